Background: an optimization exercise with open tools, aiming at small area, a short achievable clock period and few clock cycles. Do not read the settings as production practice.
In this exercise RTL edits were held to simulation tests only and were not proved equivalent to the original.
Order is by start time. A run may have started before the one above it ended, and the first run may already hold edits.
Not every run is shown, and edits may drop behaviour that the tests do not exercise.

[run.sh]
#!/bin/bash
# synth_recipe.tcl (not shown) runs the flow's synth.tcl, then flattens the netlist and writes it again
# the make line also repeats each setting of config.mk as NAME=value (left out here)
make -C /OpenROAD-flow-scripts/flow DESIGN_CONFIG=/design/flow/config.mk WORK_HOME=/design/flow/orfs CLKGATE_MAP_FILE= SYNTH_SCRIPT=/design/flow/synth_recipe.tcl finish
[config.mk]
export PLATFORM = sky130hd
export DESIGN_NAME = codex32_lagw
export DESIGN_NICKNAME = codex32_lagw
export VERILOG_FILES = /design/flow/design.v
export SDC_FILE = /design/flow/constraint.sdc
export NUM_CORES = 4
export LEC_CHECK = 0
export CAP_MARGIN = 20
export CORE_MARGIN = 2
export CORE_UTILIZATION = 40
export SLEW_MARGIN = 20
[constraint.sdc]
create_clock -name core_clock -period 5.0 [get_ports {clk}]
set_input_delay 1.0000 -clock core_clock [delete_from_list [all_inputs] [get_ports {clk}]]
set_output_delay 1.0000 -clock core_clock [all_outputs]
set_load 0.01 [all_outputs]
[design.v]
module codex32_lagw (
    input  wire        clk,
    input  wire        rst,           
    input  wire        cmd_valid,
    output wire        cmd_ready,
    input  wire [15:0] cmd_word,
    input  wire        cmd_empty,     
    input  wire        in_valid,
    output wire        in_ready,
    input  wire [7:0]  in_data,
    input  wire        in_last,
    output wire        out_valid,
    input  wire        out_ready,
    output wire [7:0]  out_data,
    output wire        out_last,
    output wire [3:0]  out_status
);
    localparam [3:0] ST_OK       = 4'd0;
    localparam [3:0] ST_ILLEGAL  = 4'd1;
    localparam [3:0] ST_RANGE    = 4'd2;
    localparam [3:0] ST_BADFRAME = 4'd4;
    localparam [3:0] ST_DUP      = 4'd5;
    localparam [3:0] ST_TARGET   = 4'd6;
    localparam [3:0] ST_INVZERO  = 4'd7;
    localparam [1:0] OP_ILLEGAL = 2'd0;
    localparam [1:0] OP_GFMUL   = 2'd1;
    localparam [1:0] OP_GFINV   = 2'd2;
    localparam [1:0] OP_LAGW    = 2'd3;
    localparam [2:0] S_IDLE  = 3'd0;
    localparam [2:0] S_RECV  = 3'd1;
    localparam [2:0] S_CHECK = 3'd2;
    localparam [2:0] S_LN    = 3'd3;
    localparam [2:0] S_LM    = 3'd4;
    localparam [2:0] S_EMIT  = 3'd5;
    localparam [2:0] S_RESP  = 3'd6;
    reg  [4:0] mul_a, mul_b;
    reg  [8:0] mul_raw;
    reg  [4:0] mul_p;
    integer    mi;
    always @(*) begin
        mul_raw = 9'd0;
        for (mi = 0; mi < 5; mi = mi + 1)
            if (mul_b[mi]) mul_raw = mul_raw ^ ({4'd0, mul_a} << mi);
        for (mi = 8; mi >= 5; mi = mi - 1)
            if (mul_raw[mi]) mul_raw = mul_raw ^ (9'b000101001 << (mi - 5));
        mul_p = mul_raw[4:0];
    end
    reg  [4:0] inv_in, inv_out;
    always @(*) begin
        case (inv_in)
            5'd0:  inv_out = 5'd0;   5'd1:  inv_out = 5'd1;   5'd2:  inv_out = 5'd20;  5'd3:  inv_out = 5'd24;
            5'd4:  inv_out = 5'd10;  5'd5:  inv_out = 5'd8;   5'd6:  inv_out = 5'd12;  5'd7:  inv_out = 5'd29;
            5'd8:  inv_out = 5'd5;   5'd9:  inv_out = 5'd11;  5'd10: inv_out = 5'd4;   5'd11: inv_out = 5'd9;
            5'd12: inv_out = 5'd6;   5'd13: inv_out = 5'd28;  5'd14: inv_out = 5'd26;  5'd15: inv_out = 5'd31;
            5'd16: inv_out = 5'd22;  5'd17: inv_out = 5'd18;  5'd18: inv_out = 5'd17;  5'd19: inv_out = 5'd23;
            5'd20: inv_out = 5'd2;   5'd21: inv_out = 5'd25;  5'd22: inv_out = 5'd16;  5'd23: inv_out = 5'd19;
            5'd24: inv_out = 5'd3;   5'd25: inv_out = 5'd21;  5'd26: inv_out = 5'd14;  5'd27: inv_out = 5'd30;
            5'd28: inv_out = 5'd13;  5'd29: inv_out = 5'd7;   5'd30: inv_out = 5'd27;  default: inv_out = 5'd15;
        endcase
    end
    reg  [2:0]  state;
    reg  [1:0]  op;
    reg  [4:0]  opa;          
    reg  [4:0]  opb;          
    reg         bad;          
    reg         dup;          
    reg         hit;          
    reg  [31:0] seen;         
    reg  [4:0]  xs [0:30];    
    reg  [5:0]  kcnt;         
    reg  [4:0]  ln;           
    reg  [4:0]  lm;           
    reg  [4:0]  wi;           
    reg  [4:0]  wj;           
    reg  [4:0]  wt;           
    reg  [3:0]  ostatus;
    reg  [4:0]  odata;
    reg [1:0] dec_op;
    always @(*) begin
        if (cmd_word[15:10] == 6'b001000)
            dec_op = OP_GFMUL;
        else if (cmd_word[15:5] == 11'h180)
            dec_op = OP_GFINV;
        else if (cmd_word[15:5] == 11'h380)
            dec_op = OP_LAGW;
        else
            dec_op = OP_ILLEGAL;
    end
    wire [4:0] xi = xs[wi];
    wire [4:0] xj = xs[wj];
    wire [4:0] kk = kcnt[4:0];    
    always @(*) begin
        inv_in = opa;
        mul_a  = opa;
        mul_b  = opb;
        case (state)
            S_LN: begin
                mul_a = ln;
                mul_b = xi ^ opa;
            end
            S_LM: begin
                mul_a = lm;
                mul_b = (wi == wj) ? (opa ^ xj) : (xi ^ xj);
            end
            S_EMIT: begin
                inv_in = lm;
                mul_a  = ln;
                mul_b  = inv_out;
            end
            default: ;
        endcase
    end
    assign cmd_ready  = (state == S_IDLE);
    assign in_ready   = (state == S_RECV);
    assign out_valid  = (state == S_RESP);
    assign out_data   = {3'b000, odata};
    assign out_status = ostatus;
    assign out_last   = (ostatus != ST_OK) || (op != OP_LAGW) || (wi == kk - 5'd1);
    wire cmd_fire = cmd_valid && cmd_ready;
    wire in_fire  = in_valid  && in_ready;
    wire out_fire = out_valid && out_ready;
    integer k;
    always @(posedge clk) begin
        if (rst) begin
            state   <= S_IDLE;
            op      <= OP_ILLEGAL;
            opa     <= 5'd0;
            opb     <= 5'd0;
            bad     <= 1'b0;
            dup     <= 1'b0;
            hit     <= 1'b0;
            seen    <= 32'd0;
            kcnt    <= 6'd0;
            ln      <= 5'd0;
            lm      <= 5'd0;
            wi      <= 5'd0;
            wj      <= 5'd0;
            wt      <= 5'd0;
            ostatus <= ST_OK;
            odata   <= 5'd0;
            for (k = 0; k < 31; k = k + 1)
                xs[k] <= 5'd0;
        end else begin
            case (state)
                S_IDLE: begin
                    if (cmd_fire) begin
                        op    <= dec_op;
                        opa   <= cmd_word[4:0];
                        opb   <= cmd_word[9:5];
                        bad   <= 1'b0;
                        dup   <= 1'b0;
                        hit   <= 1'b0;
                        seen  <= 32'd0;
                        kcnt  <= 6'd0;
                        state <= cmd_empty ? S_CHECK : S_RECV;
                    end
                end
                S_RECV: begin
                    if (in_fire) begin
                        if (in_data[7:5] != 3'b000)
                            bad <= 1'b1;
                        if (seen[in_data[4:0]])
                            dup <= 1'b1;
                        if (in_data[4:0] == opa)
                            hit <= 1'b1;
                        seen[in_data[4:0]] <= 1'b1;
                        if (kcnt < 6'd31)
                            xs[kcnt[4:0]] <= in_data[4:0];
                        if (kcnt != 6'd32)
                            kcnt <= kcnt + 6'd1;
                        if (in_last)
                            state <= S_CHECK;
                    end
                end
                S_CHECK: begin
                    odata <= 5'd0;
                    wi    <= 5'd0;
                    wj    <= 5'd0;
                    ln    <= 5'd1;
                    state <= S_RESP;
                    case (op)
                        OP_ILLEGAL: ostatus <= ST_ILLEGAL;
                        OP_GFMUL: begin
                            if (kcnt != 6'd0) ostatus <= ST_BADFRAME;
                            else begin
                                ostatus <= ST_OK;
                                odata   <= mul_p;
                            end
                        end
                        OP_GFINV: begin
                            if (kcnt != 6'd0)      ostatus <= ST_BADFRAME;
                            else if (opa == 5'd0)  ostatus <= ST_INVZERO;
                            else begin
                                ostatus <= ST_OK;
                                odata   <= inv_out;
                            end
                        end
                        default: begin  
                            if (kcnt == 6'd0)  ostatus <= ST_BADFRAME;
                            else if (bad)      ostatus <= ST_RANGE;
                            else if (dup)      ostatus <= ST_DUP;
                            else if (hit)      ostatus <= ST_TARGET;
                            else begin
                                ostatus <= ST_OK;
                                state   <= S_LN;
                            end
                        end
                    endcase
                end
                S_LN: begin
                    ln <= mul_p;
                    if (wi == kk - 5'd1) begin
                        wi    <= 5'd0;
                        wj    <= 5'd0;
                        lm    <= 5'd1;
                        state <= S_LM;
                    end else begin
                        wi <= wi + 5'd1;
                    end
                end
                S_LM: begin
                    lm <= mul_p;
                    if (wj == kk - 5'd1)
                        state <= S_EMIT;
                    else
                        wj <= wj + 5'd1;
                end
                S_EMIT: begin
                    odata <= mul_p;           
                    state <= S_RESP;
                end
                S_RESP: begin
                    if (out_fire) begin
                        if (out_last) begin
                            state <= S_IDLE;
                        end else begin
                            wi    <= wi + 5'd1;
                            wj    <= 5'd0;
                            lm    <= 5'd1;
                            state <= S_LM;
                        end
                    end
                end
                default: state <= S_IDLE;
            endcase
        end
    end
endmodule
==> results of run 1 <==
final cells by class:
class | instances | area (sq um) | share of cell area, %
clock inverter | 21 | 155 | 0.942
clock buffer | 33 | 762 | 4.62
inverter | 27 | 101 | 0.615
multi-input combinational | 979 | 7480 | 45.4
tap | 468 | 586 | 3.55
timing repair buffer | 76 | 701 | 4.25
sequential | 254 | 6690 | 40.6
cells by family (layout without fill, tap and decap cells):
| logic type | Yosys count | after routing | synth area share (%) |
|---|---|---|---|
| flip-flops | 254 | 254 | 45.4 |
| XOR/XNOR | 69 | 69 | 4.54 |
| AO/OA/AOI/OAI | 229 | 229 | 9.95 |
| multiplexers | 154 | 154 | 17.6 |
| AND/OR/NAND/NOR | 497 | 497 | 16.7 |
| buffers and inverters | 138 | 157 | 4.00 |
| adder cells (fa/ha/maj) | 21 | 21 | 1.78 |
| other | 1 | 9 | 0.0255 |
critical path, delay by kind of cell (launching register included):
family          cells  cell delay (ns)
compound gates      6             1.52
mux                 4             0.93
simple gates        3             0.86
flops               1             0.57
fa+ha+maj           1             0.27
xor+xnor            1             0.22
buf+inv             1             0.16
routing by layer:
| metal | vias to the layer above | track usage (%) |
|---|---|---|
| li1 | 5055 | - |
| met5 | - | 0 |
| met2 | 484 | 35.3 |
| met3 | 100 | 3.61 |
| met1 | 5511 | 30.6 |
| met4 | 0 | 7.97 |
synthesized netlist by cell type, types with 9 or more instances:
master                     count
sky130_fd_sc_hd__o211ai_1      9
sky130_fd_sc_hd__buf_2         9
sky130_fd_sc_hd__nand2_1      80
sky130_fd_sc_hd__a31oi_1      27
sky130_fd_sc_hd__a22oi_1      26
sky130_fd_sc_hd__and2_1       99
sky130_fd_sc_hd__o21ai_0      52
sky130_fd_sc_hd__nor3_1       81
sky130_fd_sc_hd__mux4_2       83
sky130_fd_sc_hd__dfxtp_1      94
sky130_fd_sc_hd__buf_1        13
sky130_fd_sc_hd__o22ai_1      12
sky130_fd_sc_hd__xor2_1       35
sky130_fd_sc_hd__inv_1        26
sky130_fd_sc_hd__ha_1         21
sky130_fd_sc_hd__clkbuf_1     79
sky130_fd_sc_hd__mux2i_1      63
sky130_fd_sc_hd__a21oi_1      53
sky130_fd_sc_hd__nor2b_1       9
sky130_fd_sc_hd__nand3_1      23
sky130_fd_sc_hd__xnor2_1      29
sky130_fd_sc_hd__edfxtp_1    160
sky130_fd_sc_hd__nor2_1      150
sky130_fd_sc_hd__nand2b_1     13
per-stage QoR:
step	hold slack [ns]	setup slack, ns	instances	area (sq um)	util, %
4_1_cts	0.468	0.245	1858	16500	45.2
2_1_floorplan	0.431	0.880	1371	14800	-
5_1_grt	0.496	0.0646	1858	16500	45.2
3_5_place_dp	0.454	0.271	1804	15600	42.7
3_3_place_gp	0.443	0.385	1804	15600	42.7
6_report	0.463	0.400	1858	16500	45.2
final timing paths:
| check | from | endpoint | slack, ns |
|---|---|---|---|
| max | state[1]$_SDFFE_PP0P_ | lm[4]$_SDFFE_PP0P_ | 0.40 |
| min | seen[6]$_SDFFE_PP0P_ | seen[6]$_SDFFE_PP0P_ | 0.46 |
| max reg2reg | state[1]$_SDFFE_PP0P_ | lm[4]$_SDFFE_PP0P_ | 0.40 |
| min reg2reg | seen[6]$_SDFFE_PP0P_ | seen[6]$_SDFFE_PP0P_ | 0.46 |
repair_timing:
action                     in CTS  in global routing
setup endpoints to repair       0                 12
hold buffers                    0                  0
resized for setup               0                  4
==> notes.md, run 1 <==
Setup repair after global routing left no endpoint under its margin. The synthesis-stage register bit count is 254. The initial antenna violation count is 1. TritonCTS created 29 clock buffers. The top layer used by detailed routing is met4. The height of the die came out at 196 um. In the detailed route, the total length drawn on met2 is 19600 um.

After legalization and detailed placement, the total HPWL measured 29800 um. The setup TNS is 0 ns. The kind of critical path is flop to flop. The most flop-heavy register is xs. After synthesis, flip-flops and latches occupy 45.4% of the total area.

The flow ran to the end and the layout has no timing, DRC or antenna violations. The setup violation total in the final timing report came out at 0. The horizontal die dimension is 196 um. The register with the most flip-flops in the layout has 160 of them. The time the final worst path needs with I/O delays and setup is 4.60 ns. The data arrival time at the worst-slack endpoint came out at 5.09 ns.

For the worst flop-to-flop path, the logic depth is 16. The number of clock sinks seen by CTS came out at 254. The required time reported for the critical path endpoint came out at 5.48 ns. In this run the count of I/O pins placed on the die edge is 47. The die covers 38400 sq um. The area of the core is 36400 sq um. The worst-case headroom to the max-slew limit came out at 27.7%. The post-layout net count came out at 1419. TritonCTS built the clock tree. The aggregate global routing overflow came out at 0.

The slew at the pin closest to its max-slew limit is 1.08 ns. The number of buffers inserted to repair setup after CTS is 0. Each instance of the synthesized netlist takes up on average 10.8 sq um. The H-tree depth is 1. The top cell types in the final layout, fill and taps aside, are 160 x sky130_fd_sc_hd__edfxtp_1, 150 x sky130_fd_sc_hd__nor2_1, 99 x sky130_fd_sc_hd__and2_1, 90 x sky130_fd_sc_hd__dfxtp_1, 83 x sky130_fd_sc_hd__mux4_2. The maximum clock rate is 0.217 GHz. The clock latency on the worst-skew pair came out at 0.57 ns. The slowest stage of the critical path is the sky130_fd_sc_hd__dfxtp_1 cell. After clock tree synthesis, the clock-pin slew on the worst setup and hold paths is 0.06 ns. The routed metal-1 wire length came out at 17900 um. For this run, the leading register cell type out of synthesis is sky130_fd_sc_hd__edfxtp_1. The final critical-path share of the clock period came out at 92.0%. CTS placed an instance of sky130_fd_sc_hd__clkbuf_16 at the clock tree root. The count of unique library cells instantiated by Yosys is 73.

The total number of vias came out at 11150. The share of cells above drive strength 1 came out at 13.5%. The summed instance area of the synthesized netlist is 14700 sq um. In this run the biggest area consumer among cell types represents 32.6% of the synthesized area.

The diode insertion count for antenna repair came out at 0. The largest registers in the layout are xs: 160 flops, seen: 32 flops, kcnt: 6 flops. The number of warnings reported in the yosys synthesis log is 1.

Once the floorplan was initialized, standard cells occupied 40.4% of the core. The cell that appears most often on the critical path is sky130_fd_sc_hd__mux2i_1. The tightest min-delay check is of the flop to flop type. The number of global-route vias before repair was 10869. The clock tree skew after final layout is 0.0127 ns. From synthesis to final layout, the design area changed by 11.9%.

The hold violation total from the final report is 0. Dividing the detail-routed wire length by the instance count gives 22.8 um. The met3 wire length came out at 3320 um. In this run the core area contains 70 standard-cell rows.

The quantity of I/O buffers inserted on ports came out at 42. The proportion of register bits with asynchronous set or reset after synthesis came out at 0%. Across the run, the number of max-cap violations was 0. The residual antenna-violating net count after detailed routing came out at 0. The largest total area in the synthesized netlist belongs to sky130_fd_sc_hd__edfxtp_1. Traced cell by cell, the critical path runs through and3b_1 -> mux2i_2 -> inv_1 -> ha_1 -> mux2i_1 -> mux2i_1 -> a2bb2oi_1 -> nor3_1 -> a221oi_1 -> o31ai_1 -> a21oi_1 -> mux2i_1 -> o22ai_1 -> xnor2_2 -> or4b_1 -> o211ai_1. The max-slew violation total from the final report came out at 0.

The library cell used most frequently in the layout, excluding fill and tap cells, is sky130_fd_sc_hd__edfxtp_1. Along the worst hold path, the cell count comes to 2. Fill cells in the final layout number 3391. The average via count per standard cell came out at 6.00. The overall global routing resource usage came out at 22.1%. No sink is reached through more buffers than the 3 on the longest clock path.

The count of flip-flops with a built-in enable after synthesis came out at 160. The first-pass GRT wire length is 65700 um. In this design, the stage delay of the slowest critical-path cell is 0.57 ns. Synthesis produced a netlist whose cell count is 1363. By area the synthesized netlist is led by sky130_fd_sc_hd__edfxtp_1 33%, sky130_fd_sc_hd__dfxtp_1 13%, sky130_fd_sc_hd__mux4_2 13%.

STA classifies the critical path endpoint as a flop. The routed wire length came out at 42400 um. Entering global routing, the biggest net connects 42 pins. The final weighted congestion of routability-driven global placement came out at 0.911. Of all nets on the critical path, the largest fanout is 15. After the first detailed-routing iteration, the DRC count stood at 1018.

The total iterations of the first detailed-routing run is 5. The worst setup path is launched from a flop. In the routed design, unresolved DRC markers number 0.
Testbench counts, summed over its fixed seeds: cycles 40,199.
Power of run 1 is not shown: the default activity estimate is doubtful for this run.
==> inputs of run 2 (changes only) <==
==> design.v (replaced) <==
module gf32_mul (
    input  wire [4:0] a,
    input  wire [4:0] b,
    output wire [4:0] p
);
    wire [8:0] r;
    assign r[0] = a[0]&b[0];
    assign r[1] = a[1]&b[0] ^ a[0]&b[1];
    assign r[2] = a[2]&b[0] ^ a[1]&b[1] ^ a[0]&b[2];
    assign r[3] = a[3]&b[0] ^ a[2]&b[1] ^ a[1]&b[2] ^ a[0]&b[3];
    assign r[4] = a[4]&b[0] ^ a[3]&b[1] ^ a[2]&b[2] ^ a[1]&b[3] ^ a[0]&b[4];
    assign r[5] = a[4]&b[1] ^ a[3]&b[2] ^ a[2]&b[3] ^ a[1]&b[4];
    assign r[6] = a[4]&b[2] ^ a[3]&b[3] ^ a[2]&b[4];
    assign r[7] = a[4]&b[3] ^ a[3]&b[4];
    assign r[8] = a[4]&b[4];
    assign p[0] = r[0] ^ r[5] ^ r[7];
    assign p[1] = r[1] ^ r[6] ^ r[8];
    assign p[2] = r[2] ^ r[7];
    assign p[3] = r[3] ^ r[5] ^ r[7] ^ r[8];
    assign p[4] = r[4] ^ r[6] ^ r[8];
endmodule
module gf32_inv (
    input  wire [4:0] a,
    output reg  [4:0] y
);
    always @(*) begin
        case (a)
            5'd0:  y = 5'd0;   5'd1:  y = 5'd1;   5'd2:  y = 5'd20;  5'd3:  y = 5'd24;
            5'd4:  y = 5'd10;  5'd5:  y = 5'd8;   5'd6:  y = 5'd12;  5'd7:  y = 5'd29;
            5'd8:  y = 5'd5;   5'd9:  y = 5'd11;  5'd10: y = 5'd4;   5'd11: y = 5'd9;
            5'd12: y = 5'd6;   5'd13: y = 5'd28;  5'd14: y = 5'd26;  5'd15: y = 5'd31;
            5'd16: y = 5'd22;  5'd17: y = 5'd18;  5'd18: y = 5'd17;  5'd19: y = 5'd23;
            5'd20: y = 5'd2;   5'd21: y = 5'd25;  5'd22: y = 5'd16;  5'd23: y = 5'd19;
            5'd24: y = 5'd3;   5'd25: y = 5'd21;  5'd26: y = 5'd14;  5'd27: y = 5'd30;
            5'd28: y = 5'd13;  5'd29: y = 5'd7;   5'd30: y = 5'd27;  default: y = 5'd15;
        endcase
    end
endmodule
module codex32_lagw (
    input  wire        clk,
    input  wire        rst,           
    input  wire        cmd_valid,
    output wire        cmd_ready,
    input  wire [15:0] cmd_word,
    input  wire        cmd_empty,     
    input  wire        in_valid,
    output wire        in_ready,
    input  wire [7:0]  in_data,
    input  wire        in_last,
    output wire        out_valid,
    input  wire        out_ready,
    output wire [7:0]  out_data,
    output wire        out_last,
    output wire [3:0]  out_status
);
    localparam integer NS = 31;      
    localparam integer QD = 8;       
    localparam integer QW = 3;       
    localparam [2:0] ST_OK       = 3'd0;
    localparam [2:0] ST_ILLEGAL  = 3'd1;
    localparam [2:0] ST_RANGE    = 3'd2;
    localparam [2:0] ST_BADFRAME = 3'd4;
    localparam [2:0] ST_DUP      = 3'd5;
    localparam [2:0] ST_TARGET   = 3'd6;
    localparam [2:0] ST_INVZERO  = 3'd7;
    localparam [1:0] OP_ILLEGAL = 2'd0;
    localparam [1:0] OP_GFMUL   = 2'd1;
    localparam [1:0] OP_GFINV   = 2'd2;
    localparam [1:0] OP_LAGW    = 2'd3;
    integer i;
    reg        cq0v, cq1v;
    reg  [1:0] cq0op, cq1op;
    reg  [9:0] cq0ab, cq1ab;       
    reg        cq0e, cq1e;         
    reg  [4:0] aidx;               
    reg        in_rdy;
    reg  [1:0] dec_op;
    always @(*) begin
        if (cmd_word[15:10] == 6'b001000)      dec_op = OP_GFMUL;
        else if (cmd_word[15:5] == 11'h180)    dec_op = OP_GFINV;
        else if (cmd_word[15:5] == 11'h380)    dec_op = OP_LAGW;
        else                                   dec_op = OP_ILLEGAL;
    end
    assign cmd_ready = !cq1v;
    assign in_ready  = in_rdy;
    wire cmd_fire = cmd_valid && !cq1v;
    wire in_fire  = in_valid && in_rdy;
    reg  [QW:0] desc_res;          
    reg  [5:0]  slot_res;          
    wire a_tok    = cq0v && cq0e && (desc_res != QD);
    wire a_fwd    = a_tok || in_fire;
    wire a_lag    = in_fire && (cq0op == OP_LAGW);
    wire a_slot   = a_lag && (aidx != 5'd31);
    wire a_pushes = a_tok || (in_fire && in_last);
    wire cq0_pop  = a_pushes;
    wire [4:0] a_prod, a_inv;
    gf32_mul u_amul (.a(cq0ab[4:0]), .b(cq0ab[9:5]), .p(a_prod));
    gf32_inv u_ainv (.a(cq0ab[4:0]), .y(a_inv));
    reg  [2:0] a_tst;
    reg  [4:0] a_tres;
    always @(*) begin
        a_tres = 5'd0;
        case (cq0op)
            OP_ILLEGAL: a_tst = ST_ILLEGAL;
            OP_GFMUL:   begin a_tst = ST_OK; a_tres = a_prod; end
            OP_GFINV:   begin
                a_tres = a_inv;
                a_tst  = (cq0ab[4:0] == 5'd0) ? ST_INVZERO : ST_OK;
            end
            default:    a_tst = ST_BADFRAME;
        endcase
    end
    reg        n_cq0v, n_cq1v, n_cq0e;
    reg  [1:0] n_cq0op;
    reg  [4:0] n_aidx;
    always @(*) begin
        n_cq0v = cq0v; n_cq1v = cq1v; n_cq0e = cq0e; n_cq0op = cq0op;
        if (cq0_pop) begin
            if (cq1v) begin
                n_cq0v = 1'b1; n_cq0e = cq1e; n_cq0op = cq1op;
                n_cq1v = cmd_fire;
            end else begin
                n_cq0v = cmd_fire; n_cq0e = cmd_empty; n_cq0op = dec_op;
                n_cq1v = 1'b0;
            end
        end else if (cmd_fire) begin
            if (cq0v) n_cq1v = 1'b1;
            else begin
                n_cq0v = 1'b1; n_cq0e = cmd_empty; n_cq0op = dec_op;
            end
        end
        if (cq0_pop)                        n_aidx = 5'd0;
        else if (in_fire && aidx != 5'd31)  n_aidx = aidx + 5'd1;
        else                                n_aidx = aidx;
    end
    reg        bv, btok, blast, bfirst, blag, bslot;
    reg  [1:0] bop;
    reg  [4:0] bx5;                
    reg  [4:0] bxe;                
    reg        bhi;                
    reg        bhx;                
    reg  [2:0] btst;               
    reg  [4:0] btres;              
    reg  [5:0] bk;                 
    reg        brange, bdup, bhit;
    reg  [4:0] bln;
    wire bl   = bv && blag;        
    wire ins  = bl && bslot;       
    wire fclr = bv && !btok && blast;
    reg  [NS-1:0] occ, sf, sb;
    reg  [4:0]    sx [0:NS-1];
    reg  [4:0]    sd [0:NS-1];
    reg  [4:0]    so [0:NS-1];
    wire [4:0]    sm [0:NS-1];
    genvar g;
    generate
        for (g = 0; g < NS; g = g + 1) begin : slot
            gf32_mul u_mul (.a(sd[g]), .b(so[g]), .p(sm[g]));
        end
    endgenerate
    reg  [NS-1:0] dupv;
    always @(*) begin
        for (i = 0; i < NS; i = i + 1)
            dupv[i] = sf[i] && (so[i] == 5'd0);
    end
    wire any_dup = |dupv;
    wire [4:0] ln_p;
    gf32_mul u_lnmul (.a(bln), .b(bxe), .p(ln_p));
    wire       f_range = (bfirst ? 1'b0 : brange) | bhi;
    wire       f_dup   = (bfirst ? 1'b0 : bdup) | any_dup | (bk == 6'd32 && !bfirst);
    wire       f_hit   = (bfirst ? 1'b0 : bhit) | bhx;
    wire [5:0] k_prev  = bfirst ? 6'd0 : bk;
    wire [5:0] f_k     = (k_prev == 6'd32) ? 6'd32 : k_prev + 6'd1;
    wire [4:0] f_ln    = bfirst ? bxe : ln_p;
    reg        cv, cok;
    reg  [2:0] cst;
    reg  [4:0] cd, cn;
    reg  [2:0] b_st;
    reg  [4:0] b_d, b_n;
    always @(*) begin
        b_d = 5'd0;
        b_n = 5'd0;
        if (btok) begin
            b_st = btst;
            b_d  = btres;
        end else if (bop == OP_LAGW) begin
            b_n = (f_k[5] || f_k[4:0] == 5'd31) ? 5'd31 : f_k[4:0];
            b_d = f_ln;
            if (f_range)     b_st = ST_RANGE;
            else if (f_dup)  b_st = ST_DUP;
            else if (f_hit)  b_st = ST_TARGET;
            else             b_st = ST_OK;
        end else if (bop == OP_ILLEGAL) begin
            b_st = ST_ILLEGAL;
        end else begin
            b_st = ST_BADFRAME;
        end
    end
    wire b_push = bv && (btok || blast);
    reg  [QD-1:0] qv, qok;
    reg  [2:0]    qst [0:QD-1];
    reg  [4:0]    qd  [0:QD-1];
    reg  [4:0]    qn  [0:QD-1];
    reg  [4:0] bc;                 
    reg        hw;                 
    reg        hf;                 
    reg        he;                 
    reg        hl;                 
    reg        cp;                 
    wire pop  = (hw && cp) || hf;
    wire push = (hw || he) && cp;
    wire deq  = ((hw && hl) || he) && cp;
    reg        s1v, s1w, s1l;
    reg  [4:0] s1inv, s1d;
    reg  [2:0] s1st;
    reg  [2:0] obv;
    reg  [4:0] obd [0:2];
    reg        obl [0:2];
    reg  [2:0] obs [0:2];
    wire [4:0] d0inv;
    gf32_inv u_oinv (.a(sd[0]), .y(d0inv));
    wire [4:0] s1p;
    gf32_mul u_omul (.a(s1d), .b(s1inv), .p(s1p));
    wire [4:0] s1val = s1w ? s1p : s1d;
    assign out_valid  = obv[0];
    assign out_data   = {3'b000, obd[0]};
    assign out_last   = obl[0];
    assign out_status = {1'b0, obs[0]};
    wire out_fire = obv[0] && out_ready;
    reg  [QD-1:0] nqv, nqok, sqv;
    reg  [2:0]    nqst [0:QD-1];
    reg  [4:0]    nqd  [0:QD-1];
    reg  [4:0]    nqn  [0:QD-1];
    reg  [4:0]    n_bc;
    reg           newhead;         
    reg  [4:0]    newhead_n;
    always @(*) begin
        for (i = 0; i < QD; i = i + 1) begin
            if (deq && i + 1 < QD) begin
                nqv[i]  = qv[(i+1)%QD];  nqok[i] = qok[(i+1)%QD];
                nqst[i] = qst[(i+1)%QD]; nqd[i]  = qd[(i+1)%QD]; nqn[i] = qn[(i+1)%QD];
            end else if (deq) begin
                nqv[i]  = 1'b0; nqok[i] = 1'b0;
                nqst[i] = 3'd0; nqd[i]  = 5'd0; nqn[i] = 5'd0;
            end else begin
                nqv[i]  = qv[i];  nqok[i] = qok[i];
                nqst[i] = qst[i]; nqd[i]  = qd[i]; nqn[i] = qn[i];
            end
        end
        sqv = nqv;
        for (i = 0; i < QD; i = i + 1) begin
            if (cv && !sqv[i] && (i == 0 || sqv[(i+QD-1)%QD])) begin
                nqv[i]  = 1'b1; nqok[i] = cok;
                nqst[i] = cst;  nqd[i]  = cd; nqn[i] = cn;
            end
        end
        n_bc = deq ? 5'd0 : (pop ? bc + 5'd1 : bc);
        newhead   = (deq && qv[1]) || (cv && (!qv[0] || (deq && !qv[1])));
        newhead_n = (deq && qv[1]) ? qn[1] : cn;
    end
    wire n_hw = nqv[0] && nqok[0];
    wire n_hf = nqv[0] && !nqok[0] && (n_bc != nqn[0]);
    wire n_he = nqv[0] && !nqok[0] && (n_bc == nqn[0]);
    wire n_hl = (n_bc == nqn[0] - 5'd1);
    wire [2:0] ocnt = {2'b00, s1v} + {2'b00, obv[0]} + {2'b00, obv[1]} + {2'b00, obv[2]};
    wire n_cp = (ocnt + {2'b00, push}) <= 3'd3;
    wire n_popw = n_hw && n_cp;
    reg  [NS-1:0] tgt, nocc, nsf, nsb;
    reg  [4:0]    nsx [0:NS-1];
    reg  [NS:0]   occx;
    always @(*) begin
        occx = {1'b0, occ};
        for (i = 0; i < NS; i = i + 1) begin
            if (pop)
                tgt[i] = ins && occx[i] && !occx[i+1];
            else
                tgt[i] = ins && !occx[i] && ((i == 0) || occx[(i+NS-1)%NS]);
        end
        for (i = 0; i < NS; i = i + 1) begin
            if (tgt[i]) begin
                nocc[i] = 1'b1;
                nsf[i]  = !blast;
                nsx[i]  = bx5;
            end else if (pop) begin
                nocc[i] = occx[i+1];
                nsf[i]  = (i + 1 < NS) ? (sf[(i+1)%NS] && !fclr) : 1'b0;
                nsx[i]  = sx[(i+1)%NS];
            end else begin
                nocc[i] = occ[i];
                nsf[i]  = sf[i] && !fclr;
                nsx[i]  = sx[i];
            end
            if (newhead)
                nsb[i] = (i < newhead_n);
            else if (pop)
                nsb[i] = (i + 1 < NS) ? sb[(i+1)%NS] : 1'b0;
            else
                nsb[i] = sb[i];
        end
    end
    always @(posedge clk) begin
        if (rst) begin
            cq0v <= 1'b0; cq1v <= 1'b0;
            aidx <= 5'd0;
            in_rdy <= 1'b0;
            desc_res <= 0;
            slot_res <= 6'd0;
            bv <= 1'b0;
            cv <= 1'b0;
            qv <= 0;
            occ <= 0; sf <= 0; sb <= 0;
            bc <= 5'd0;
            hw <= 1'b0; hf <= 1'b0; he <= 1'b0; hl <= 1'b0;
            cp <= 1'b0;
            s1v <= 1'b0;
            obv <= 3'b000;
        end else begin
            if (cq0_pop) begin
                if (cq1v) begin
                    cq0op <= cq1op; cq0ab <= cq1ab; cq0e <= cq1e;
                    cq1op <= dec_op; cq1ab <= cmd_word[9:0]; cq1e <= cmd_empty;
                end else begin
                    cq0op <= dec_op; cq0ab <= cmd_word[9:0]; cq0e <= cmd_empty;
                end
            end else if (cmd_fire) begin
                if (cq0v) begin
                    cq1op <= dec_op; cq1ab <= cmd_word[9:0]; cq1e <= cmd_empty;
                end else begin
                    cq0op <= dec_op; cq0ab <= cmd_word[9:0]; cq0e <= cmd_empty;
                end
            end
            cq0v <= n_cq0v;
            cq1v <= n_cq1v;
            aidx <= n_aidx;
            desc_res <= desc_res + {{QW{1'b0}}, a_pushes} - {{QW{1'b0}}, deq};
            slot_res <= slot_res + {5'd0, a_slot} - {5'd0, pop};
            in_rdy <= n_cq0v && !n_cq0e &&
                      (desc_res + {{QW{1'b0}}, a_pushes} != QD) &&
                      (!((n_cq0op == OP_LAGW) && (n_aidx != 5'd31)) ||
                       (slot_res + {5'd0, a_slot} < NS));
            bv <= a_fwd;
            if (a_fwd) begin
                btok   <= a_tok;
                blast  <= in_last;
                blag   <= a_lag;
                bslot  <= a_slot;
                bop    <= cq0op;
                bfirst <= (aidx == 5'd0);
                bx5    <= in_data[4:0];
                bxe    <= in_data[4:0] ^ cq0ab[4:0];
                bhi    <= (in_data[7:5] != 3'b000);
                bhx    <= (in_data[4:0] == cq0ab[4:0]);
                btst   <= a_tst;
                btres  <= a_tres;
            end
            if (bl) begin
                brange <= f_range;
                bdup   <= f_dup;
                bhit   <= f_hit;
                bk     <= f_k;
                bln    <= f_ln;
            end
            cv <= b_push;
            if (b_push) begin
                cst <= b_st;
                cd  <= b_d;
                cn  <= b_n;
                cok <= (b_st == ST_OK) && (b_n != 5'd0);
            end
            qv  <= nqv;
            qok <= nqok;
            for (i = 0; i < QD; i = i + 1) begin
                qst[i] <= nqst[i];
                qd[i]  <= nqd[i];
                qn[i]  <= nqn[i];
            end
            bc <= n_bc;
            hw <= n_hw;
            hf <= n_hf;
            he <= n_he;
            hl <= n_hl;
            cp <= n_cp;
            occ <= nocc;
            sf  <= nsf;
            sb  <= nsb;
            for (i = 0; i < NS; i = i + 1) begin
                sx[i] <= nsx[i];
                if (tgt[i])
                    sd[i] <= bxe;
                else if (pop)
                    sd[i] <= (i + 1 < NS) ? sm[(i+1)%NS] : 5'd1;
                else
                    sd[i] <= sm[i];
                if (nsf[i])
                    so[i] <= a_lag ? (nsx[i] ^ in_data[4:0]) : 5'd1;
                else if (nsb[i])
                    so[i] <= n_popw ? (nsx[i] ^ nsx[0]) : 5'd1;
                else
                    so[i] <= 5'd1;
            end
            if (push) begin
                s1w   <= hw;
                s1inv <= d0inv;
                s1d   <= (qst[0] == ST_OK) ? qd[0] : 5'd0;
                s1l   <= hw ? hl : 1'b1;
                s1st  <= qst[0];
            end
            begin : obq
                reg [2:0] v;
                reg [4:0] d [0:2];
                reg       l [0:2];
                reg [2:0] s [0:2];
                reg       s1go;
                v = obv;
                for (i = 0; i < 3; i = i + 1) begin
                    d[i] = obd[i]; l[i] = obl[i]; s[i] = obs[i];
                end
                if (out_fire) begin
                    v = {1'b0, obv[2:1]};
                    d[0] = obd[1]; l[0] = obl[1]; s[0] = obs[1];
                    d[1] = obd[2]; l[1] = obl[2]; s[1] = obs[2];
                end
                s1go = s1v && !v[2];
                if (s1go) begin
                    if (!v[0]) begin
                        v[0] = 1'b1; d[0] = s1val; l[0] = s1l; s[0] = s1st;
                    end else if (!v[1]) begin
                        v[1] = 1'b1; d[1] = s1val; l[1] = s1l; s[1] = s1st;
                    end else begin
                        v[2] = 1'b1; d[2] = s1val; l[2] = s1l; s[2] = s1st;
                    end
                end
                obv <= v;
                for (i = 0; i < 3; i = i + 1) begin
                    obd[i] <= d[i]; obl[i] <= l[i]; obs[i] <= s[i];
                end
                s1v <= push || (s1v && !s1go);
            end
        end
    end
endmodule
==> notes.md, run 2 <==
After synthesis, the cell types taking the most area are sky130_fd_sc_hd__edfxtp_1 39%, sky130_fd_sc_hd__xnor2_1 12%, sky130_fd_sc_hd__nand2_1 9.5%. In the layout the commonest cells are 1385 x sky130_fd_sc_hd__nand2_1, 772 x sky130_fd_sc_hd__xnor2_1, 700 x sky130_fd_sc_hd__edfxtp_1, 229 x sky130_fd_sc_hd__o21ai_0, 205 x sky130_fd_sc_hd__a21oi_1. The data arrival time at the worst-slack endpoint came out at 4.29 ns. Relative to the synthesized area, the layout overhead comes to 10.3%. The number of max-cap violations is 0. The worst setup path is launched from a flop.

The count of unique library cells instantiated by Yosys came out at 79. The clock reaches the later pin of the worst-skew pair after 0.71 ns. The top-level I/O count came out at 47. The largest net degree at the start of global routing is 130. The cell row count is 135. Summed over all layers, the routed wires come to 166000 um. The total iterations of the first detailed-routing run came out at 9. The worst setup path is captured at a flop.

The post-layout net count came out at 5789. The first global-routing pass estimated 253000 um of wire. The number of buffers added by the clock tree synthesis step is 97. The flow ran to the end and the layout has no timing, DRC or antenna violations.

The slew at the pin closest to its max-slew limit is 1.23 ns. The number of setup buffers added after CTS is 0. The number of warnings reported in the yosys synthesis log came out at 34. The setup violation total in the final timing report is 0. The average cell area after synthesis is 9.43 sq um.

The maximum clock rate is 0.259 GHz. The overall global routing resource usage is 23.1%. For this run, asynchronously set or reset flops after synthesis account for 0%. The clock slew at the register clock pins of the worst setup and hold paths is 0.06 ns. The type of the tightest min-delay check is flop to flop.

The most frequent standard cell in the layout excluding fill and tap cells is sky130_fd_sc_hd__nand2_1. The endpoint of the lowest-slack register-to-register path is so[28][0]$_DFFE_PN_. The number of buffers inserted by hold repair at cts is 0. The setup check on the worst reg-to-reg path leaves a slack of 1.14 ns. The summed instance area of the synthesized netlist is 54600 sq um.

The HPWL after detailed placement is 112000 um. The worst hold path begins at qst[0][2]$_DFFE_PP_. TritonCTS built the clock tree. Setup repair after global routing left no endpoint under its margin. The worst setup path is of the flop to flop kind. The quantity of I/O buffers inserted on ports came out at 42. The number of buffers between clock root and the deepest sink came out at 3. The first routing iteration left 4955 violations. The synthesis-stage register bit count is 840. The final critical-path share of the clock period is 77.1%. After synthesis, the largest area contributor takes up 38.5% of total cell area. The setup TNS is 0 ns. Between clock sinks in the finished design, the worst skew comes to 0.0279 ns. The largest driver fanout on the critical path came out at 14.

The total number of vias came out at 44187. In this run the remaining antenna-violating nets after routing total 0. The diode insertion count for antenna repair is 0. The final hold slack came out at 0.453 ns. The depth of the most critical reg-to-reg path is 8.

The number of design rule violations left after detail routing is 0. The most common cell in the synthesized netlist is sky130_fd_sc_hd__nand2_1. In the synthesized netlist the dominant register cell turns out to be sky130_fd_sc_hd__edfxtp_1.

Counting flops with a built-in enable in the synthesized netlist gives 700. The area of the core came out at 135000 sq um. Ranked by instance count, the synthesized netlist is headed by 1385 x sky130_fd_sc_hd__nand2_1, 772 x sky130_fd_sc_hd__xnor2_1, 700 x sky130_fd_sc_hd__edfxtp_1, 259 x sky130_fd_sc_hd__clkbuf_1, 231 x sky130_fd_sc_hd__o21ai_0. The time the final worst path needs with I/O delays and setup came out at 3.86 ns. The required time reported for the critical path endpoint is 5.43 ns. The H-tree depth is 3. The worst hold path terminates at s1st[2]$_DFFE_PP_. The height of the die is 373 um. The initial antenna violation count came out at 0. In the final layout, the registers with the most flip-flops are sd: 155 flops, so: 155 flops, sx: 155 flops. The count of instances resized after the clock tree is built is 0. For this run the aggregate overflow at the end of global routing stands at 0. The share of cells above drive strength 1 came out at 7.68%. The average wire per cell in the routed design came out at 22.0 um.

The floorplan step defined a die boundary enclosing 139000 sq um. The worst-case headroom to the max-slew limit is 17.4%. The final weighted congestion of routability-driven global placement is 0.887. After technology mapping, the gate count stands at 5789. The horizontal die dimension is 373 um. The library cell with the largest summed area after synthesis is sky130_fd_sc_hd__edfxtp_1. The hold violation total from the final report is 0. The max-slew violation total from the final report is 0. The cell sitting at the root of the clock tree is a sky130_fd_sc_hd__clkbuf_16. After detailed routing, the number of vias per cell comes to 5.83. For this run, the register share of the synthesized area comes to 43.7%. Once the floorplan was initialized, standard cells occupied 40.3% of the core.

The number of cells on the worst hold path came out at 0. The worst register-to-register path begins at hw$_SDFF_PP0_. The number of clock sinks seen by CTS came out at 840.

The number of global-route vias before repair is 41305.
## run 2: logic make-up (layout without fill, tap and decap cells)
group                      count (synthesis)  in the layout  synth area share [%]
other                                      1              4               0.00687
DFF                                      840            840                  43.7
AOI/OAI and AO/OA                       1266           1266                  15.8
muxes                                    312            312                  6.05
adders and majority gates                 49             49                  1.16
xor gates and xnor gates                 928            928                  15.1
and+or+nand+nor                         1904           1904                  14.7
buffers and inverters                    489            491                  3.56
## run 2: through the flow
step           instances  setup WS, ns  util [%]  area (sq um)
6_report            7575          1.14      44.4         60200
5_1_grt             7575         0.765      44.4         60200
4_1_cts             7575         0.930      44.4         60200
3_5_place_dp        7391         0.842      42.0         56900
3_3_place_gp        7391         0.865      42.0         56900
2_1_floorplan       5792         0.635         -         54600
## run 2: worst max-delay path: stages, from the launching register on
cell	delay (ns)
sky130_fd_sc_hd__dfxtp_1	0.38
sky130_fd_sc_hd__a21oi_1	0.82
sky130_fd_sc_hd__o21ai_1	0.46
sky130_fd_sc_hd__a222oi_1	0.48
sky130_fd_sc_hd__buf_4	0.22
sky130_fd_sc_hd__a21boi_0	0.37
sky130_fd_sc_hd__o211ai_1	0.44
sky130_fd_sc_hd__o221ai_1	0.31
sky130_fd_sc_hd__o21ai_0	0.10
## run 2: area by class of cell
| type | instances | area (sq um) |
|---|---|---|
| Timing Repair Buffer | 174 | 1460 |
| Clock inverter | 48 | 505 |
| Clock buffer | 136 | 2780 |
| Sequential cell | 840 | 23800 |
| Tap cell | 1781 | 2230 |
| Fill cell | 12896 | 75300 |
| Multi-Input combinational cell | 4463 | 28900 |
| Inverter | 133 | 514 |
## run 2: worst max-delay path by stage
stage | startpoint | endpoint | depth (start not counted)
after floorplan | rst | cd[0]$_DFFE_PP_ | 4
after global placement | in_valid | a_inv[1]$_DFF_P_ | 12
after detailed placement | in_valid | a_inv[1]$_DFF_P_ | 12
after CTS | hw$_SDFF_PP0_ | so[28][0]$_DFFE_PN_ | 8
after global routing | hw$_SDFF_PP0_ | so[28][0]$_DFFE_PN_ | 8
final | hw$_SDFF_PP0_ | so[28][0]$_DFFE_PN_ | 8
## run 2: per-layer routing
layer  up-vias  track usage, %  part of all wire, %  wire, um
met1     21510            31.9                   43     71300
li1      20488               -                    -         -
met5         -               0                    0         0
met3       298            3.32                  8.1     13500
met2      1891            36.8                   46     76200
met4         0            8.50                  3.2      5370
Testbench counts for the RTL of run 2, summed over its fixed seeds: cycles 3,017.
Power of run 2 is not shown: the default activity estimate is doubtful for this run.
==> inputs of run 3 (changes only) <==
--- a/config.mk
+++ b/config.mk
@@ -7,2 +7,3 @@
 export LEC_CHECK = 0
+export ABC_CLOCK_PERIOD_IN_PS = 2500
 export CAP_MARGIN = 20
@@ -10,2 +11,4 @@
 export CORE_UTILIZATION = 40
+export SETUP_SLACK_MARGIN = 2.5
 export SLEW_MARGIN = 20
+export TNS_END_PERCENT = 100
==> notes.md, run 3 <==
The initial core utilization is 40.3%. STA puts the critical path data required time at 5.62 ns. The summed instance area of the synthesized netlist is 54600 sq um. The largest registers in the layout are sd: 155 flops, so: 155 flops, sx: 155 flops. The number of design rule violations left after detail routing came out at 0. The die is 373 um tall. At the pin with the least slew margin, the transition time is 1.06 ns.

The area of the die is 139000 sq um. In this run the horizontal extent of the chip is 373 um. The final weighted congestion of routability-driven global placement is 0.873. The critical path in this run is classified as flop to flop. The proportion of register bits with asynchronous set or reset after synthesis came out at 0%. The total number of vias is 45931. The type of the tightest min-delay check is flop to flop. The number of buffers added by the clock tree synthesis step came out at 97. The overall global routing resource usage came out at 24.9%. By count the netlist is led by 1385 x sky130_fd_sc_hd__nand2_1, 772 x sky130_fd_sc_hd__xnor2_1, 700 x sky130_fd_sc_hd__edfxtp_1, 259 x sky130_fd_sc_hd__clkbuf_1, 231 x sky130_fd_sc_hd__o21ai_0. The count of flip-flops with a built-in enable after synthesis is 700. Static timing analysis puts the maximum clock frequency at 0.310 GHz. The setup TNS came out at 0 ns. Yosys attributes the largest share of cell area to sky130_fd_sc_hd__edfxtp_1 39%, sky130_fd_sc_hd__xnor2_1 12%, sky130_fd_sc_hd__nand2_1 9.5%. The critical hold path startpoint is s1st[2]$_DFFE_PP_. The time the final worst path needs with I/O delays and setup came out at 3.23 ns.

In this run the most used layer during global routing was met2. The routed wire length came out at 182000 um. The top-level I/O count came out at 47. The layout-stage area growth over the synthesis result came out at 19.1%. TritonCTS built the clock tree. The most frequent standard cell in the layout excluding fill and tap cells is sky130_fd_sc_hd__nand2_1.

The worst-case headroom to the max-slew limit came out at 29.6%. In this run the critical register-to-register path is captured at so[23][2]$_DFFE_PN_. The sum of net half-perimeters after detailed placement came out at 110000 um. The largest net degree at the start of global routing is 150. The largest driver fanout on the critical path came out at 11.

The post-layout net count came out at 5975. The number of warnings reported in the yosys synthesis log is 34. The final critical-path share of the clock period is 64.6%. The met1 global-route usage is 33.7%.

The number of DRC markers after the initial detailed-route iteration came out at 5384. The max-slew violation total from the final report is 0. The kind of capture point of the worst setup path is a flop. For this run, the leading register cell type out of synthesis is sky130_fd_sc_hd__edfxtp_1.

Of the cells placed in the final design, the portion with a size suffix greater than 1 is 16.4%. The worst register-to-register path has a depth of 14. The average via count per standard cell came out at 5.92. Setup repair after global routing could not meet its margin everywhere. The worst setup slack for register-to-register paths is 1.77 ns.

The met2 usage came out at 39.7%. In this run the deepest clock path goes through 3 buffers. The clock tree skew after final layout is 0.0721 ns. The quantity of I/O buffers inserted on ports came out at 42. The count of unique library cells instantiated by Yosys came out at 79. For this run, global-route usage on met3 was measured as 3.66%.

Clock tree synthesis selected as its root buffer the cell sky130_fd_sc_hd__clkbuf_16. The number of max-cap violations came out at 0. For this run, the register share of the synthesized area comes to 43.7%. The run finished with no timing, DRC or antenna violations. The area share of the leading cell type in the synthesized netlist came out at 38.5%. STA classifies the critical path startpoint as a flop.

The first-pass GRT wire length is 270000 um. The clock slew at the register clock pins of the worst setup and hold paths came out at 0.06 ns. The library cells used most frequently in the layout, excluding fill and tap cells, are 1373 x sky130_fd_sc_hd__nand2_1, 766 x sky130_fd_sc_hd__xnor2_1, 700 x sky130_fd_sc_hd__edfxtp_1, 196 x sky130_fd_sc_hd__o21ai_0, 195 x sky130_fd_sc_hd__buf_4. By instance count, the leading cell after synthesis is sky130_fd_sc_hd__nand2_1.

The initial antenna violation count is 3. The total iterations of the first detailed-routing run is 20. The number of fill cells in the layout is 12486. The total area inside the core boundary comes to 135000 sq um.

The number of global-route vias before repair came out at 43267. The average cell area after synthesis is 9.43 sq um. The library cell with the largest summed area after synthesis is sky130_fd_sc_hd__edfxtp_1. The H-tree was split into 3 levels. The number of clock sinks seen by CTS came out at 840. The number of cells on the worst hold path came out at 0. The average wire per cell in the routed design is 23.4 um. In this run the critical register-to-register path is launched from he$_SDFF_PP0_. The synthesis-stage register bit count came out at 840.

The aggregate global routing overflow is 0. In this run the remaining antenna-violating nets after routing total 0. The cell row count came out at 135.

The path with the worst hold slack has its endpoint at obs[2][2]$_DFFE_PP_. Setup violations remaining at the end of the flow were counted as 0. The hold violation total from the final report was 0. The data arrival time at the worst-slack endpoint is 3.85 ns. The clock latency on the worst-skew pair came out at 0.75 ns. In the synthesized netlist, the number of instances is 5789.
[run 3: area by class of cell]
type | count | area, sq um | area share [%]
clock buffer | 128 | 2680 | 4.12
tap | 1781 | 2230 | 3.43
clock inverter | 56 | 681 | 1.05
timing repair inverter | 2 | 28.8 | 0.0443
antenna | 1 | 2.50 | 0.00385
timing repair buffer | 337 | 3620 | 5.57
sequential | 840 | 23900 | 36.7
multi-input combinational | 4484 | 31300 | 48.2
inverter | 133 | 574 | 0.883
[run 3: metrics by stage]
step / hold WS [ns] / std cells / util [%] / setup WS (ns) / area, sq um
3_5_place_dp: 0.440 / 7379 / 42.5 / 0.829 / 57600
5_1_grt: 0.505 / 7761 / 48.0 / 1.65 / 65000
3_3_place_gp: 0.436 / 7379 / 42.5 / 0.725 / 57600
4_1_cts: 0.488 / 7693 / 47.0 / 1.80 / 63700
6_report: 0.489 / 7762 / 48.0 / 1.77 / 65000
2_1_floorplan: 0.427 / 5792 / - / 1.62 / 55600
[run 3: worst max-delay path by stage]
stage / to / slack, ns / cells after the start / from
6_report: so[23][2]$_DFFE_PN_ / 1.77 / 14 / he$_SDFF_PP0_
5_1_grt: so[22][2]$_DFFE_PN_ / 1.65 / 14 / he$_SDFF_PP0_
4_1_cts: so[22][2]$_DFFE_PN_ / 1.80 / 14 / he$_SDFF_PP0_
3_5_place_dp: a_inv[2]$_DFF_P_ / 0.83 / 11 / in_valid
3_3_place_gp: a_inv[0]$_DFF_P_ / 0.73 / 8 / cmd_valid
2_1_floorplan: cd[0]$_DFFE_PP_ / 1.62 / 4 / rst
[run 3: cell families after synthesis]
| kind of cell | synth area share (%) |
|---|---|
| AOI/OAI and AO/OA | 15.8 |
| other | 0.00687 |
| muxes | 6.05 |
| and+or+nand+nor | 14.7 |
| xor gates and xnor gates | 15.1 |
| adders and majority gates | 1.16 |
| buffers and inverters | 3.56 |
| DFF | 43.7 |
[run 3: worst max-delay path: stages (launching register included)]
cell and delay [ns]:
sky130_fd_sc_hd__dfxtp_4 0.35, sky130_fd_sc_hd__o21ai_4 0.16, sky130_fd_sc_hd__inv_2 0.05, sky130_fd_sc_hd__fa_1 0.43, sky130_fd_sc_hd__ha_1 0.28, sky130_fd_sc_hd__a21o_1 0.17, sky130_fd_sc_hd__nand2_2 0.09, sky130_fd_sc_hd__o31ai_4 0.08
sky130_fd_sc_hd__a211o_4 0.38, sky130_fd_sc_hd__buf_6 0.14, sky130_fd_sc_hd__buf_12 0.15, sky130_fd_sc_hd__buf_4 0.15, sky130_fd_sc_hd__or3_4 0.40, sky130_fd_sc_hd__o221ai_2 0.17, sky130_fd_sc_hd__o21a_1 0.15
[run 3: timing repair]
action	CTS	global route
setup buffers	96	61
gates cloned	34	7
endpoints found under the setup margin	714	464
pin swaps	79	65
hold buffers	0	0
gates resized for setup	339	144
[run 3: layer usage]
metal / wire, um / vias up
li1: - / 20950
met1: 75500 / 22454
met2: 82900 / 2107
met3: 15400 / 418
met4: 7880 / 2
met5: 13 / -
Power of run 3 is not shown: the default activity estimate is doubtful for this run.
==> inputs of run 4 (changes only) <==
--- a/design.v
+++ b/design.v
@@ -149,6 +149,5 @@
     wire fclr = bv && !btok && blast;
-    reg  [NS-1:0] occ, sf, sb;
-    reg  [4:0]    sx [0:NS-1];
+    reg  [NS-1:0] occ, sf, sb, sen;
+    reg  [4:0]    su [0:NS-1];     
     reg  [4:0]    sd [0:NS-1];
-    reg  [4:0]    so [0:NS-1];
     wire [4:0]    sm [0:NS-1];
@@ -157,3 +156,3 @@
         for (g = 0; g < NS; g = g + 1) begin : slot
-            gf32_mul u_mul (.a(sd[g]), .b(so[g]), .p(sm[g]));
+            gf32_mul u_mul (.a(sd[g]), .b(sen[g] ? su[g] : 5'd1), .p(sm[g]));
         end
@@ -163,3 +162,3 @@
         for (i = 0; i < NS; i = i + 1)
-            dupv[i] = sf[i] && (so[i] == 5'd0);
+            dupv[i] = sf[i] && (su[i] == 5'd0);
     end
@@ -203,3 +202,3 @@
     reg  [4:0]    qn  [0:QD-1];
-    reg  [4:0] bc;                 
+    reg  [4:0] rem;                
     reg        hw;                 
@@ -235,2 +234,3 @@
     reg           newhead;         
+    reg           newhead_ok;
     reg  [4:0]    newhead_n;
@@ -256,10 +256,13 @@
         end
-        n_bc = deq ? 5'd0 : (pop ? bc + 5'd1 : bc);
-        newhead   = (deq && qv[1]) || (cv && (!qv[0] || (deq && !qv[1])));
-        newhead_n = (deq && qv[1]) ? qn[1] : cn;
+        newhead    = (deq && qv[1]) || (cv && (!qv[0] || (deq && !qv[1])));
+        newhead_n  = (deq && qv[1]) ? qn[1] : cn;
+        newhead_ok = (deq && qv[1]) ? qok[1] : cok;
+        n_bc = newhead ? newhead_n : (pop ? rem - 5'd1 : rem);
     end
-    wire n_hw = nqv[0] && nqok[0];
-    wire n_hf = nqv[0] && !nqok[0] && (n_bc != nqn[0]);
-    wire n_he = nqv[0] && !nqok[0] && (n_bc == nqn[0]);
-    wire n_hl = (n_bc == nqn[0] - 5'd1);
+    wire n_hv = newhead || (qv[0] && !deq);
+    wire n_ok = newhead ? newhead_ok : qok[0];
+    wire n_hw = n_hv && n_ok;
+    wire n_hf = n_hv && !n_ok && (n_bc != 5'd0);
+    wire n_he = n_hv && !n_ok && (n_bc == 5'd0);
+    wire n_hl = (n_bc == 5'd1);
     wire [2:0] ocnt = {2'b00, s1v} + {2'b00, obv[0]} + {2'b00, obv[1]} + {2'b00, obv[2]};
@@ -267,5 +270,14 @@
     wire n_popw = n_hw && n_cp;
-    reg  [NS-1:0] tgt, nocc, nsf, nsb;
-    reg  [4:0]    nsx [0:NS-1];
+    reg  [NS-1:0] tgt, nocc, nsf, nsb, nsen;
+    reg  [4:0]    nsu [0:NS-1];
     reg  [NS:0]   occx;
+    reg           bf, bb;
+    reg  [4:0]    bu;
+    wire [4:0]    bx5_n = a_fwd ? in_data[4:0] : bx5;
+    wire [4:0]    dfr   = bx5 ^ bx5_n;
+    wire [4:0]    hbx   = pop ? su[1] : su[0];
+    wire [4:0]    fdel  = fclr ? bx5 : dfr;
+    wire [4:0]    gdel  = newhead ? hbx : (pop ? su[1] : 5'd0);
+    wire [4:0]    tval  = blast ? bx5 : (bx5 ^ bx5_n);
+    reg           isb;
     always @(*) begin
@@ -279,2 +291,14 @@
         for (i = 0; i < NS; i = i + 1) begin
+            if (pop) begin
+                bu = (i + 1 < NS) ? su[(i+1)%NS] : 5'd0;
+                bf = (i + 1 < NS) ? sf[(i+1)%NS] : 1'b0;
+                bb = (i + 1 < NS) ? sb[(i+1)%NS] : 1'b0;
+                nocc[i] = occx[i+1];
+            end else begin
+                bu = su[i];
+                bf = sf[i];
+                bb = sb[i];
+                nocc[i] = occ[i];
+            end
+            isb = newhead ? (i < newhead_n) : bb;
             if (tgt[i]) begin
@@ -282,18 +306,9 @@
                 nsf[i]  = !blast;
-                nsx[i]  = bx5;
-            end else if (pop) begin
-                nocc[i] = occx[i+1];
-                nsf[i]  = (i + 1 < NS) ? (sf[(i+1)%NS] && !fclr) : 1'b0;
-                nsx[i]  = sx[(i+1)%NS];
+                nsu[i]  = tval;
             end else begin
-                nocc[i] = occ[i];
-                nsf[i]  = sf[i] && !fclr;
-                nsx[i]  = sx[i];
+                nsf[i]  = bf && !fclr;
+                nsu[i]  = bu ^ (({5{bf}} & fdel) | ({5{isb}} & gdel));
             end
-            if (newhead)
-                nsb[i] = (i < newhead_n);
-            else if (pop)
-                nsb[i] = (i + 1 < NS) ? sb[(i+1)%NS] : 1'b0;
-            else
-                nsb[i] = sb[i];
+            nsb[i]  = isb && !tgt[i];
+            nsen[i] = nsf[i] ? a_lag : (nsb[i] && n_popw);
         end
@@ -310,4 +325,4 @@
             qv <= 0;
-            occ <= 0; sf <= 0; sb <= 0;
-            bc <= 5'd0;
+            occ <= 0; sf <= 0; sb <= 0; sen <= 0;
+            rem <= 5'd0;
             hw <= 1'b0; hf <= 1'b0; he <= 1'b0; hl <= 1'b0;
@@ -337,5 +352,5 @@
             in_rdy <= n_cq0v && !n_cq0e &&
-                      (desc_res + {{QW{1'b0}}, a_pushes} != QD) &&
+                      (a_pushes ? (desc_res < QD - 1) : (desc_res < QD)) &&
                       (!((n_cq0op == OP_LAGW) && (n_aidx != 5'd31)) ||
-                       (slot_res + {5'd0, a_slot} < NS));
+                       (a_slot ? (slot_res < NS - 1) : (slot_res < NS)));
             bv <= a_fwd;
@@ -376,3 +391,3 @@
             end
-            bc <= n_bc;
+            rem <= n_bc;
             hw <= n_hw;
@@ -385,4 +400,5 @@
             sb  <= nsb;
+            sen <= nsen;
             for (i = 0; i < NS; i = i + 1) begin
-                sx[i] <= nsx[i];
+                su[i] <= nsu[i];
                 if (tgt[i])
@@ -393,8 +409,2 @@
                     sd[i] <= sm[i];
-                if (nsf[i])
-                    so[i] <= a_lag ? (nsx[i] ^ in_data[4:0]) : 5'd1;
-                else if (nsb[i])
-                    so[i] <= n_popw ? (nsx[i] ^ nsx[0]) : 5'd1;
-                else
-                    so[i] <= 5'd1;
             end
==> notes.md, run 4 <==
The run finished with no timing, DRC or antenna violations. The largest registers in the layout are sd: 155 flops, su: 155 flops, qd: 40 flops. The hold violation total from the final report was 0. The maximum single-stage delay on the critical path is 0.41 ns. The proportion of register bits with asynchronous set or reset after synthesis is 0%. The cell sitting at the root of the clock tree is a sky130_fd_sc_hd__clkbuf_16. Before CTS, the worst setup slack after placement is 0.848 ns. The critical path contains buffers and inverters numbering 5 combined. The summed instance area of the synthesized netlist came out at 52600 sq um. Summed over all failing endpoints, the final setup total negative slack is 0 ns. Cells with a size suffix above 1 make up 20.7% of the layout. In this run the register-to-register setup slack is 2.22 ns. STA puts the critical path data required time at 5.61 ns. The worst hold path belongs to the class flop to flop. The synthesis-stage register bit count is 711. The kind of critical path is flop to flop.

For the worst setup path, the data arrival time is 3.39 ns. The commonest cells after synthesis are 1236 x sky130_fd_sc_hd__nand2_1, 564 x sky130_fd_sc_hd__xnor2_1, 540 x sky130_fd_sc_hd__edfxtp_1, 449 x sky130_fd_sc_hd__nor2_1, 445 x sky130_fd_sc_hd__a21oi_1. Setup repair after global routing could not meet its margin everywhere.

The number of buffers added by the clock tree synthesis step is 83. The H-tree depth is 3. STA classifies the critical path startpoint as a flop. The area of the core came out at 131000 sq um.

The final critical-path share of the clock period is 55.6%. The clock tree skew after final layout is 0.0453 ns. The area share of the leading cell type in the synthesized netlist is 30.8%. The first detailed-routing pass took 11 iterations. The cell total after placement is 7566. The sequential cell area is 19700 sq um. Ranked by total cell area, the synthesized netlist is headed by sky130_fd_sc_hd__edfxtp_1 31%, sky130_fd_sc_hd__xnor2_1 9.4%, sky130_fd_sc_hd__nand2_1 8.8%. The clock passes through at most 3 buffers. The count of unique library cells instantiated by Yosys came out at 94.

The initial antenna violation count is 4. The initial core utilization came out at 40.1%. The number of clock sinks seen by CTS came out at 711. The number of buffers inserted by hold repair at cts came out at 0. The most common cell in the synthesized netlist is sky130_fd_sc_hd__nand2_1.

Across all setup checks in the final design, the least slack found is 2.22 ns. The number of design rule violations left after detail routing came out at 0. The largest driver fanout on the critical path came out at 8. The share of the Yosys chip area taken by registers is 37.4%.

Setup violations remaining at the end of the flow were counted as 0. The horizontal die dimension is 367 um. The number of warnings reported in the yosys synthesis log is 32.

The average cell area after synthesis came out at 8.48 sq um. Counting stages on the worst path, the most repeated cell is sky130_fd_sc_hd__buf_4. The finished layout holds 8197 standard cells, fillers aside. Buffers placed on the I/O ports in this run total 42.

The routed wire length is 185000 um. The multi-input logic area came out at 33800 sq um. The first-pass GRT wire length is 269000 um. The cell family contributing the most delay on the critical path is compound AO/OA/AOI/OAI gates. The total number of vias came out at 48970. The depth of the most critical reg-to-reg path came out at 12. The number of global-route vias before repair came out at 44267. Synthesis produced 6200 cells.

The average via count per standard cell came out at 5.97. Traced cell by cell, the critical path runs through buf_12 -> buf_4 -> and2_4 -> a21oi_1 -> a21oi_1 -> buf_4 -> o31a_1 -> buf_6 -> buf_4 -> a211oi_2 -> a311oi_2 -> a21oi_2. The post-layout net count came out at 6443. Clock-pin slew was measured on the worst setup and hold paths at 0.06 ns. The layout-stage area growth over the synthesis result came out at 23.6%.

In this run the count of I/O pins placed on the die edge is 47. The worst hold path terminates at s1st[1]$_DFFE_PP_. Leaving out fill and tap cells, the most frequent cell in the layout is sky130_fd_sc_hd__nand2_1. The synthesized design contains 540 enable-type register cells. The aggregate global routing overflow came out at 0. The worst path in the final design needs a cycle of 2.78 ns, including I/O delays and setup. Static timing analysis puts the maximum clock frequency at 0.360 GHz. The startpoint of the lowest-slack register-to-register path is cp$_SDFF_PP0_. The worst register-to-register path ends at sen[24]$_SDFF_PP0_. Dividing the detail-routed wire length by the instance count gives 22.6 um. The library cell with the largest summed area after synthesis is sky130_fd_sc_hd__edfxtp_1. The number of fill cells in the layout came out at 11847. The max-slew violation total from the final report came out at 0. The final hold slack came out at 0.447 ns.

TritonCTS built the clock tree. The overall global routing resource usage is 25.4%. The most used flip-flop cell after synthesis is sky130_fd_sc_hd__edfxtp_1. The area of the die came out at 134000 sq um.

In the layout the commonest cells are 1145 x sky130_fd_sc_hd__nand2_1, 554 x sky130_fd_sc_hd__xnor2_1, 540 x sky130_fd_sc_hd__edfxtp_1, 422 x sky130_fd_sc_hd__nor2_1, 415 x sky130_fd_sc_hd__a21oi_1. On the critical path, the stage with the largest delay is an instance of sky130_fd_sc_hd__a21oi_1. The number of cells on the worst hold path is 0. The number of DRC markers after the initial detailed-route iteration is 6253. The slew at the pin closest to its max-slew limit came out at 0.946 ns.

In this run the remaining antenna-violating nets after routing total 0. STA classifies the critical path endpoint as a flop. Entering global routing, the biggest net connects 143 pins. The clock latency on the worst-skew pair came out at 0.71 ns. The congestion estimate from routability-driven global placement came to 0.896. The height of the die is 367 um. The number of max-cap violations is 0. Row generation in the floorplan step produced 133 rows. The sum of net half-perimeters after detailed placement is 110000 um. The worst-case headroom to the max-slew limit is 37.0%. In this run the most critical hold path is launched from qst[0][1]$_DFFE_PP_.
run 4: cell count changes after synthesis, moves of 79 or more:
cell / delta
sky130_fd_sc_hd__clkbuf_1: +133
sky130_fd_sc_hd__edfxtp_1: -160
sky130_fd_sc_hd__xnor2_1: -208
sky130_fd_sc_hd__nor2_1: +256
sky130_fd_sc_hd__xor2_1: +118
sky130_fd_sc_hd__a21oi_1: +239
sky130_fd_sc_hd__o22ai_1: -90
sky130_fd_sc_hd__nand2_1: -149
sky130_fd_sc_hd__o221ai_1: -79
sky130_fd_sc_hd__a221oi_1: -99
sky130_fd_sc_hd__o21ai_0: +85
run 4: kinds of logic after synthesis:
family,share of synthesized area [%]
AND/OR/NAND/NOR,17.6
adder cells (fa/ha/maj),1.04
AO/OA/AOI/OAI,17.3
buffers and inverters,4.83
multiplexers,7.39
XOR/XNOR,14.4
other,0.00713
flip-flops,37.4
run 4: routing by layer:
layer	GRT usage, %	wire length [um]	part of all wire (%)	up-vias
met1	33.2	73000	39	23554
met3	6.58	20400	11	614
li1	-	-	-	22185
met4	10.8	9510	5.1	8
met2	39.8	82100	44	2609
met5	0	79	0.043	-
run 4: layout make-up:
type,count,area share (%)
tap,1755,3.38
antenna,3,0.0116
sequential,711,30.3
multi-input combinational,4869,52.0
clock inverter,43,0.938
clock buffer,111,3.48
inverter,121,0.809
timing repair inverter,4,0.0481
timing repair buffer,580,9.02
run 4: worst max path at each step:
stage                         endpoint  slack (ns)  depth (start not counted)                   start
global route          a_inv[3]$_DFF_P_        2.16                         14  desc_res[2]$_SDFF_PP0_
global placement      a_inv[2]$_DFF_P_        0.94                         10                in_valid
CTS                   a_inv[3]$_DFF_P_        2.35                         13  desc_res[2]$_SDFF_PP0_
finish              sen[24]$_SDFF_PP0_        2.22                         12           cp$_SDFF_PP0_
detailed placement    a_inv[2]$_DFF_P_        0.85                         10                in_valid
floorplan             a_inv[0]$_DFF_P_        1.99                         12                in_valid
run 4: metrics by stage:
step | area (sq um) | utilization, %
after detailed placement | 54300 | 41.4
final | 65000 | 49.6
after global routing | 65000 | 49.6
after global placement | 54200 | 41.4
after floorplan | 53000 | -
after CTS | 61500 | 46.9
run 4: repair_timing:
action	CTS	global route
gates cloned	28	6
setup buffers	231	209
pin swaps	182	305
gates resized for setup	425	435
setup endpoints to repair	564	364
Testbench counts for the RTL of run 4, summed over its fixed seeds: cycles 3,017.
Power of run 4 is not shown: the default activity estimate is doubtful for this run.
==> inputs of run 5 (changes only) <==
--- a/config.mk
+++ b/config.mk
@@ -10,3 +10,3 @@
 export CORE_MARGIN = 2
-export CORE_UTILIZATION = 40
+export CORE_UTILIZATION = 60
 export SETUP_SLACK_MARGIN = 2.5
==> notes.md, run 5 <==
The flow ran to the end and the layout has no timing, DRC or antenna violations. The mapped netlist covers 52600 sq um. The path class of the tightest hold or removal check is flop to flop. Of all nets on the critical path, the largest fanout is 7. The detailed router placed 48968 vias in this run. The average via count per standard cell came out at 6.50. The number of warnings reported in the yosys synthesis log came out at 32. In the layout the commonest cells are 1163 x sky130_fd_sc_hd__nand2_1, 559 x sky130_fd_sc_hd__xnor2_1, 540 x sky130_fd_sc_hd__edfxtp_1, 424 x sky130_fd_sc_hd__nor2_1, 412 x sky130_fd_sc_hd__a21oi_1. The setup violation total in the final timing report came out at 0. The top-level I/O count is 47. The clock tree root buffer cell is sky130_fd_sc_hd__clkbuf_16. The worst-case headroom to the max-slew limit came out at 31.4%. The tool flagged a number of max-cap violations equal to 0. The slew at the pin closest to its max-slew limit came out at 1.03 ns. The horizontal die dimension came out at 300 um. The number of global-route vias before repair came out at 43755. Setup repair after global routing could not meet its margin everywhere. At the end of the flow, the number of nets in the layout was 6384. The setup TNS is 0 ns.

On the worst path, the slowest cell contributes a delay of 0.44 ns. The largest net degree at the start of global routing is 125. In this run, synthesis produced a sequential element count of 711. Summed over all layers, the global routing overflow is 0. The final critical path takes up 55.2% of the cycle. The die covers 90000 sq um. The initial core utilization came out at 60.6%. Counting I/O delays and the setup requirement, the final critical path takes 2.76 ns. The number of buffers added by the clock tree synthesis step is 82. The area share of the leading cell type in the synthesized netlist came out at 30.8%. The synthesized design contains 540 enable-type register cells. The hold violation total from the final report was 0. The clock slew at the register clock pins of the worst setup and hold paths came out at 0.06 ns. The kind of critical path is flop to flop. The HPWL after detailed placement is 106000 um. For this block, the initial DRC count from the detailed router was 6841. The layout-stage area growth over the synthesis result came out at 21.2%. The signal on the critical path passes through o21ai_4 -> inv_2 -> fa_1 -> ha_1 -> a21oi_2 -> nor2b_4 -> nand3b_1 -> buf_12 -> a211oi_2 -> a311oi_1 -> a21oi_1. The total iterations of the first detailed-routing run is 10.

The main flop type after synthesis is sky130_fd_sc_hd__edfxtp_1. The number of design rule violations left after detail routing came out at 0. The number of clock sinks seen by CTS came out at 711. The residual antenna-violating net count after detailed routing came out at 0. Dividing the synthesized area by the synthesized cell count gives 8.48 sq um.

Across the whole layout, storage elements account for 19700 sq um. The height of the die came out at 300 um. Across every metal layer, demand over resource in global routing totals 38.1%. The largest registers in the layout are sd: 155 flops, su: 155 flops, qd: 40 flops. Counting every instance in the synthesized netlist gives 6200. The required time reported for the critical path endpoint is 5.52 ns. sky130_fd_sc_hd__nand2_1 is the most common cell in the netlist. The largest individual stage delay along the critical path comes from the cell sky130_fd_sc_hd__fa_1. The multi-input logic area is 33800 sq um.

The H-tree depth came out at 3. The startpoint type of the worst setup path is a flop. The maximum clock rate is 0.362 GHz. The most frequent standard cell in the layout excluding fill and tap cells is sky130_fd_sc_hd__nand2_1.

STA puts the critical path data arrival time at 3.28 ns. The proportion of register bits with asynchronous set or reset after synthesis is 0%. The portion of the post-synthesis area used by sequential elements came out at 37.4%. The final weighted congestion of routability-driven global placement is 0.932. The quantity of I/O buffers inserted on ports is 42.

The area of the core came out at 86800 sq um. The commonest cells after synthesis are 1236 x sky130_fd_sc_hd__nand2_1, 564 x sky130_fd_sc_hd__xnor2_1, 540 x sky130_fd_sc_hd__edfxtp_1, 449 x sky130_fd_sc_hd__nor2_1, 445 x sky130_fd_sc_hd__a21oi_1. The number of fill cells in the layout came out at 6385. The CTS tree is built. The first global-routing pass estimated 265000 um of wire.

The clock tree skew after final layout came out at 0.0258 ns. Summed over all instances, the cell type with the most area after synthesis is sky130_fd_sc_hd__edfxtp_1. The post-route netlist has 19.7% of its cells at a drive strength greater than 1. The kind of capture point of the worst setup path is a flop. The average wire per cell in the routed design came out at 24.5 um.

The max-slew violation total from the final report is 0. The cell row count came out at 108. The routed wire length is 184000 um.

In the post-synthesis netlist, the biggest area contributors are sky130_fd_sc_hd__edfxtp_1 31%, sky130_fd_sc_hd__xnor2_1 9.4%, sky130_fd_sc_hd__nand2_1 8.8%. The number of buffers between clock root and the deepest sink came out at 3. The initial antenna violation count is 5. The netlist uses 94 different library cells. The later pin in the worst-skew pair is clocked with a latency of 0.70 ns.
run 5: final cells by class:
| type | count | share of cell area (%) |
|---|---|---|
| Multi-Input combinational cell | 4864 | 53.0 |
| Timing Repair Buffer | 528 | 8.74 |
| Inverter | 121 | 0.813 |
| Clock buffer | 118 | 3.67 |
| Clock inverter | 35 | 0.628 |
| Antenna cell | 1 | 0.00393 |
| Tap cell | 1155 | 2.27 |
| Sequential cell | 711 | 30.9 |
| Timing Repair inverter | 3 | 0.0452 |
run 5: worst max-delay path: cells and delay by family, from the launching register on:
kind | cells | cell delay, ns
AO/OA/AOI/OAI | 5 | 0.76
AND/OR/NAND/NOR | 2 | 0.44
adder cells (fa/ha/maj) | 2 | 0.74
flip-flops | 1 | 0.37
buffers and inverters | 2 | 0.26
run 5: layer usage:
| metal | GRT usage [%] | vias to the layer above | wire length (um) |
|---|---|---|---|
| met5 | 0 | - | 36 |
| met4 | 19.3 | 6 | 12100 |
| met3 | 10.3 | 736 | 23100 |
| met2 | 57.7 | 2893 | 78600 |
| met1 | 50.3 | 23286 | 70400 |
| li1 | - | 22047 | - |
run 5: kinds of logic (layout without fill, tap and decap cells):
family / count (synthesis) / count (layout) / synth area share, %
simple gates: 2150 / 2152 / 17.6
compound gates: 1439 / 1450 / 17.3
xor+xnor: 844 / 844 / 14.4
flops: 711 / 711 / 37.4
buf+inv: 641 / 805 / 4.83
mux: 372 / 372 / 7.39
fa+ha+maj: 42 / 42 / 1.04
other cells: 1 / 5 / 0.00713
run 5: worst paths after layout:
path,slack [ns],end,depth (start not counted),start
max reg2reg,2.24,sen[13]$_SDFF_PP0_,11,hw$_SDFF_PP0_
max,2.24,sen[13]$_SDFF_PP0_,11,hw$_SDFF_PP0_
min,0.45,s1st[0]$_DFFE_PP_,0,qst[0][0]$_DFFE_PP_
min reg2reg,0.45,s1st[0]$_DFFE_PP_,0,qst[0][0]$_DFFE_PP_
run 5: per-stage QoR:
stage / std cells / hold slack, ns / area, sq um / utilization [%] / setup slack, ns
floorplan: 6203 / 0.427 / 53000 / - / 1.99
global placement: 6961 / 0.433 / 53400 / 61.6 / 0.868
detailed placement: 6963 / 0.439 / 53500 / 61.6 / 0.902
CTS: 7362 / 0.452 / 60100 / 69.3 / 2.35
global route: 7535 / 0.470 / 63700 / 73.5 / 2.17
finish: 7536 / 0.453 / 63700 / 73.5 / 2.24
run 5: repair_timing:
action / in CTS / in global routing
cloned: 27 / 6
pin swaps: 100 / 244
endpoints found under the hold margin: 0 / 0
setup buffers: 219 / 166
hold buffers: 0 / 0
gates resized for setup: 325 / 511
endpoints found under the setup margin: 609 / 347
Power of run 5 is not shown: the default activity estimate is doubtful for this run.
==> inputs of run 6 (changes only) <==
--- a/design.v
+++ b/design.v
@@ -56,4 +56,4 @@
     localparam integer NS = 31;      
-    localparam integer QD = 8;       
-    localparam integer QW = 3;       
+    localparam integer QD = 10;      
+    localparam integer QW = 4;       
     localparam [2:0] ST_OK       = 3'd0;
@@ -72,3 +72,5 @@
     reg  [1:0] cq0op, cq1op;
-    reg  [9:0] cq0ab, cq1ab;       
+    reg  [4:0] cq0v5, cq1v5;       
+    reg        cq0z, cq1z;         
+    reg        crdy;
     reg        cq0e, cq1e;         
@@ -83,5 +85,5 @@
     end
-    assign cmd_ready = !cq1v;
+    assign cmd_ready = crdy;
     assign in_ready  = in_rdy;
-    wire cmd_fire = cmd_valid && !cq1v;
+    wire cmd_fire = cmd_valid && crdy;
     wire in_fire  = in_valid && in_rdy;
@@ -95,19 +97,8 @@
     wire cq0_pop  = a_pushes;
-    wire [4:0] a_prod, a_inv;
-    gf32_mul u_amul (.a(cq0ab[4:0]), .b(cq0ab[9:5]), .p(a_prod));
-    gf32_inv u_ainv (.a(cq0ab[4:0]), .y(a_inv));
-    reg  [2:0] a_tst;
-    reg  [4:0] a_tres;
-    always @(*) begin
-        a_tres = 5'd0;
-        case (cq0op)
-            OP_ILLEGAL: a_tst = ST_ILLEGAL;
-            OP_GFMUL:   begin a_tst = ST_OK; a_tres = a_prod; end
-            OP_GFINV:   begin
-                a_tres = a_inv;
-                a_tst  = (cq0ab[4:0] == 5'd0) ? ST_INVZERO : ST_OK;
-            end
-            default:    a_tst = ST_BADFRAME;
-        endcase
-    end
+    wire [4:0] c_prod, c_inv;
+    gf32_mul u_amul (.a(cmd_word[4:0]), .b(cmd_word[9:5]), .p(c_prod));
+    gf32_inv u_ainv (.a(cmd_word[4:0]), .y(c_inv));
+    wire [4:0] c_v5 = (dec_op == OP_GFMUL) ? c_prod :
+                      (dec_op == OP_GFINV) ? c_inv : cmd_word[4:0];
+    wire       c_z  = (cmd_word[4:0] == 5'd0);
     reg        n_cq0v, n_cq1v, n_cq0e;
@@ -141,4 +132,4 @@
     reg        bhx;                
-    reg  [2:0] btst;               
-    reg  [4:0] btres;              
+    reg        bz;                 
+    reg  [4:0] bfx;                
     reg  [5:0] bk;                 
@@ -182,4 +173,9 @@
         if (btok) begin
-            b_st = btst;
-            b_d  = btres;
+            b_d = bxe;             
+            case (bop)
+                OP_ILLEGAL: b_st = ST_ILLEGAL;
+                OP_GFMUL:   b_st = ST_OK;
+                OP_GFINV:   b_st = bz ? ST_INVZERO : ST_OK;
+                default:    b_st = ST_BADFRAME;
+            endcase
         end else if (bop == OP_LAGW) begin
@@ -214,6 +210,6 @@
     reg  [2:0] s1st;
-    reg  [2:0] obv;
-    reg  [4:0] obd [0:2];
-    reg        obl [0:2];
-    reg  [2:0] obs [0:2];
+    reg  [1:0] obv;
+    reg  [4:0] obd [0:1];
+    reg        obl [0:1];
+    reg  [2:0] obs [0:1];
     wire [4:0] d0inv;
@@ -267,4 +263,6 @@
     wire n_hl = (n_bc == 5'd1);
-    wire [2:0] ocnt = {2'b00, s1v} + {2'b00, obv[0]} + {2'b00, obv[1]} + {2'b00, obv[2]};
-    wire n_cp = (ocnt + {2'b00, push}) <= 3'd3;
+    wire [2:0] ocnt = {2'b00, s1v} + {2'b00, obv[0]} + {2'b00, obv[1]};
+    wire oc_le1 = (ocnt <= 3'd1);
+    wire oc_le2 = (ocnt <= 3'd2);
+    wire n_cp = (push && !out_fire) ? oc_le1 : ((!push && out_fire) ? 1'b1 : oc_le2);
     wire n_popw = n_hw && n_cp;
@@ -277,6 +275,5 @@
     wire [4:0]    dfr   = bx5 ^ bx5_n;
-    wire [4:0]    hbx   = pop ? su[1] : su[0];
-    wire [4:0]    fdel  = fclr ? bx5 : dfr;
-    wire [4:0]    gdel  = newhead ? hbx : (pop ? su[1] : 5'd0);
-    wire [4:0]    tval  = blast ? bx5 : (bx5 ^ bx5_n);
+    wire [4:0]    fxe   = bfirst ? bx5 : bfx;    
+    wire [4:0]    fdel  = fclr ? (bx5 ^ fxe) : dfr;
+    wire [4:0]    tval  = blast ? (bx5 ^ fxe) : (bx5 ^ bx5_n);
     reg           isb;
@@ -309,3 +306,3 @@
                 nsf[i]  = bf && !fclr;
-                nsu[i]  = bu ^ (({5{bf}} & fdel) | ({5{isb}} & gdel));
+                nsu[i]  = bu ^ (({5{bf}} & fdel) | ({5{bb && pop}} & su[1]));
             end
@@ -317,3 +314,3 @@
         if (rst) begin
-            cq0v <= 1'b0; cq1v <= 1'b0;
+            cq0v <= 1'b0; cq1v <= 1'b0; crdy <= 1'b1;
             aidx <= 5'd0;
@@ -330,3 +327,3 @@
             s1v <= 1'b0;
-            obv <= 3'b000;
+            obv <= 2'b00;
         end else begin
@@ -334,6 +331,6 @@
                 if (cq1v) begin
-                    cq0op <= cq1op; cq0ab <= cq1ab; cq0e <= cq1e;
-                    cq1op <= dec_op; cq1ab <= cmd_word[9:0]; cq1e <= cmd_empty;
+                    cq0op <= cq1op; cq0v5 <= cq1v5; cq0z <= cq1z; cq0e <= cq1e;
+                    cq1op <= dec_op; cq1v5 <= c_v5; cq1z <= c_z; cq1e <= cmd_empty;
                 end else begin
-                    cq0op <= dec_op; cq0ab <= cmd_word[9:0]; cq0e <= cmd_empty;
+                    cq0op <= dec_op; cq0v5 <= c_v5; cq0z <= c_z; cq0e <= cmd_empty;
                 end
@@ -341,5 +338,5 @@
                 if (cq0v) begin
-                    cq1op <= dec_op; cq1ab <= cmd_word[9:0]; cq1e <= cmd_empty;
+                    cq1op <= dec_op; cq1v5 <= c_v5; cq1z <= c_z; cq1e <= cmd_empty;
                 end else begin
-                    cq0op <= dec_op; cq0ab <= cmd_word[9:0]; cq0e <= cmd_empty;
+                    cq0op <= dec_op; cq0v5 <= c_v5; cq0z <= c_z; cq0e <= cmd_empty;
                 end
@@ -348,2 +345,3 @@
             cq1v <= n_cq1v;
+            crdy <= !n_cq1v;
             aidx <= n_aidx;
@@ -364,8 +362,8 @@
                 bx5    <= in_data[4:0];
-                bxe    <= in_data[4:0] ^ cq0ab[4:0];
+                bxe    <= a_tok ? cq0v5 : (in_data[4:0] ^ cq0v5);
                 bhi    <= (in_data[7:5] != 3'b000);
-                bhx    <= (in_data[4:0] == cq0ab[4:0]);
-                btst   <= a_tst;
-                btres  <= a_tres;
+                bhx    <= (in_data[4:0] == cq0v5);
+                bz     <= cq0z;
             end
+            if (bl && bfirst) bfx <= bx5;
             if (bl) begin
@@ -418,9 +416,9 @@
             begin : obq
-                reg [2:0] v;
-                reg [4:0] d [0:2];
-                reg       l [0:2];
-                reg [2:0] s [0:2];
+                reg [1:0] v;
+                reg [4:0] d [0:1];
+                reg       l [0:1];
+                reg [2:0] s [0:1];
                 reg       s1go;
                 v = obv;
-                for (i = 0; i < 3; i = i + 1) begin
+                for (i = 0; i < 2; i = i + 1) begin
                     d[i] = obd[i]; l[i] = obl[i]; s[i] = obs[i];
@@ -428,7 +426,6 @@
                 if (out_fire) begin
-                    v = {1'b0, obv[2:1]};
+                    v = {1'b0, obv[1]};
                     d[0] = obd[1]; l[0] = obl[1]; s[0] = obs[1];
-                    d[1] = obd[2]; l[1] = obl[2]; s[1] = obs[2];
                 end
-                s1go = s1v && !v[2];
+                s1go = s1v && !v[1];
                 if (s1go) begin
@@ -436,6 +433,4 @@
                         v[0] = 1'b1; d[0] = s1val; l[0] = s1l; s[0] = s1st;
-                    end else if (!v[1]) begin
-                        v[1] = 1'b1; d[1] = s1val; l[1] = s1l; s[1] = s1st;
                     end else begin
-                        v[2] = 1'b1; d[2] = s1val; l[2] = s1l; s[2] = s1st;
+                        v[1] = 1'b1; d[1] = s1val; l[1] = s1l; s[1] = s1st;
                     end
@@ -443,3 +438,3 @@
                 obv <= v;
-                for (i = 0; i < 3; i = i + 1) begin
+                for (i = 0; i < 2; i = i + 1) begin
                     obd[i] <= d[i]; obl[i] <= l[i]; obs[i] <= s[i];
--- a/config.mk
+++ b/config.mk
@@ -7,3 +7,3 @@
 export LEC_CHECK = 0
-export ABC_CLOCK_PERIOD_IN_PS = 2500
+export ABC_CLOCK_PERIOD_IN_PS = 2700
 export CAP_MARGIN = 20
@@ -11,3 +11,3 @@
 export CORE_UTILIZATION = 60
-export SETUP_SLACK_MARGIN = 2.5
+export SETUP_SLACK_MARGIN = 2.3
 export SLEW_MARGIN = 20
==> notes.md, run 6 <==
The flow ran to the end and the layout has no timing, DRC or antenna violations. The count of unique library cells instantiated by Yosys came out at 93. The number of global-route vias before repair is 41307. The clock passes through at most 3 buffers.

Setup repair after global routing could not meet its margin everywhere. The required time reported for the critical path endpoint came out at 5.41 ns. The fraction of met3 tracks used by global routing came out at 5.68%. In the post-synthesis netlist, the biggest area contributors are sky130_fd_sc_hd__edfxtp_1 31%, sky130_fd_sc_hd__xnor2_1 10%, sky130_fd_sc_hd__nand2_1 8.1%. The congestion estimate from routability-driven global placement came to 0.894. The worst path uses 54.7% of the clock period.

The number of design rule violations left after detail routing is 0. Detailed placement ended at an HPWL of 101000 um. Counting flops with a built-in enable in the synthesized netlist gives 549. The initial antenna violation count came out at 5. The floorplan has 108 rows. The setup TNS came out at 0 ns. The summed area of non-filler cells in the final layout came out at 58100 sq um. The area of the die is 90500 sq um. The startpoint type of the worst setup path is a flop.

The residual antenna-violating net count after detailed routing is 0. The maximum clock rate came out at 0.366 GHz. The number of clock sinks seen by CTS is 718. The CTS tree is built. The area share of the leading cell type in the synthesized netlist came out at 31.2%. The overall global routing resource usage is 33.9%. The worst setup margin came out at 2.27 ns. The average wire per cell in the routed design came out at 21.9 um.

The largest registers in the layout are sd: 155 flops, su: 155 flops, qd: 50 flops. For this run, global-route usage on met1 was measured as 47.3%. The worst-case headroom to the max-slew limit is 30.8%. By count the netlist is led by 1143 x sky130_fd_sc_hd__nand2_1, 622 x sky130_fd_sc_hd__xnor2_1, 549 x sky130_fd_sc_hd__edfxtp_1, 453 x sky130_fd_sc_hd__nor2_1, 436 x sky130_fd_sc_hd__a21oi_1. The first global-routing pass estimated 242000 um of wire. The slew at the pin closest to its max-slew limit came out at 1.04 ns.

Leaving out fill and tap cells, the most frequent cell in the layout is sky130_fd_sc_hd__nand2_1. The tree is rooted in a sky130_fd_sc_hd__clkbuf_16. After synthesis, flip-flops and latches occupy 37.6% of the total area. In this run, CTS created clock tree buffers numbering 83. Global routing used 52.9% of the available met2 tracks.

Global routing finished with a remaining overflow of 0. The synthesis-stage register bit count came out at 718. OpenSTA, run right after detailed placement, puts the worst setup slack at 1.04 ns. The initial core utilization came out at 60.7%. The top-level I/O count came out at 47. The min-delay analysis places its worst path in the category flop to flop. The most utilized layer in the global route result is met2. By startpoint and endpoint, the worst setup path is classified as flop to flop. Max-cap violations in this run came to 0. Entering global routing, the biggest net connects 111 pins. The clock slew at the register clock pins of the worst setup and hold paths is 0.06 ns.

During placement, the flow inserted port buffers numbering 42. The proportion of register bits with asynchronous set or reset after synthesis is 0%. Summing over every cut layer, the via total after detailed routing is 45067. The data arrival time at the worst-slack endpoint came out at 3.14 ns. The smallest clock period supported by the final layout is computed as 2.73 ns.

After floorplanning, the core was sized to cover 87000 sq um. The post-synthesis cell count came out at 6171. The largest driver fanout on the critical path is 8. The biggest area contributor in the post-synthesis netlist is sky130_fd_sc_hd__edfxtp_1.

The horizontal die dimension is 301 um. The first routing iteration left 4994 violations. The average cell area after synthesis is 8.56 sq um.

The hold violation total from the final report is 0. The most common cell in the synthesized netlist is sky130_fd_sc_hd__nand2_1. For this run, the number of Yosys warnings is 32. The layout-stage area growth over the synthesis result came out at 9.95%. The average via count per standard cell is 6.26. The number of buffers inserted by hold repair at cts is 0.

The total iterations of the first detailed-routing run is 10. Among all flip-flop cells after synthesis, the most frequent one is sky130_fd_sc_hd__edfxtp_1. The height of the die came out at 301 um. The clock latency on the worst-skew pair is 0.69 ns. Of the cells placed in the final design, the portion with a size suffix greater than 1 is 10.8%. The net count of the finished layout is 6044. The cell total after placement came out at 6937. The cell area reported after detailed placement is 53700 sq um.

The setup violation total in the final timing report came out at 0. The final cell count without fillers is 7201. The H-tree depth came out at 3. Summed over all layers, the routed wires come to 158000 um. The max-slew violation total from the final report is 0. The summed instance area of the synthesized netlist is 52900 sq um.

STA classifies the critical path endpoint as a flop. The top cell types in the final layout, fill and taps aside, are 1139 x sky130_fd_sc_hd__nand2_1, 620 x sky130_fd_sc_hd__xnor2_1, 549 x sky130_fd_sc_hd__edfxtp_1, 443 x sky130_fd_sc_hd__nor2_1, 420 x sky130_fd_sc_hd__a21oi_1. The clock tree skew after final layout is 0.0424 ns.
[run 6: logic make-up after synthesis]
| logic type | share of synthesized area [%] |
|---|---|
| other | 0.00709 |
| DFF | 37.6 |
| AOI/OAI and AO/OA | 15.4 |
| adders and majority gates | 0.961 |
| and+or+nand+nor | 17.8 |
| xor gates and xnor gates | 14.4 |
| muxes | 8.86 |
| buffers and inverters | 4.94 |
[run 6: cell type report]
type | count | area [sq um]
multi-input combinational | 4798 | 31100
fill | 7275 | 28900
sequential | 718 | 19900
clock buffer | 119 | 2430
timing repair buffer | 251 | 2380
tap | 1155 | 1450
inverter | 121 | 505
clock inverter | 36 | 383
timing repair inverter | 2 | 17.5
antenna | 1 | 2.50
[run 6: path summary, 6_finish.rpt]
check,startpoint,end,slack [ns],cells after the start
hold reg to reg,s1st[0]$_DFFE_PP_,obs[1][0]$_DFFE_PP_,0.45,0
setup / recovery,desc_res[2]$_SDFF_PP0_,su[7][2]$_DFFE_PN_,2.27,12
setup reg to reg,desc_res[2]$_SDFF_PP0_,su[7][2]$_DFFE_PN_,2.27,12
hold / removal,s1st[0]$_DFFE_PP_,obs[1][0]$_DFFE_PP_,0.45,0
[run 6: timing repair]
item                                   in CTS  in global routing
setup endpoints to repair                 478                267
cloned                                      6                  4
gates resized for setup                    79                117
endpoints found under the hold margin       0                  0
setup buffers                              26                 71
pin swaps                                   7                 15
[run 6: per-layer routing]
| layer | share of wire (%) | wire length, um | vias up |
|---|---|---|---|
| met2 | 45 | 70600 | 1974 |
| met3 | 9.3 | 14600 | 327 |
| met5 | 0.013 | 21 | - |
| met4 | 3.9 | 6120 | 4 |
| met1 | 42 | 66200 | 21517 |
| li1 | - | - | 21245 |
[run 6: metrics by stage]
step                util (%)  hold slack [ns]
finish                  66.8            0.452
global route            66.8            0.466
CTS                     65.6            0.454
detailed placement      61.7            0.440
global placement        61.7            0.431
floorplan                  -            0.400
[run 6: worst max-delay path, cell delays in order, from the launching register on]
cell and delay [ns]:
sky130_fd_sc_hd__dfxtp_1 0.32, sky130_fd_sc_hd__inv_2 0.06, sky130_fd_sc_hd__ha_1 0.13, sky130_fd_sc_hd__nor4bb_4 0.31, sky130_fd_sc_hd__buf_6 0.19, sky130_fd_sc_hd__o21a_4 0.19
sky130_fd_sc_hd__nor2_2 0.08, sky130_fd_sc_hd__a22oi_2 0.23, sky130_fd_sc_hd__buf_6 0.19, sky130_fd_sc_hd__buf_12 0.18, sky130_fd_sc_hd__o21ai_0 0.12, sky130_fd_sc_hd__xnor2_1 0.16
sky130_fd_sc_hd__mux2_2 0.27
Testbench counts for the RTL of run 6, summed over its fixed seeds: cycles 2,985.
Power of run 6 is not shown: the default activity estimate is doubtful for this run.
==> inputs of run 7 (changes only) <==
--- a/config.mk
+++ b/config.mk
@@ -7,3 +7,3 @@
 export LEC_CHECK = 0
-export ABC_CLOCK_PERIOD_IN_PS = 2700
+export ABC_CLOCK_PERIOD_IN_PS = 3200
 export CAP_MARGIN = 20
@@ -11,3 +11,3 @@
 export CORE_UTILIZATION = 60
-export SETUP_SLACK_MARGIN = 2.3
+export SETUP_SLACK_MARGIN = 1.8
 export SLEW_MARGIN = 20
==> notes.md, run 7 <==
The run finished with no timing, DRC or antenna violations. The hold violation total from the final report came out at 0. The number of max-cap violations came out at 0. The final critical-path share of the clock period is 60.9%. Entering global routing, the biggest net connects 168 pins.

The maximum clock rate is 0.328 GHz. The number of clock sinks seen by CTS is 718. The die is 301 um wide. The library cell with the largest summed area after synthesis is sky130_fd_sc_hd__edfxtp_1. The most utilized layer in the global route result is met2.

Detailed placement finished with a half-perimeter wire length of 102000 um. The slew at the pin closest to its max-slew limit came out at 1.14 ns. In the synthesized netlist the async set-or-reset flop fraction comes to 0%. The H-tree generated during clock tree synthesis spans 3 levels. The clock latency on the worst-skew pair is 0.66 ns. The worst setup path is captured at a flop. Fill cells in the final layout number 7330. The largest registers in the layout are sd: 155 flops, su: 155 flops, qd: 50 flops. The die covers 90500 sq um.

The summed instance area of the synthesized netlist came out at 52900 sq um. Global routing used 32.9% of the available tracks across all layers. Clock tree synthesis inserted a total of 81 buffers.

Setup repair after global routing could not meet its margin everywhere. A synthesized cell averages 8.56 sq um. The portion of the post-synthesis area used by sequential elements is 37.6%. The top-level I/O count came out at 47. The library cell used most frequently in the layout, excluding fill and tap cells, is sky130_fd_sc_hd__nand2_1. The data arrival time at the worst-slack endpoint is 3.56 ns. The layout-stage area growth over the synthesis result is 6.95%. In this run the tool buffered the top-level ports with 42 buffer cells.

Counting flops and latches in the post-synthesis netlist gives 718. The clock slew at the register clock pins of the worst setup and hold paths came out at 0.06 ns. The average wire per cell in the routed design is 21.4 um.

TritonCTS built the clock tree. The number of warnings reported in the yosys synthesis log came out at 32. The largest driver fanout on the critical path is 53. In the synthesized netlist the dominant register cell turns out to be sky130_fd_sc_hd__edfxtp_1. The clock tree root buffer cell is sky130_fd_sc_hd__clkbuf_16. The max-slew violation total from the final report came out at 0.

The fraction of the core area covered by cells at the end of the flow is 65.0%. The number of DRC markers after the initial detailed-route iteration is 5005. STA classifies the critical path startpoint as a flop. Once the floorplan was initialized, standard cells occupied 60.7% of the core.

The kind of critical path is flop to flop. The share of cells above drive strength 1 is 7.89%. The time the final worst path needs with I/O delays and setup is 3.05 ns. The routed wire length came out at 152000 um. The final weighted congestion of routability-driven global placement came out at 0.906.

The number of buffers between clock root and the deepest sink came out at 3. The number of buffers inserted by hold repair at cts is 0. Using the TritonRoute via totals, the vias-per-cell ratio works out to 6.26. The setup TNS is 0 ns. The cell row count came out at 108. The most common cell in the synthesized netlist is sky130_fd_sc_hd__nand2_1. The setup violation total in the final timing report is 0.

The area share of the leading cell type in the synthesized netlist came out at 31.2%. Once detail routing completed, the nets flagged for antenna violations numbered 0. The aggregate global routing overflow came out at 0. In the layout the commonest cells are 1142 x sky130_fd_sc_hd__nand2_1, 622 x sky130_fd_sc_hd__xnor2_1, 549 x sky130_fd_sc_hd__edfxtp_1, 448 x sky130_fd_sc_hd__nor2_1, 430 x sky130_fd_sc_hd__a21oi_1. The first-pass GRT wire length is 236000 um. Ranked by instance count, the synthesized netlist is headed by 1143 x sky130_fd_sc_hd__nand2_1, 622 x sky130_fd_sc_hd__xnor2_1, 549 x sky130_fd_sc_hd__edfxtp_1, 453 x sky130_fd_sc_hd__nor2_1, 436 x sky130_fd_sc_hd__a21oi_1. The met1 global-route usage came out at 45.9%. The count of flip-flops with a built-in enable after synthesis came out at 549. For this run, the post-layout net count is 5947. For this run, global-route usage on met2 was measured as 51.9%. The clock tree skew after final layout is 0.0265 ns.

The required time reported for the critical path endpoint came out at 5.52 ns. In this run the worst hold path is classified as flop to flop. The total number of vias came out at 44465. The number of global-route vias before repair came out at 40605.

After synthesis, the cell types taking the most area are sky130_fd_sc_hd__edfxtp_1 31%, sky130_fd_sc_hd__xnor2_1 10%, sky130_fd_sc_hd__nand2_1 8.1%. The number of design rule violations left after detail routing is 0. The total iterations of the first detailed-routing run is 8.

The count of unique library cells instantiated by Yosys came out at 93. The die is 301 um tall. The initial antenna violation count is 0. In the global route stage, met3 resource usage came out at 4.81%.

Synthesis produced 6171 cells. In this run the standard cell core region covers 87000 sq um. The worst-case headroom to the max-slew limit came out at 23.7%.
-- run 7: cell types whose count changed in the layout (fill, tap and decap cells not counted), moves of 7 or more --
cell	before	now
sky130_fd_sc_hd__buf_4	174	103
sky130_fd_sc_hd__clkbuf_16	96	84
sky130_fd_sc_hd__o21ai_1	41	13
sky130_fd_sc_hd__mux2i_1	253	271
sky130_fd_sc_hd__clkinv_2	18	11
sky130_fd_sc_hd__mux2i_2	12	0
sky130_fd_sc_hd__clkdlybuf4s50_1	32	41
sky130_fd_sc_hd__a21oi_1	420	430
sky130_fd_sc_hd__clkbuf_8	5	13
sky130_fd_sc_hd__o21ai_0	316	352
sky130_fd_sc_hd__inv_1	112	119
sky130_fd_sc_hd__a21oi_2	9	1
-- run 7: metrics by stage --
stage | hold slack, ns | std cells | worst slack (ns) | instance area, sq um
finish | 0.447 | 7103 | 1.95 | 56500
global route | 0.461 | 7101 | 1.77 | 56500
floorplan | 0.400 | 6174 | 1.85 | 52900
CTS | 0.447 | 7098 | 1.82 | 56400
detailed placement | 0.435 | 6943 | 1.13 | 53500
global placement | 0.432 | 6942 | 1.16 | 53500
-- run 7: logic make-up (layout without fill, tap and decap cells) --
kind of cell	Yosys count	count (layout)	share of synthesized area, %
AOI/OAI and AO/OA	1318	1318	15.4
xor gates and xnor gates	853	853	14.4
adders and majority gates	39	39	0.961
buffers and inverters	659	431	4.94
DFF	718	718	37.6
muxes	442	442	8.86
other	1	6	0.00709
and+or+nand+nor	2141	2141	17.8
-- run 7: critical path: stages (launching register included) --
cell	delay, ns
sky130_fd_sc_hd__dfxtp_1	0.43
sky130_fd_sc_hd__a21oi_4	0.30
sky130_fd_sc_hd__buf_4	0.49
sky130_fd_sc_hd__buf_8	0.42
sky130_fd_sc_hd__nand2_1	0.11
sky130_fd_sc_hd__a21oi_1	0.15
sky130_fd_sc_hd__buf_4	0.28
sky130_fd_sc_hd__nor3_1	0.09
sky130_fd_sc_hd__a21oi_1	0.27
sky130_fd_sc_hd__nand4b_1	0.15
sky130_fd_sc_hd__o21ai_0	0.21
-- run 7: worst paths after layout --
path | startpoint | end | slack (ns) | depth (start not counted)
hold / removal | s1st[0]$_DFFE_PP_ | obs[1][0]$_DFFE_PP_ | 0.45 | 0
setup reg to reg | cp$_SDFF_PP0_ | sen[6]$_SDFF_PP0_ | 1.95 | 10
setup / recovery | cp$_SDFF_PP0_ | sen[6]$_SDFF_PP0_ | 1.95 | 10
hold reg to reg | s1st[0]$_DFFE_PP_ | obs[1][0]$_DFFE_PP_ | 0.45 | 0
-- run 7: what timing repair did --
action,in CTS,in global routing
gates resized for setup,12,21
gates cloned,0,1
endpoints found under the setup margin,170,142
setup buffers,4,2
pin swaps,1,1
-- run 7: layout make-up --
type	count	area (sq um)	share of cell area, %
well taps	1155	1450	2.56
multi-input cells	4797	30500	54.0
repair inverters	1	11.3	0.0199
clock buffers	117	2360	4.17
diodes	2	5.00	0.00885
inverters	121	488	0.863
repair buffers	158	1390	2.46
flip-flops and latches	718	19900	35.1
clock inverters	34	418	0.739
-- run 7: layer usage --
layer | part of all wire, % | vias to the layer above
met5 | 0 | -
met4 | 3.8 | 0
met3 | 8.4 | 300
met2 | 45 | 1808
met1 | 43 | 21320
li1 | - | 21037
Power of run 7 is not shown: the default activity estimate is doubtful for this run.
==> inputs of run 8 (changes only) <==
--- a/config.mk
+++ b/config.mk
@@ -7,7 +7,7 @@
 export LEC_CHECK = 0
-export ABC_CLOCK_PERIOD_IN_PS = 3200
+export ABC_CLOCK_PERIOD_IN_PS = 2600
 export CAP_MARGIN = 20
 export CORE_MARGIN = 2
-export CORE_UTILIZATION = 60
-export SETUP_SLACK_MARGIN = 1.8
+export CORE_UTILIZATION = 70
+export SETUP_SLACK_MARGIN = 2.4
 export SLEW_MARGIN = 20
==> notes.md, run 8 <==
The overall global routing resource usage is 39.0%. The initial core utilization came out at 70.9%. Setup violations remaining at the end of the flow were counted as 0.

The synthesis-stage register bit count is 718. The routed layout has 47236 vias. The largest registers in the layout are sd: 155 flops, su: 155 flops, qd: 50 flops.

The clock slew at the register clock pins of the worst setup and hold paths is 0.07 ns. TritonCTS created 79 clock buffers. The slew at the pin closest to its max-slew limit is 1.08 ns. For the final database, setup skew stands at 0.0242 ns. Clock tree synthesis selected as its root buffer the cell sky130_fd_sc_hd__clkbuf_16. The data arrival time at the worst-slack endpoint is 3.09 ns. The layout-stage area growth over the synthesis result came out at 12.0%. The number of fill cells in the layout came out at 5046. The maximum clock rate is 0.370 GHz. The area of the core came out at 74600 sq um. Leaving out fill and tap cells, the most frequent cell in the layout is sky130_fd_sc_hd__nand2_1. The sum of net half-perimeters after detailed placement is 99800 um. The number of max-cap violations came out at 0.

The largest net degree at the start of global routing is 154. The quantity of I/O buffers inserted on ports is 42. The number of design rule violations left after detail routing is 0. At the end of the flow the core is filled with cells to 79.4%. The average cell area after synthesis is 8.56 sq um.

Clock tree synthesis found a total of 718 sinks. The number of warnings reported in the yosys synthesis log is 32. In the synthesized netlist the dominant register cell turns out to be sky130_fd_sc_hd__edfxtp_1. In this run the worst path has a maximum fanout of 8. The aggregate global routing overflow is 0.

After detailed routing, the average wire length per cell comes to 22.7 um. The hold violation total from the final report was 0. The final weighted congestion of routability-driven global placement came out at 0.919. The area of the die is 77700 sq um. STA classifies the critical path startpoint as a flop. Sorting the synthesized cells by how often they occur yields 1143 x sky130_fd_sc_hd__nand2_1, 622 x sky130_fd_sc_hd__xnor2_1, 549 x sky130_fd_sc_hd__edfxtp_1, 453 x sky130_fd_sc_hd__nor2_1, 436 x sky130_fd_sc_hd__a21oi_1. The worst setup path is captured at a flop. 47 I/O pins were placed. Before antenna repair, the detailed router went through 10 iterations. The final hold slack is 0.456 ns. Of the synthesized area, sequential elements account for 37.6%. The initial antenna violation count is 3.

The number of global-route vias before repair is 43006. The height of the die came out at 279 um. The number of buffers inserted by hold repair at cts is 0. Summed over all instances, the cell type with the most area after synthesis is sky130_fd_sc_hd__edfxtp_1. The kind of critical path is flop to flop.

The type of the tightest min-delay check is flop to flop. By area the synthesized netlist is led by sky130_fd_sc_hd__edfxtp_1 31%, sky130_fd_sc_hd__xnor2_1 10%, sky130_fd_sc_hd__nand2_1 8.1%. The cell row count came out at 100. The setup TNS came out at 0 ns.

The max-slew violation total from the final report was 0. The residual antenna-violating net count after detailed routing came out at 0. The post-synthesis cell count is 6171. The count of flip-flops with a built-in enable after synthesis is 549. The number of buffers between clock root and the deepest sink came out at 3.

The final critical-path share of the clock period came out at 54.1%. The clock latency on the worst-skew pair came out at 0.66 ns. The post-layout net count came out at 6135.

The placement-stage worst setup slack is 1.15 ns. The most common cell in the synthesized netlist is sky130_fd_sc_hd__nand2_1. The horizontal die dimension is 279 um. The routed wire length is 161000 um. TritonCTS built the clock tree. The H-tree generated during clock tree synthesis spans 3 levels.

Setup repair after global routing could not meet its margin everywhere. Cells with a size suffix above 1 make up 13.3% of the layout. The time the final worst path needs with I/O delays and setup came out at 2.71 ns.

The library cells used most frequently in the layout, excluding fill and tap cells, are 1139 x sky130_fd_sc_hd__nand2_1, 614 x sky130_fd_sc_hd__xnor2_1, 549 x sky130_fd_sc_hd__edfxtp_1, 437 x sky130_fd_sc_hd__nor2_1, 417 x sky130_fd_sc_hd__a21oi_1. The summed instance area of the synthesized netlist came out at 52900 sq um. The worst-case headroom to the max-slew limit is 27.6%. The flow ran to the end and the layout has no timing, DRC or antenna violations. In the post-route analysis, the smallest setup slack over all paths is 2.29 ns. The proportion of register bits with asynchronous set or reset after synthesis is 0%. The area share of the leading cell type in the synthesized netlist came out at 31.2%. The required time reported for the critical path endpoint is 5.38 ns.

The first-pass GRT wire length came out at 241000 um. The number of DRC markers after the initial detailed-route iteration came out at 6363. The netlist uses 93 different library cells. Dividing the detail-routed via count by the number of cells gives 6.65.
==> run 8: cell counts after synthesis <==
No cell type changed its count.
==> run 8: final cells by class <==
| type | instances | area [sq um] | share of cell area, % |
|---|---|---|---|
| Timing Repair inverter | 3 | 26.3 | 0.0444 |
| Sequential cell | 718 | 19900 | 33.6 |
| Clock inverter | 36 | 542 | 0.915 |
| Antenna cell | 2 | 5.00 | 0.00845 |
| Inverter | 121 | 510 | 0.862 |
| Tap cell | 969 | 1210 | 2.05 |
| Timing Repair Buffer | 341 | 3270 | 5.52 |
| Clock buffer | 112 | 2210 | 3.73 |
| Multi-Input combinational cell | 4802 | 31600 | 53.3 |
==> run 8: cell families after synthesis <==
family          share of synthesized area, %
compound gates                          15.4
xor+xnor                                14.4
fa+ha+maj                              0.961
buf+inv                                 4.94
flops                                   37.6
mux                                     8.86
other cells                          0.00709
simple gates                            17.8
==> run 8: path summary, 6_finish.rpt <==
| path | start | to | slack, ns | cells after the start |
|---|---|---|---|---|
| worst min-delay path | s1l$_SDFFCE_PN1P_ | obl[1]$_DFFE_PP_ | 0.46 | 0 |
| worst max register to register | desc_res[2]$_SDFF_PP0_ | su[1][1]$_DFFE_PN_ | 2.29 | 13 |
| worst max-delay path | desc_res[2]$_SDFF_PP0_ | su[1][1]$_DFFE_PN_ | 2.29 | 13 |
| worst min register to register | s1l$_SDFFCE_PN1P_ | obl[1]$_DFFE_PP_ | 0.46 | 0 |
==> run 8: per-stage QoR <==
stage,instance area [sq um],std cells
after floorplan,53100,6174
after global placement,53400,6744
after detailed placement,53400,6744
after CTS,57200,6960
after global routing,59200,7102
final,59200,7104
==> run 8: critical path: stages (launching register included) <==
cell and delay (ns):
sky130_fd_sc_hd__dfxtp_2 0.35, sky130_fd_sc_hd__inv_2 0.06, sky130_fd_sc_hd__ha_4 0.15, sky130_fd_sc_hd__nor4bb_4 0.14, sky130_fd_sc_hd__buf_4 0.17, sky130_fd_sc_hd__o21a_4 0.21
sky130_fd_sc_hd__buf_12 0.14, sky130_fd_sc_hd__o32a_4 0.44, sky130_fd_sc_hd__buf_12 0.20, sky130_fd_sc_hd__nor2_4 0.14, sky130_fd_sc_hd__a21o_1 0.09, sky130_fd_sc_hd__a21oi_1 0.06
sky130_fd_sc_hd__o21ai_1 0.17, sky130_fd_sc_hd__mux2i_1 0.10
==> run 8: repair_timing <==
item,4_1_cts,5_1_grt
setup endpoints to repair,676,393
pin swaps,21,50
gates resized for setup,149,255
cloned,7,14
setup buffers,61,128
==> run 8: metal layers <==
metal | track usage [%] | routed length [um] | vias to the layer above
li1 | - | - | 21418
met1 | 51.0 | 60600 | 22332
met2 | 61.9 | 72900 | 2927
met3 | 8.00 | 18800 | 557
met4 | 19.0 | 8690 | 2
met5 | 0.125 | 13 | -
Power of run 8 is not shown: the default activity estimate is doubtful for this run.

[separate check: timing with driven ports]
The flow's constraints put no driver on any port. The routed layouts listed below were extracted and timed again, unchanged, in two steps.
Step 1 assumes that a clkbuf_16 drives the clock port and a buf_2 every other input.
Step 2 also shifts input and output timing later by t, the mid clock arrival at the registers, as if the neighbouring blocks saw the same clock.
Slacks: ideal ports / drivers / drivers and shift; pairs: ideal ports / drivers.
| run | shift t [ns] | setup WS [ns] | clock arrival spread, ns | slew at the worst register clock pin (ns) |
|---|---|---|---|---|
| run 1 | 0.619 | 0.400 / 0.400 / 0.400 | 0.013 / 0.013 | 0.07 / 0.07 |
| run 2 | 0.768 | 1.143 / 1.143 / 0.798 | 0.029 / 0.028 | 0.07 / 0.07 |
| run 3 | 0.783 | 1.771 / 1.771 / 1.506 | 0.074 / 0.074 | 0.07 / 0.07 |
| run 4 | 0.768 | 2.219 / 2.219 / 1.561 | 0.046 / 0.046 | 0.08 / 0.08 |
| run 5 | 0.752 | 2.240 / 2.240 / 1.584 | 0.031 / 0.031 | 0.07 / 0.07 |
| run 6 | 0.736 | 2.267 / 2.267 / 1.629 | 0.043 / 0.042 | 0.07 / 0.07 |
| run 7 | 0.723 | 1.955 / 1.955 / 1.285 | 0.027 / 0.028 | 0.07 / 0.07 |
| run 8 | 0.723 | 2.294 / 2.294 / 1.717 | 0.025 / 0.026 | 0.07 / 0.07 |
After both steps setup and hold are still met in every run listed. For run 7, which loses most, drivers alone change the setup slack by 0.000 ns; drivers and shift together by -0.670 ns.
